Context: an optimization exercise on an open-source flow, tuned for small area, a short achievable clock period and few clock cycles per item. The choices shown serve that exercise and are no tape-out recipe.
Function was checked by simulation only, so behaviour that the tests miss may differ from the original.
The runs stand in the order in which they began. Some may have run side by side, so a run need not build on the results above it, and the first need not be the original design.
Not every run is shown, and edits may drop behaviour that the tests do not exercise.
No activity file was given, so power comes from the tool's default toggle rates.

--- flow/run.sh ---
#!/bin/bash
# synth_recipe.tcl (not shown) runs the flow's synth.tcl, then flattens the netlist and writes it again
# the make line also repeats each setting of config.mk as NAME=value (left out here)
make -C /OpenROAD-flow-scripts/flow DESIGN_CONFIG=/design/flow/config.mk WORK_HOME=/design/flow/orfs CLKGATE_MAP_FILE= SYNTH_SCRIPT=/design/flow/synth_recipe.tcl finish
--- flow/constraint.sdc ---
create_clock -name core_clock -period 10.0 [get_ports {clk}]
set_input_delay 2.0000 -clock core_clock [delete_from_list [all_inputs] [get_ports {clk}]]
set_output_delay 2.0000 -clock core_clock [all_outputs]
set_load 0.01 [all_outputs]
--- flow/design.v ---
module pdc_muldiv (
    input  wire         clk,
    input  wire         rst,        
    input  wire         in_valid,
    output wire         in_ready,
    input  wire [255:0] tgt,
    input  wire [63:0]  ma,
    input  wire [63:0]  mb,
    output reg          done,
    output reg          err,
    output wire [319:0] q
);
    localparam [1:0] S_IDLE = 2'd0,
                     S_MUL  = 2'd1,
                     S_DIV  = 2'd2;
    reg [1:0]   state;
    reg [8:0]   count;
    reg [255:0] mcand;     
    reg [63:0]  divisor;
    reg [319:0] work;      
    reg [63:0]  rem;
    assign in_ready = (state == S_IDLE);
    assign q        = work;
    wire [256:0] mul_sum = {1'b0, work[319:64]} + (work[0] ? {1'b0, mcand} : 257'd0);
    wire [64:0]  rem_sh  = {rem, work[319]};
    wire [64:0]  rem_sub = rem_sh - {1'b0, divisor};
    wire         q_bit   = ~rem_sub[64];
    always @(posedge clk) begin
        if (rst) begin
            state <= S_IDLE;
            done  <= 1'b0;
            err   <= 1'b0;
            count <= 9'd0;
        end else begin
            done <= 1'b0;
            case (state)
                S_IDLE: begin
                    if (in_valid) begin
                        if (mb == 64'd0) begin
                            work  <= 320'd0;
                            err   <= 1'b1;
                            done  <= 1'b1;
                        end else begin
                            mcand   <= tgt;
                            divisor <= mb;
                            work    <= {256'd0, ma};
                            err     <= 1'b0;
                            count   <= 9'd0;
                            state   <= S_MUL;
                        end
                    end
                end
                S_MUL: begin
                    work  <= {mul_sum, work[63:1]};
                    count <= count + 9'd1;
                    if (count == 9'd63) begin
                        count <= 9'd0;
                        rem   <= 64'd0;
                        state <= S_DIV;
                    end
                end
                S_DIV: begin
                    rem   <= q_bit ? rem_sub[63:0] : rem_sh[63:0];
                    work  <= {work[318:0], q_bit};
                    count <= count + 9'd1;
                    if (count == 9'd319) begin
                        done  <= 1'b1;
                        state <= S_IDLE;
                    end
                end
                default: state <= S_IDLE;
            endcase
        end
    end
endmodule
--- flow/config.mk ---
export PLATFORM = sky130hd
export DESIGN_NAME = pdc_muldiv
export DESIGN_NICKNAME = pdc_muldiv
export VERILOG_FILES = /design/flow/design.v
export SDC_FILE = /design/flow/constraint.sdc
export NUM_CORES = 4
export LEC_CHECK = 0
export CAP_MARGIN = 20
export CORE_MARGIN = 2
export CORE_UTILIZATION = 40
export SLEW_MARGIN = 20
==> results.toml, run 1 <==
[timing]
fin_ws_ns = 3.14
layout_min_cycle_time_ns = 6.86
slew_violations = 0
worstMarginPinSlew_ns = 1.27
fin_tns_setup_ns = 0
fin_skew_ns = 0.0400
slew_headroom_pct = 15.4
setup_viol = 0
hold_viol_final = 0
whs_ns = 0.499
finalCritPeriodShare_pct = 68.6
grt_setup_unrepaired = "no"
fmaxAchievable_mhz = 146

[cells_and_area]
final_common_cell = "nand2_1"
drive_gt1_share_pct = 3.80
layout_common_cells = "nand2_1, clkdlybuf4s50_1, edfxtp_1"
fin_nets = 6936
layout-area-overhead-vs-synth_pct = 22.0
fillers = 12200
final_util_pct = 49.2

[run_status]
outcome = "no timing/DRC/antenna violations"

[worst_setup_path]
cp.arrival_ns = 7.27
slowest_delay_ns = 0.87
path_class = "flip-flop to flip-flop"
r2r_end = "work[271]$_DFFE_PP_"
worstRegToRegCells = 20
r2r-start = "work[0]$_DFFE_PP_"
cp_cell_sequence = "buf_4 -> and2_1 -> ha_1 -> inv_1 -> fa_1 -> nand2b_1 -> a21oi_1 -> o21ai_0 -> a21oi_1 -> nor2_1 -> nor2_1 -> o2111ai_1 -> and2_1 -> o21a_1 -> o21ai_1 -> a31o_2 -> a21oi_1 -> o21ai_0 -> xnor2_1 -> o21ai_0"
cp_max_fo = 45
cp-end-kind = "flip-flop"
required_ns = 10.42
critPathLaunchType = "flip-flop"
slowest_stage = "edfxtp_1"
reg2reg_slack_ns = 3.14

[drt]
ant_nets = 0
drtIter0Drc = 4211
viasPerCell = 5.90
wl_per_cell_um = 26.1
drt-total-wl_um = 208000
first_pass_iters = 6
remaining_drc_errors = 0
vias = 47000

[clock_tree]
cts_root_buf = "clkbuf_16"
cts_tree = "done"
hold_buffers = 0
htree_levels = 3
numCtsBuffers = 88
ctsResizeCount = 0
cts.clk_slew.worst_paths_ns = 0.07
clockBufferDepth = 3
cts_setup_buffers = 0
cts_sinks = 717
clkLatencyLatePin_ns = 0.71

[pwr]
p_clk_share_pct = 18.7
comb_power_share_pct = 53.3
p_seq_share_pct = 27.9
p_int_w = 0.00933
peakVddDrop_mv = 0.155
switching_power_w = 0.00771
p_per_area_nw_per_um2 = 272
p_leak_nw = 23.3
swShare_pct = 45.3

[yosys]
syn_area_sq_um = 51300
synthesis.nets = 6403
synth.avg_cell_area_sq_um = 9.02
yosysUniqueCellTypes = 94
async_reset_ff_share_pct = 0
ys_seq_elements = 717
ys_warn_count = 1
synth_edf_count = 704
synth_flop_cell = "edfxtp_1"
yosysSeqAreaShare_pct = 41.7
synth_cells = 5689

[worst_hold_path]
min_from = "err$_SDFFE_PP0P_"
hold_end = "err$_SDFFE_PP0P_"
hold_path_class = "flip-flop to flip-flop"
whs_path_depth = 2

[global_route]
gr-total-overflow = 0
grt_use_met3_pct = 6.83
antenna_found_initial = 15
gr-usage-all-layers_pct = 30.5
grt.busiest_layer = "met2"
grt_max_degree = 150
grt_pass1_wl_um = 301000
grt_pass1_vias = 45500
grtUsageMet1_pct = 41.5
use_met2_pct = 47.9

[placement]
dpl.hpwl_um = 163000
preCtsSetupSlack_ns = 3.22
io_buffers = 709
gp_congestion = 1.02

[floorplanning]
fp-row-count = 131
chipHeight_um = 362
fp.dieArea_sq_um = 131000
ioPinCount = 710
die_w_um = 362
initial_utilization_pct = 40.3
fp.coreArea_sq_um = 127000

[run]
cap_violations = 0
-- registers in the layout, summed over array words and instances, names as in the netlist --
name,cells
err,1
state,2
rem,64
divisor,64
count,9
work,320
done,1
mcand,256
-- logic make-up after synthesis --
kind of cell | after synthesis | synth area share (%)
AND/OR/NAND/NOR | 1990 | 18.5
AO/OA/AOI/OAI | 1866 | 22.8
flip-flops | 717 | 41.7
buffers and inverters | 468 | 3.49
adder cells (fa/ha/maj) | 327 | 8.00
XOR/XNOR | 318 | 5.43
multiplexers | 3 | 0.0585
-- how the worst max path moves through the flow --
stage,start,end,slack [ns]
after detailed placement,work[0]$_DFFE_PP_,work[271]$_DFFE_PP_,3.22
after global placement,work[0]$_DFFE_PP_,work[271]$_DFFE_PP_,3.41
after CTS,work[0]$_DFFE_PP_,work[271]$_DFFE_PP_,3.18
after global routing,work[0]$_DFFE_PP_,work[295]$_DFFE_PP_,2.66
final,work[0]$_DFFE_PP_,work[271]$_DFFE_PP_,3.14
after floorplan,mb[58],divisor[0]$_DFFE_PP_,-0.99
-- synthesized netlist by cell type, drive strengths merged (112+ instances only) --
cell	n	area, sq um
o21ai	552	2780
edfxtp	704	21100
clkbuf	264	992
inv	171	642
nor2	343	1290
and2	275	1720
nor2b	112	701
xor2	128	1120
ha	325	4070
o21bai	121	908
nand2	811	3040
a21oi	540	2710
xnor2	190	1660
nand4	162	1010
a21o	159	1190
-- final cells by class --
cell class              instances  area (sq um)  area share (%)
repair buffers                740          7380            11.8
inverters                     171           642            1.03
diodes                          3          7.51          0.0120
multi-input cells            4504         28300            45.2
well taps                    1662          2080            3.32
flip-flops and latches        717         21400            34.2
clock inverters                62           490           0.784
clock buffers                 101          2340            3.73
-- worst max-delay path, delay by kind of cell (launching register included) --
| kind | cells | cell delay (ns) |
|---|---|---|
| compound gates | 10 | 3.27 |
| buf+inv | 2 | 0.56 |
| xor+xnor | 1 | 0.17 |
| simple gates | 5 | 1.08 |
| flops | 1 | 0.87 |
| fa+ha+maj | 2 | 0.57 |
-- power by group through the flow --
stage | clock network, W | logic, W | registers, W
global route | 0.00336 | 0.00983 | 0.00481
finish | 0.00319 | 0.00909 | 0.00476
CTS | 0.00326 | 0.00899 | 0.00476
floorplan | 0 | 0.00567 | 0.00479
detailed placement | 0 | 0.00894 | 0.00481
global placement | 0 | 0.00897 | 0.00481
-- stage by stage --
step	cells	instance area, sq um	power (W)
after global placement	7794	59800	0.0138
after global routing	7957	62600	0.0180
final	7960	62600	0.0170
after floorplan	5689	51400	0.0105
after detailed placement	7794	59800	0.0137
after CTS	7957	62600	0.0170
-- metal layers --
metal  wire (um)  vias to the layer above
met5          84                        -
met4        7950                       16
met1       90900                    22800
li1            -                    21900
met2       92200                     1933
met3       16800                      339
Testbench counts, summed over its fixed seeds: cycles 924,008, items 2,400.
==> run 2: changes to the inputs <==
==> flow/design.v (replaced) <==
module pdc_muldiv (
    input  wire         clk,
    input  wire         rst,        
    input  wire         in_valid,
    output wire         in_ready,
    input  wire [255:0] tgt,
    input  wire [63:0]  ma,
    input  wire [63:0]  mb,
    output reg          done,
    output reg          err,
    output wire [319:0] q
);
    localparam [2:0] S_IDLE  = 3'd0,
                     S_SETUP = 3'd1,
                     S_MUL   = 3'd2,
                     S_DIV   = 3'd3,
                     S_ERR   = 3'd4;
    reg [2:0]   state;
    reg         rdy;         
    reg         first;       
    reg         chk;         
    reg         fb;          
    reg [8:0]   cnt;
    reg [6:0]   nm;          
    reg [319:0] work;
    reg [63:0]  R;
    reg [63:0]  M1;
    reg [65:0]  M3;
    assign in_ready = rdy;
    assign q        = work;
    wire        setup = (state == S_SETUP);
    wire        isdiv = (state == S_DIV);
    wire [1:0]  d_lo  = setup ? 2'd2 : work[1:0];
    wire [1:0]  d_hi  = setup ? 2'd0 : work[3:2];
    function [65:0] msel(input [1:0] d, input [63:0] m1, input [65:0] m3);
        case (d)
            2'd0: msel = 66'd0;
            2'd1: msel = {2'b0, m1};
            2'd2: msel = {1'b0, m1, 1'b0};
            default: msel = m3;
        endcase
    endfunction
    wire [67:0] pp0 = {2'b0, msel(d_lo, M1, M3)};
    wire [67:0] pp1 = {msel(d_hi, M1, M3), 2'b0};
    wire [67:0] xm  = {4'b0, R};
    wire [67:0] cs_s = xm ^ pp0 ^ pp1;
    wire [67:0] cs_c = {(xm[66:0] & pp0[66:0]) | (xm[66:0] & pp1[66:0]) | (pp0[66:0] & pp1[66:0]), 1'b0};
    wire        xb   = fb ? work[319] : work[255];
    wire [64:0] X    = {R, xb};
    wire [67:0] add_a = isdiv ? {3'b0, X} : cs_s;
    wire [67:0] add_b = isdiv ? {4'hf, ~M1} : cs_c;
    wire [67:0] sum   = add_a + add_b + {67'd0, isdiv};
    wire        qbit  = ~sum[67];             
    wire [63:0] rnew  = qbit ? sum[63:0] : X[63:0];
    wire        ge    = (R >= M1);
    wire        m1one = (M1 == 64'd1);
    wire        tq    = work[319] & m1one;    
    wire        tr    = work[319] & ~m1one;
    reg [6:0] nm_enc;
    integer i;
    always @* begin
        nm_enc = 7'd1;
        for (i = 1; i < 64; i = i + 1)
            if (work[4*i +: 4] != 4'd0) nm_enc = i[6:0] + 7'd1;
    end
    wire mul_last = first ? (nm_enc == 7'd1) : (cnt == 9'd0);
    always @(posedge clk) begin
        work <= 320'd0;
        R    <= 64'd0;
        case (state)
            S_IDLE: begin
                R  <= ma;
                M1 <= ma;
            end
            S_SETUP: begin
                M3           <= sum[65:0];
                work[255:0]  <= tgt;
                R            <= 64'd0;
            end
            S_MUL: begin
                R             <= sum[67:4];
                work[319:256] <= sum[67:4];
                work[255:0]   <= {sum[3:0], work[255:4]};
                if (mul_last) M1 <= mb;
            end
            S_DIV: begin
                if (chk && ge) begin
                    R         <= {63'd0, tr};
                    work      <= {work[318:0], tq};
                end else begin
                    R         <= rnew;
                    if (fb) work <= {work[318:0], qbit};
                    else    work[255:0] <= {work[254:0], qbit};
                end
            end
            default: ;
        endcase
        if (rst) begin
            state <= S_IDLE;
            rdy   <= 1'b0;
            done  <= 1'b0;
            err   <= 1'b0;
            first <= 1'b0;
            chk   <= 1'b0;
            fb    <= 1'b0;
        end else begin
            done  <= 1'b0;
            rdy   <= 1'b0;
            first <= 1'b0;
            chk   <= 1'b0;
            case (state)
                S_IDLE: begin
                    if (in_valid) begin
                        if (mb == 64'd0) begin
                            state <= S_ERR;
                            rdy   <= 1'b1;
                        end else begin
                            state <= S_SETUP;
                        end
                    end
                end
                S_SETUP: begin
                    state <= S_MUL;
                    first <= 1'b1;
                    fb    <= 1'b0;
                end
                S_MUL: begin
                    if (first) begin
                        nm  <= nm_enc;
                        cnt <= {2'b0, nm_enc} - 9'd2;
                    end else begin
                        cnt <= cnt - 9'd1;
                    end
                    if (mul_last) begin
                        state <= S_DIV;
                        chk   <= 1'b1;
                        cnt   <= {(first ? nm_enc : nm), 2'b00} - 9'd1;
                    end
                end
                S_DIV: begin
                    if (chk && ge) begin
                        fb  <= 1'b1;
                        cnt <= cnt + 9'd63;
                    end else begin
                        cnt <= cnt - 9'd1;
                    end
                    if (!chk && cnt == 9'd1) rdy <= 1'b1;
                    if (!chk && cnt == 9'd0) begin
                        state <= S_IDLE;
                        done  <= 1'b1;
                        err   <= 1'b0;
                    end
                end
                S_ERR: begin
                    state <= S_IDLE;
                    done  <= 1'b1;
                    err   <= 1'b1;
                end
                default: state <= S_IDLE;
            endcase
        end
    end
endmodule
==> run 2 against run 1 <==
  * Critical path depth rose by 1
  * Clock power shrank 18%
  * Worst setup slack got worse by 1.3 ns
  * Utilization grew 3.0 points
  * Still clean on timing, DRC and antenna
  * Register-to-register slack got worse by 1.3 ns
  * Power shrank 18%
  * Sequential cell count is 178 lower
  * Clock-buffer cell count down 1
  * Synthesized area decreased by 32%
  * Synthesized cell count is 29% lower
  * Via count fell by 26%
  * Critical path type unchanged
==> results.toml, run 2 <==
[clock_tree]
numCtsBuffers = 68
clockBufferDepth = 3
cts_root_buf = "clkbuf_16"
clkLatencyLatePin_ns = 0.63
ctsResizeCount = 0
hold_buffers = 0
cts_setup_buffers = 0
cts_tree = "done"
cts.clk_slew.worst_paths_ns = 0.06
htree_levels = 3
cts_sinks = 539

[yosys]
synth_flop_cell = "dfxtp_1"
ys_top_cells_by_count = "nand2_1, mux2i_1, dfxtp_1"
yosysTopAreaCell = "dfxtp_1"
yosysSeqAreaShare_pct = 35.2
yosysTopAreaCellShare_pct = 22.6
syn_area_sq_um = 34800
synthesis.nets = 4635
synth_edf_count = 146
yosysUniqueCellTypes = 75
ys_warn_count = 1
synth_cells = 4046
synth_area_leaders = "dfxtp_1, edfxtp_1, mux2i_1, nand2_1, a211oi_1"
yosysMostFrequentCell = "nand2_1"
async_reset_ff_share_pct = 0
synth.avg_cell_area_sq_um = 8.60
ys_seq_elements = 539

[floorplanning]
fp.coreArea_sq_um = 86500
fp.dieArea_sq_um = 89400
fp-row-count = 108
die_w_um = 299
ioPinCount = 710
chipHeight_um = 299
initial_utilization_pct = 40.2

[cells_and_area]
final_util_pct = 52.1
fin_nets = 5168
fillers = 8219
layout-area-overhead-vs-synth_pct = 29.5
final_common_cell = "clkdlybuf4s50_1"
layout.cells.non_filler = 5800
largest_reg_flops = 320
drive_gt1_share_pct = 4.08
layout_common_cells = "clkdlybuf4s50_1, nand2_1, mux2i_1"
top_regs = "work: 320 flops, M3: 66 flops"
regMostFlops = "work"

[global_route]
grt_use_met3_pct = 8.83
use_met2_pct = 53.2
gr-usage-all-layers_pct = 33.5
antenna_found_initial = 26
grt_pass1_vias = 33100
grt.busiest_layer = "met2"
grt_pass1_wl_um = 226000
gr-total-overflow = 0
grt_max_degree = 260
grtUsageMet1_pct = 43.1

[timing]
setup_viol = 0
slew_violations = 0
grt_setup_unrepaired = "no"
hold_viol_final = 0
worstMarginPinSlew_ns = 1.29
slew_headroom_pct = 13.4
fin_tns_setup_ns = 0
fmaxAchievable_mhz = 123
fin_skew_ns = 0.0287
layout_min_cycle_time_ns = 8.14
finalCritPeriodShare_pct = 81.4
fin_ws_ns = 1.86

[placement]
dpl.hpwl_um = 117000
gp_congestion = 0.955
io_buffers = 709
place_inst = 5664
preCtsSetupSlack_ns = 2.04

[pwr]
p_total_w = 0.0139
p_per_area_nw_per_um2 = 308
peakVddDrop_mv = 0.149
p_leak_nw = 17.7

[run_status]
outcome = "no timing/DRC/antenna violations"

[worst_setup_path]
crit_family = "buffers and inverters"
cp_cell_sequence = "nand2b_1 -> nand2b_1 -> inv_4 -> buf_4 -> nor2_1 -> fa_1 -> nand2_1 -> nand2_1 -> ha_1 -> and2_1 -> a21oi_1 -> o2111ai_1 -> o31ai_1 -> a211oi_1 -> nand4_1 -> a211oi_1 -> nor3_4 -> xnor2_4 -> buf_12 -> mux2i_1 -> o22ai_1"
path_class = "flip-flop to flip-flop"
required_ns = 10.46
cp-end-kind = "flip-flop"
cp_max_fo = 85
cp.arrival_ns = 8.60
crit_buf_inv = 3
slowest_stage = "dfxtp_4"
critPathLaunchType = "flip-flop"
slowest_delay_ns = 0.91

[drt]
drtIter0Drc = 3353
viasPerCell = 6.00
vias = 34800
remaining_drc_errors = 0
first_pass_iters = 6
ant_nets = 0
drt-total-wl_um = 155000
wl_per_cell_um = 26.8

[worst_hold_path]
hold_path_class = "flip-flop to flip-flop"

[run]
cap_violations = 0
-- run 2: changes by cell type after synthesis, moves of 106 or more --
cell / previous run / this run
and2_1: 275 / 14
nand2_1: 811 / 679
mux2i_1: 3 / 420
o21ai_0: 508 / 257
a21oi_1: 538 / 345
ha_1: 325 / 138
dfxtp_1: 13 / 393
xnor2_1: 190 / 43
nand4_1: 162 / 43
o21bai_1: 121 / 8
a211oi_1: 11 / 267
nor2_1: 343 / 158
edfxtp_1: 704 / 146
a21o_1: 159 / 53
-- run 2: worst paths after layout --
path                                             from           endpoint  slack (ns)  cells past startpoint
worst max-delay path            state[0]$_SDFFE_PP0P_       R[8]$_DFF_P_        1.86                     21
worst max register to register  state[0]$_SDFFE_PP0P_       R[8]$_DFF_P_        1.86                     21
worst min-delay path                work[297]$_DFF_P_  work[298]$_DFF_P_        0.45                      2
worst min register to register      work[297]$_DFF_P_  work[298]$_DFF_P_        0.45                      2
-- run 2: power breakdown --
part | internal, W | total (W) | switching (W)
clock network | 0.00155 | 0.00261 | 0.00106
registers | 0.00310 | 0.00402 | 0.000928
logic | 0.00288 | 0.00726 | 0.00438
total | 0.00753 | 0.0139 | 0.00637
-- run 2: worst register-to-register path, cell delays in order, from the launching register on --
cell and delay (ns):
dfxtp_4 0.91, nand2b_1 0.29, nand2b_1 0.44, inv_4 0.79, buf_4 0.80, nor2_1 0.24, fa_1 0.48, nand2_1 0.07
nand2_1 0.07, ha_1 0.35, and2_1 0.21, a21oi_1 0.10, o2111ai_1 0.20, o31ai_1 0.14, a211oi_1 0.39, nand4_1 0.42
a211oi_1 0.50, nor3_4 0.16, xnor2_4 0.64, buf_12 0.36, mux2i_1 0.32, o22ai_1 0.10
-- run 2: through the flow --
step | area [sq um] | hold slack [ns]
after global routing | 45100 | 0.477
after global placement | 42700 | 0.449
after floorplan | 34800 | 0.467
after CTS | 45100 | 0.456
final | 45100 | 0.451
after detailed placement | 42700 | 0.438
-- run 2: logic make-up after synthesis --
group	share of synthesized area (%)
flops	35.2
compound gates	22.5
mux	12.5
xor+xnor	1.86
buf+inv	4.35
simple gates	15.0
fa+ha+maj	8.64
-- run 2: per-layer routing --
layer | vias to the layer above | share of wire [%]
li1 | 16000 | -
met2 | 1601 | 45
met4 | 24 | 4.7
met1 | 16800 | 40
met3 | 305 | 9.3
met5 | - | 0.10
-- run 2: cell type report --
cell class              count  area, sq um  area share (%)
clock buffers             100         2030            4.50
clock inverters            25          307           0.680
repair buffers            755         7480            16.6
flip-flops and latches    539        12300            27.2
inverters                 109          417           0.924
diodes                     11         27.5          0.0611
well taps                1155         1450            3.21
multi-input cells        3106        21100            46.8
Testbench counts for the RTL of run 2, summed over its fixed seeds: cycles 589,272, items 2,400.
==> run 3: changes to the inputs <==
==> flow/design.v (replaced) <==
module pdc_muldiv (
    input  wire         clk,
    input  wire         rst,        
    input  wire         in_valid,
    output wire         in_ready,
    input  wire [255:0] tgt,
    input  wire [63:0]  ma,
    input  wire [63:0]  mb,
    output reg          done,
    output reg          err,
    output wire [319:0] q
);
    localparam [2:0] S_IDLE  = 3'd0,
                     S_SETUP = 3'd1,
                     S_MUL   = 3'd2,
                     S_DIV   = 3'd3,
                     S_ERR   = 3'd4;
    reg [2:0]   state;
    reg         rdy;         
    reg         first;       
    reg         chk;         
    reg         fb;          
    reg [8:0]   cnt;
    reg [6:0]   nm;          
    reg [3:0]   dg;          
    reg [319:0] work;
    reg [63:0]  R;
    reg [63:0]  M1;
    reg [65:0]  M3;
    assign in_ready = rdy;
    assign q        = work;
    wire [67:0] xm  = {4'b0, R};
    wire [67:0] pp0 = {4'b0, M1 & {64{dg[0]}}};
    wire [67:0] pp1 = {3'b0, M1 & {64{dg[1]}}, 1'b0};
    wire [67:0] pp2 = {2'b0, M1 & {64{dg[2]}}, 2'b0};
    wire [67:0] pp3 = {1'b0, M1 & {64{dg[3]}}, 3'b0};
    wire [67:0] s1 = xm ^ pp0 ^ pp1;
    wire [67:0] c1 = {(xm[66:0] & pp0[66:0]) | (xm[66:0] & pp1[66:0]) | (pp0[66:0] & pp1[66:0]), 1'b0};
    wire [67:0] s2 = pp2 ^ pp3 ^ s1;
    wire [67:0] c2 = {(pp2[66:0] & pp3[66:0]) | (pp2[66:0] & s1[66:0]) | (pp3[66:0] & s1[66:0]), 1'b0};
    wire [67:0] s3 = c1 ^ s2 ^ c2;
    wire [67:0] c3 = {(c1[66:0] & s2[66:0]) | (c1[66:0] & c2[66:0]) | (s2[66:0] & c2[66:0]), 1'b0};
    wire [67:0] msum = s3 + c3;
    wire [1:0]  xb  = fb ? work[319:318] : work[255:254];
    wire [65:0] X   = {R, xb};
    wire [66:0] d1  = {1'b0, X} - {3'b0, M1};
    wire [66:0] d2  = {1'b0, X} - {2'b0, M1, 1'b0};
    wire [66:0] d3  = {1'b0, X} - {1'b0, M3};
    wire        g1  = ~d1[66];
    wire        g2  = ~d2[66];
    wire        g3  = ~d3[66];
    wire [1:0]  qd  = g3 ? 2'd3 : g2 ? 2'd2 : g1 ? 2'd1 : 2'd0;
    wire [63:0] rnew = g3 ? d3[63:0] : g2 ? d2[63:0] : g1 ? d1[63:0] : X[63:0];
    wire        ge    = (R >= M1);
    wire [1:0]  tx    = work[319:318];
    wire        m1small = (M1[63:2] == 62'd0);
    reg  [1:0]  tq, tr;
    always @* begin
        tq = 2'd0;
        tr = tx;
        if (m1small) begin
            case (M1[1:0])
                2'd1: begin tq = tx; tr = 2'd0; end
                2'd2: begin tq = {1'b0, tx[1]}; tr = {1'b0, tx[0]}; end
                2'd3: begin tq = {1'b0, tx == 2'd3}; tr = (tx == 2'd3) ? 2'd0 : tx; end
                default: ;
            endcase
        end
    end
    reg [6:0] nm_enc;
    integer i;
    always @* begin
        nm_enc = 7'd1;
        for (i = 1; i < 64; i = i + 1)
            if (work[4*i +: 4] != 4'd0) nm_enc = i[6:0] + 7'd1;
    end
    wire mul_last = first ? (nm_enc == 7'd1) : (cnt == 9'd0);
    always @(posedge clk) begin
        work  <= 320'd0;
        R     <= 64'd0;
        dg    <= 4'd0;
        first <= 1'b0;
        chk   <= 1'b0;
        rdy   <= 1'b0;
        done  <= 1'b0;
        case (state)
            S_IDLE: begin
                R  <= mb;
                M1 <= mb;
                dg <= 4'b0010;
                if (in_valid) begin
                    if (mb == 64'd0) begin
                        state <= S_ERR;
                        rdy   <= 1'b1;
                    end else begin
                        state <= S_SETUP;
                    end
                end
            end
            S_SETUP: begin
                M3          <= msum[65:0];
                M1          <= ma;
                work[255:0] <= tgt;
                dg          <= tgt[3:0];
                fb          <= 1'b0;
                first       <= 1'b1;
                state       <= S_MUL;
            end
            S_MUL: begin
                R             <= msum[67:4];
                work[319:256] <= msum[67:4];
                work[255:0]   <= {msum[3:0], work[255:4]};
                dg            <= work[7:4];
                if (first) begin
                    nm  <= nm_enc;
                    cnt <= {2'b0, nm_enc} - 9'd2;
                end else begin
                    cnt <= cnt - 9'd1;
                end
                if (mul_last) begin
                    M1    <= mb;
                    state <= S_DIV;
                    chk   <= 1'b1;
                    cnt   <= {1'b0, (first ? nm_enc : nm), 1'b0} - 9'd1;
                end
            end
            S_DIV: begin
                if (chk && ge) begin
                    R    <= {62'd0, tr};
                    work <= {work[317:0], tq};
                    fb   <= 1'b1;
                    cnt  <= cnt + 9'd31;
                end else begin
                    R    <= rnew;
                    if (fb) work <= {work[317:0], qd};
                    else    work[255:0] <= {work[253:0], qd};
                    cnt  <= cnt - 9'd1;
                end
                if (!(chk && ge) && cnt == 9'd1) rdy <= 1'b1;
                if (!chk && cnt == 9'd0) begin
                    state <= S_IDLE;
                    done  <= 1'b1;
                    err   <= 1'b0;
                end
            end
            S_ERR: begin
                state <= S_IDLE;
                done  <= 1'b1;
                err   <= 1'b1;
            end
            default: state <= S_IDLE;
        endcase
        if (rst) begin
            state <= S_IDLE;
            rdy   <= 1'b0;
            done  <= 1'b0;
        end
    end
endmodule
--- a/flow/config.mk
+++ b/flow/config.mk
@@ -8,4 +8,5 @@
 export CAP_MARGIN = 20
 export CORE_MARGIN = 2
 export CORE_UTILIZATION = 40
+export SETUP_SLACK_MARGIN = 5
 export SLEW_MARGIN = 20
==> run 3 against run 2 <==
  * Largest cell class unchanged
  * Critical endpoint is now R[44]$_DFF_P_
  * Register-to-register slack gained 2.6 ns
  * Sequential power grew 12%
  * Clock skew grew 0.029 ns
==> results.toml, run 3 <==
[worst_setup_path]
cp.arrival_ns = 6.10
cp-end-kind = "flip-flop"
slowest_delay_ns = 0.51
cp_max_fo = 6
crit_family = "adder cells"
path_class = "flip-flop to flip-flop"
required_ns = 10.52
cp_common_cell = "fa_1"
cp_cell_sequence = "buf_6 -> buf_12 -> nand2_4 -> fa_1 -> fa_1 -> fa_1 -> inv_2 -> fa_2 -> a21oi_4 -> nor2_2 -> o311a_4 -> nor4b_4 -> buf_4 -> o2111ai_4 -> buf_6 -> and4b_2 -> o2111ai_4 -> a21boi_2 -> o21ai_1 -> nand2b_1 -> and3_1 -> or4_1"
critPathLaunchType = "flip-flop"
slowest_stage = "fa_1"
crit_buf_inv = 5

[floorplanning]
initial_utilization_pct = 40.4
ioPinCount = 710
fp.dieArea_sq_um = 118000
fp.coreArea_sq_um = 115000
fp-row-count = 124
chipHeight_um = 344
die_w_um = 344

[timing]
fmaxAchievable_mhz = 179
grt_setup_unrepaired = "yes"
fin_ws_ns = 4.42
fin_skew_ns = 0.0578
whs_ns = 0.444
slew_violations = 0
fin_tns_setup_ns = 0
hold_viol_final = 0
layout_min_cycle_time_ns = 5.58
setup_viol = 0
finalCritPeriodShare_pct = 55.8
slew_headroom_pct = 14.4
worstMarginPinSlew_ns = 1.27

[clock_tree]
htree_levels = 3
hold_buffers = 0
clockBufferDepth = 3
cts_root_buf = "clkbuf_16"
numCtsBuffers = 69
cts.clk_slew.worst_paths_ns = 0.06
clkLatencyLatePin_ns = 0.68
cts_sinks = 543
cts_tree = "done"

[global_route]
use_met2_pct = 54.3
grt_pass1_vias = 44900
grt_use_met3_pct = 6.19
gr-usage-all-layers_pct = 32.4
grt.busiest_layer = "met2"
grt_max_degree = 233
antenna_found_initial = 18
gr-total-overflow = 0
grtUsageMet1_pct = 39.3
grt_pass1_wl_um = 290000

[yosys]
yosysTopAreaCellShare_pct = 17.1
synth.avg_cell_area_sq_um = 8.57
ys_warn_count = 1
yosysMostFrequentCell = "a21oi_1"
yosysTopAreaCell = "dfxtp_1"
ys_top_cells_by_count = "a21oi_1, nand2_1, inv_1"
syn_area_sq_um = 46200
yosysUniqueCellTypes = 97
synth_area_leaders = "dfxtp_1, edfxtp_1, ha_1, fa_1, a21oi_1"
synthesis.nets = 6306
synth_cells = 5394
synth_edf_count = 148
synth_flop_cell = "dfxtp_1"
ys_seq_elements = 543
async_reset_ff_share_pct = 0
yosysSeqAreaShare_pct = 26.7

[drt]
drt-total-wl_um = 198000
first_pass_iters = 8
vias = 45600
ant_nets = 0
remaining_drc_errors = 0
viasPerCell = 5.95
wl_per_cell_um = 25.9
drtIter0Drc = 3786

[cells_and_area]
drive_gt1_share_pct = 9.61
largest_reg_flops = 320
layout.cells.non_filler = 7660
top_regs = "work: 320 flops, M3: 66 flops"
multi_input_area_sq_um = 32600
layout-area-overhead-vs-synth_pct = 28.9
fin_nets = 6987
regMostFlops = "work"
layout_common_cells = "clkdlybuf4s50_1, a21oi_1, nand2_1"
final_common_cell = "clkdlybuf4s50_1"
fillers = 10800
seq_area_sq_um = 12400

[pwr]
peakVddDrop_mv = 0.246
p_per_area_nw_per_um2 = 444
p_leak_nw = 25.0
p_total_w = 0.0265

[placement]
place_inst = 7395
io_buffers = 709
dpl.hpwl_um = 152000
preCtsSetupSlack_ns = 3.06
gp_congestion = 0.959

[worst_hold_path]
hold_path_class = "flip-flop to flip-flop"

[run_status]
outcome = "no timing/DRC/antenna violations"

[run]
cap_violations = 0
==> run 3: repair_timing <==
action / 4_1_cts / 5_1_grt
endpoints found under the setup margin: 184 / 144
gates resized for setup: 177 / 99
setup buffers: 71 / 45
pin swaps: 41 / 55
cloned: 3 / 1
==> run 3: report_power, final <==
group / total (W) / leakage (nW) / switching [W] / internal, W
Clock: 0.00252 / 1.07 / 0.00112 / 0.00141
Sequential: 0.00449 / 4.72 / 0.00114 / 0.00335
Combinational: 0.0195 / 19.2 / 0.0113 / 0.00821
==> run 3: through the flow <==
step,utilization [%],area [sq um]
2_1_floorplan,-,46400
5_1_grt,52.1,59600
3_3_place_gp,47.8,54800
4_1_cts,51.2,58600
6_report,52.1,59600
3_5_place_dp,47.8,54800
==> run 3: final timing paths <==
path	slack [ns]	cells past startpoint	to	from
setup reg to reg	4.42	22	R[44]$_DFF_P_	dg[1]$_DFF_P_
setup / recovery	4.42	22	R[44]$_DFF_P_	dg[1]$_DFF_P_
hold reg to reg	0.44	2	work[274]$_DFF_P_	work[272]$_DFF_P_
hold / removal	0.44	2	work[274]$_DFF_P_	work[272]$_DFF_P_
==> run 3: final cells by class <==
cell class | instances | area share (%)
clock inverter | 29 | 0.598
inverter | 464 | 2.93
multi-input combinational | 4120 | 54.6
tap | 1512 | 3.17
sequential | 543 | 20.8
clock buffer | 96 | 3.18
timing repair buffer | 877 | 14.6
antenna | 19 | 0.0797
==> run 3: routing by layer <==
layer / share of wire, % / wire (um)
met1: 39 / 77200
met2: 48 / 94600
met3: 7.3 / 14500
met4: 6.0 / 11900
met5: 0 / 0
==> run 3: kinds of logic (layout without fill, tap and decap cells) <==
kind of cell,Yosys count,after routing,synth area share [%]
AO/OA/AOI/OAI,1729,1729,24.6
AND/OR/NAND/NOR,1295,1295,13.4
XOR/XNOR,231,231,4.37
multiplexers,340,340,7.56
flip-flops,543,543,26.7
other,0,19,0
buffers and inverters,731,1466,5.97
adder cells (fa/ha/maj),525,525,17.3
==> run 3: tightest hold or removal path: stages (launching register included) <==
cell	delay (ns)
dfxtp_1	0.31
nand2_1	0.05
nand2_1	0.04
Testbench counts for the RTL of run 3, summed over its fixed seeds: cycles 351,800, items 2,400.
==> run 4: changes to the inputs <==
==> flow/design.v (replaced) <==
module pdc_muldiv (
    input  wire         clk,
    input  wire         rst,        
    input  wire         in_valid,
    output wire         in_ready,
    input  wire [255:0] tgt,
    input  wire [63:0]  ma,
    input  wire [63:0]  mb,
    output reg          done,
    output reg          err,
    output wire [319:0] q
);
    localparam [2:0] S_IDLE = 3'd0,
                     S_SET1 = 3'd1,
                     S_SET2 = 3'd2,
                     S_MUL  = 3'd3,
                     S_DIV  = 3'd4,
                     S_ERR  = 3'd5;
    reg [2:0]   state;
    reg         rdy;         
    reg         first;       
    reg         chk;         
    reg         fb;          
    reg [8:0]   cnt;
    reg [6:0]   nm;          
    reg [6:0]   left;        
    reg         lead;        
    reg [3:1]   sl, sh;      
    reg [1:0]   xb;          
    reg [319:0] work;
    reg [63:0]  R;
    reg [63:0]  M1;          
    reg [65:0]  M3;          
    reg [65:0]  A3;          
    assign in_ready = rdy;
    assign q        = work;
    wire [65:0] pp0w = ({66{sl[1]}} & {2'b0, M1}) | ({66{sl[2]}} & {1'b0, M1, 1'b0}) | ({66{sl[3]}} & A3);
    wire [65:0] pp1w = ({66{sh[1]}} & {2'b0, M1}) | ({66{sh[2]}} & {1'b0, M1, 1'b0}) | ({66{sh[3]}} & A3);
    wire [67:0] pp0  = {2'b0, pp0w};
    wire [67:0] pp1  = {pp1w, 2'b0};
    wire [67:0] xm   = {4'b0, R};
    wire [67:0] cs_s = xm ^ pp0 ^ pp1;
    wire [67:0] cs_c = {(xm[66:0] & pp0[66:0]) | (xm[66:0] & pp1[66:0]) | (pp0[66:0] & pp1[66:0]), 1'b0};
    wire [67:0] msum = cs_s + cs_c;
    function [3:1] oh(input [1:0] d);
        oh = {d == 2'd3, d == 2'd2, d == 2'd1};
    endfunction
    wire [65:0] X   = {R, xb};
    wire [66:0] d1  = {1'b0, X} - {3'b0, M1};
    wire [66:0] d2  = {1'b0, X} - {2'b0, M1, 1'b0};
    wire [66:0] d3  = {1'b0, X} - {1'b0, M3};
    wire        g1  = ~d1[66];
    wire        g2  = ~d2[66];
    wire        g3  = ~d3[66];
    wire        e3  = g3;
    wire        e2  = g2 & ~g3;
    wire        e1  = g1 & ~g2;
    wire        e0  = ~g1;
    wire [1:0]  qd  = {g2, e3 | e1};
    wire [63:0] rnew = ({64{e3}} & d3[63:0]) | ({64{e2}} & d2[63:0]) |
                       ({64{e1}} & d1[63:0]) | ({64{e0}} & X[63:0]);
    wire        ge    = (R >= M1);
    wire [1:0]  tx    = work[319:318];
    wire        m1small = (M1[63:2] == 62'd0);
    reg  [1:0]  tq, tr;
    always @* begin
        tq = 2'd0;
        tr = tx;
        if (m1small) begin
            case (M1[1:0])
                2'd1: begin tq = tx; tr = 2'd0; end
                2'd2: begin tq = {1'b0, tx[1]}; tr = {1'b0, tx[0]}; end
                2'd3: begin tq = {1'b0, tx == 2'd3}; tr = (tx == 2'd3) ? 2'd0 : tx; end
                default: ;
            endcase
        end
    end
    reg [6:0] nm_enc;
    integer i;
    always @* begin
        nm_enc = 7'd1;
        for (i = 1; i < 64; i = i + 1)
            if (work[4*i +: 4] != 4'd0) nm_enc = i[6:0] + 7'd1;
    end
    wire [6:0] lft      = first ? nm_enc : left;
    wire       skip     = lead & (work[31:0] == 32'd0) & (lft > 7'd8);
    wire       mul_last = ~skip & (lft == 7'd1);
    always @(posedge clk) begin
        work  <= 320'd0;
        R     <= 64'd0;
        sl    <= 3'd0;
        sh    <= 3'd0;
        xb    <= 2'd0;
        first <= 1'b0;
        chk   <= 1'b0;
        rdy   <= 1'b0;
        done  <= 1'b0;
        case (state)
            S_IDLE: begin
                R  <= mb;
                M1 <= mb;
                sl <= 3'b010;            
                if (in_valid) begin
                    if (mb == 64'd0) begin
                        state <= S_ERR;
                        rdy   <= 1'b1;
                    end else begin
                        state <= S_SET1;
                    end
                end
            end
            S_SET1: begin
                M3    <= msum[65:0];
                R     <= ma;
                M1    <= ma;
                sl    <= 3'b010;
                state <= S_SET2;
            end
            S_SET2: begin
                A3          <= msum[65:0];
                work[255:0] <= tgt;
                sl          <= oh(tgt[1:0]);
                sh          <= oh(tgt[3:2]);
                fb          <= 1'b0;
                first       <= 1'b1;
                lead        <= 1'b1;
                state       <= S_MUL;
            end
            S_MUL: begin
                if (first) nm <= nm_enc;
                if (skip) begin
                    work[255:0] <= {32'd0, work[255:32]};
                    sl          <= oh(work[33:32]);
                    sh          <= oh(work[35:34]);
                    left        <= lft - 7'd8;
                end else begin
                    R             <= msum[67:4];
                    work[319:256] <= msum[67:4];
                    work[255:0]   <= {msum[3:0], work[255:4]};
                    sl            <= oh(work[5:4]);
                    sh            <= oh(work[7:6]);
                    left          <= lft - 7'd1;
                    lead          <= lead & (work[3:0] == 4'd0);
                end
                xb <= msum[3:2];
                if (mul_last) begin
                    M1    <= mb;
                    state <= S_DIV;
                    chk   <= 1'b1;
                    cnt   <= {1'b0, (first ? nm_enc : nm), 1'b0} - 9'd1;
                end
            end
            S_DIV: begin
                if (chk && ge) begin
                    R    <= {62'd0, tr};
                    work <= {work[317:0], tq};
                    xb   <= work[317:316];
                    fb   <= 1'b1;
                    cnt  <= cnt + 9'd31;
                end else begin
                    R    <= rnew;
                    if (fb) begin
                        work <= {work[317:0], qd};
                        xb   <= work[317:316];
                    end else begin
                        work[255:0] <= {work[253:0], qd};
                        xb   <= work[253:252];
                    end
                    cnt  <= cnt - 9'd1;
                end
                if (!(chk && ge) && cnt == 9'd1) rdy <= 1'b1;
                if (!chk && cnt == 9'd0) begin
                    state <= S_IDLE;
                    done  <= 1'b1;
                    err   <= 1'b0;
                end
            end
            S_ERR: begin
                state <= S_IDLE;
                done  <= 1'b1;
                err   <= 1'b1;
            end
            default: state <= S_IDLE;
        endcase
        if (rst) begin
            state <= S_IDLE;
            rdy   <= 1'b0;
            done  <= 1'b0;
        end
    end
endmodule
==> flow/flow/run.sh (new file) <==
#!/bin/bash
# The standard ORFS layout (standard.sh), unchanged except that the port
# buffers are built from the smallest buffer cell instead of the default.
set -euo pipefail
cd "$(dirname "$0")/.."
bash standard.sh "BUFFER_PORTS_ARGS=-buffer_cell sky130_fd_sc_hd__buf_1" finish > standard.log 2>&1
==> flow/standard.sh (new file) <==
#!/bin/bash
# synth_recipe.tcl (not shown) runs the flow's synth.tcl, then flattens the netlist and writes it again
# the make line also repeats each setting of config.mk as NAME=value (left out here)
make -C /OpenROAD-flow-scripts/flow DESIGN_CONFIG=/design/flow/config.mk WORK_HOME=/design/flow/orfs CLKGATE_MAP_FILE= SYNTH_SCRIPT=/design/flow/synth_recipe.tcl "${@:-finish}"
removed: flow/run.sh
==> run 4 against run 3 <==
  * Still clean on timing, DRC and antenna
  * Sequential power is 23% higher
  * Synthesized area is 1.7% lower
  * Critical path depth is 3 lower
  * Via count is 6.4% higher
  * Synthesized cell count is 1.7% lower
  * Clock skew is 0.00085 ns higher
  * Clock power is 17% higher
  * Register-to-register slack better by 0.63 ns
  * Routed wire length is 11% higher
  * Final area is 9.8% lower
  * Non-clock buffer count is 36 lower
  * Critical path type unchanged
==> results.toml, run 4 <==
[run_status]
outcome = "no timing/DRC/antenna violations"

[global_route]
grt_pass1_vias = 46000
grt_use_met3_pct = 7.54
gr-total-overflow = 0
gr-usage-all-layers_pct = 36.0
grt_pass1_wl_um = 313000
use_met2_pct = 57.9
antenna_found_initial = 33
grtUsageMet1_pct = 45.7
grt.busiest_layer = "met2"
grt_max_degree = 162

[clock_tree]
clockBufferDepth = 3
htree_levels = 3
clkLatencyLatePin_ns = 0.71
cts_tree = "done"
cts_root_buf = "clkbuf_16"
numCtsBuffers = 78
cts.clk_slew.worst_paths_ns = 0.06
cts_sinks = 621
hold_buffers = 0

[yosys]
synthMuxAreaShare_pct = 1.04
synth_adder_area_share_pct = 12.1
synth-simple-area-share_pct = 15.3
synth.avg_cell_area_sq_um = 8.57
ys_warn_count = 1
yosysTopAreaCell = "dfxtp_1"
synth_xor_area_share_pct = 4.88
synth_area_leaders = "dfxtp_1, edfxtp_1, ha_1, nand2_1, a21oi_1"
synth_edf_count = 222
yosysSeqAreaShare_pct = 32.2
ys_top_cells_by_count = "nand2_1, a21oi_1, dfxtp_1"
yosysMostFrequentCell = "nand2_1"
ys_seq_elements = 621
yosysUniqueCellTypes = 94
async_reset_ff_share_pct = 0
synth_flop_cell = "dfxtp_1"
synth_cells = 5301
yosysTopAreaCellShare_pct = 17.6
synth-compound-area-share_pct = 28.6
syn_area_sq_um = 45400
synthesis.nets = 6088
synth_comb_area_leader = "compound AO/OA/AOI/OAI gates"

[drt]
viasPerCell = 6.43
drtIter0Drc = 6718
drt-total-wl_um = 220000
ant_nets = 0
first_pass_iters = 12
wl_per_cell_um = 29.2
remaining_drc_errors = 0
vias = 48500

[placement]
gp_congestion = 1.00
dpl.hpwl_um = 166000
place_inst = 7296
preCtsSetupSlack_ns = 3.20
io_buffers = 709

[worst_setup_path]
path_class = "flip-flop to flip-flop"
slowest_delay_ns = 0.47
cp.arrival_ns = 5.50
critPathLaunchType = "flip-flop"
crit_buf_inv = 4
slowest_stage = "a222oi_1"
cp_max_fo = 40
crit_family = "compound AO/OA/AOI/OAI gates"
cp_cell_sequence = "buf_6 -> a222oi_1 -> inv_1 -> fa_1 -> ha_2 -> o21a_4 -> o2111ai_4 -> o211ai_1 -> buf_4 -> a41oi_2 -> buf_6 -> o22a_4 -> o221a_4 -> a21oi_4 -> nor2_4 -> o31a_1 -> xnor2_2 -> a222oi_1 -> o221ai_1"
required_ns = 10.54
cp-end-kind = "flip-flop"

[cells_and_area]
layout.cells.non_filler = 7541
seq_area_sq_um = 14700
final_util_pct = 47.7
multi_input_area_sq_um = 29000
drive_gt1_share_pct = 7.00
fillers = 11200
fin_nets = 6740
regMostFlops = "work"
layout-area-overhead-vs-synth_pct = 18.3
largest_reg_flops = 320
top_regs = "work: 320 flops, A3: 66 flops, M3: 66 flops"
final_common_cell = "nand2_1"
layout_common_cells = "nand2_1, buf_1, a21oi_1"

[timing]
setup_viol = 0
hold_viol_final = 0
fin_ws_ns = 5.04
fmaxAchievable_mhz = 202
slew_headroom_pct = 19.9
layout_min_cycle_time_ns = 4.96
slew_violations = 0
fin_tns_setup_ns = 0
worstMarginPinSlew_ns = 1.20
fin_skew_ns = 0.0586
whs_ns = 0.444
grt_setup_unrepaired = "yes"
finalCritPeriodShare_pct = 49.6

[floorplanning]
chipHeight_um = 341
ioPinCount = 710
fp-row-count = 123
fp.coreArea_sq_um = 113000
fp.dieArea_sq_um = 116000
initial_utilization_pct = 40.3
die_w_um = 341

[pwr]
p_per_area_nw_per_um2 = 491
p_leak_nw = 22.1
peakVddDrop_mv = 0.288

[worst_hold_path]
hold_path_class = "flip-flop to flip-flop"

[run]
cap_violations = 0
run 4: cell count changes in the layout (fill, tap and decap cells not counted), moves of 67 or more:
cell             change
nor2_1              -67
buf_1              +709
clkdlybuf4s50_1    -709
a221o_1            +159
mux2i_1            -217
edfxtp_1            +74
mux2_2              -73
a211oi_1           -262
a222oi_1           +157
nand2_1            +318
fa_1               -124
a21oi_1             -81
inv_1               -83
run 4: logic make-up after synthesis:
kind of cell | count (synthesis)
DFF | 621
buffers and inverters | 649
AOI/OAI and AO/OA | 1817
and+or+nand+nor | 1514
muxes | 47
xor gates and xnor gates | 253
adders and majority gates | 400
run 4: worst paths after layout:
| check | cells past startpoint | start | slack (ns) | end |
|---|---|---|---|---|
| worst max-delay path | 19 | sl[1]$_SDFF_PN0_ | 5.04 | R[59]$_SDFF_PN0_ |
| worst min-delay path | 2 | work[284]$_SDFF_PN0_ | 0.44 | work[286]$_SDFF_PN0_ |
| worst max register to register | 19 | sl[1]$_SDFF_PN0_ | 5.04 | R[59]$_SDFF_PN0_ |
| worst min register to register | 2 | work[284]$_SDFF_PN0_ | 0.44 | work[286]$_SDFF_PN0_ |
run 4: per-layer routing:
metal	part of all wire, %	wire length, um
met5	0.054	118
met4	5.7	12600
met3	10	22300
met2	45	100000
met1	39	85100
run 4: per-stage QoR:
stage | total power, W | area (sq um)
after floorplan | 0.0163 | 45400
final | 0.0264 | 53800
after global placement | 0.0216 | 49300
after global routing | 0.0278 | 53800
after CTS | 0.0252 | 52700
after detailed placement | 0.0216 | 49300
run 4: repair_timing:
item | CTS | global route
setup buffers | 28 | 44
pin swaps | 16 | 54
resized for setup | 87 | 104
gates cloned | 3 | 2
endpoints found under the setup margin | 518 | 339
run 4: area by class of cell:
cell class                      count  share of cell area [%]
Sequential cell                   621                    27.3
Antenna cell                       23                   0.107
Inverter                          379                    2.67
Timing Repair Buffer              841                    7.55
Clock buffer                      112                    4.28
Clock inverter                     33                   0.717
Tap cell                         1500                    3.49
Multi-Input combinational cell   4032                    53.9
run 4: worst reg2reg max path, cell delays in order (launching register included):
cell       delay [ns]
dfxtp_2          0.32
buf_6            0.20
a222oi_1         0.40
inv_1            0.09
fa_1             0.45
ha_2             0.36
o21a_4           0.16
o2111ai_4        0.14
o211ai_1         0.19
buf_4            0.19
a41oi_2          0.13
buf_6            0.17
o22a_4           0.27
o221a_4          0.29
a21oi_4          0.18
nor2_4           0.07
o31a_1           0.35
xnor2_2          0.18
a222oi_1         0.47
o221ai_1         0.22
run 4: report_power, final:
group	total, W	internal (W)	switching (W)
combinational	0.0179	0.00675	0.0112
clock	0.00296	0.00170	0.00126
sequential	0.00551	0.00405	0.00146
Testbench counts for the RTL of run 4, summed over its fixed seeds: cycles 325,689, items 2,400.
==> run 5: changes to the inputs <==
--- a/flow/design.v
+++ b/flow/design.v
@@ -11,9 +11,9 @@
     output wire [319:0] q
 );
     localparam [2:0] S_IDLE = 3'd0,
-                     S_SET1 = 3'd1,
-                     S_SET2 = 3'd2,
-                     S_MUL  = 3'd3,
+                     S_SET  = 3'd1,
+                     S_MUL  = 3'd2,
+                     S_FIN  = 3'd3,
                      S_DIV  = 3'd4,
                      S_ERR  = 3'd5;
     reg [2:0]   state;
@@ -27,15 +27,15 @@
     reg         lead;        
     reg [3:1]   sl, sh;      
     reg [1:0]   xb;          
+    reg [1:0]   xt;          
     reg [319:0] work;
     reg [63:0]  R;
     reg [63:0]  M1;          
     reg [65:0]  M3;          
-    reg [65:0]  A3;          
     assign in_ready = rdy;
     assign q        = work;
-    wire [65:0] pp0w = ({66{sl[1]}} & {2'b0, M1}) | ({66{sl[2]}} & {1'b0, M1, 1'b0}) | ({66{sl[3]}} & A3);
-    wire [65:0] pp1w = ({66{sh[1]}} & {2'b0, M1}) | ({66{sh[2]}} & {1'b0, M1, 1'b0}) | ({66{sh[3]}} & A3);
+    wire [65:0] pp0w = ({66{sl[1]}} & {2'b0, M1}) | ({66{sl[2]}} & {1'b0, M1, 1'b0}) | ({66{sl[3]}} & M3);
+    wire [65:0] pp1w = ({66{sh[1]}} & {2'b0, M1}) | ({66{sh[2]}} & {1'b0, M1, 1'b0}) | ({66{sh[3]}} & M3);
     wire [67:0] pp0  = {2'b0, pp0w};
     wire [67:0] pp1  = {pp1w, 2'b0};
     wire [67:0] xm   = {4'b0, R};
@@ -59,18 +59,17 @@
     wire [1:0]  qd  = {g2, e3 | e1};
     wire [63:0] rnew = ({64{e3}} & d3[63:0]) | ({64{e2}} & d2[63:0]) |
                        ({64{e1}} & d1[63:0]) | ({64{e0}} & X[63:0]);
-    wire        ge    = (R >= M1);
-    wire [1:0]  tx    = work[319:318];
+    wire        ge      = (R >= M1);
     wire        m1small = (M1[63:2] == 62'd0);
     reg  [1:0]  tq, tr;
     always @* begin
         tq = 2'd0;
-        tr = tx;
+        tr = xt;
         if (m1small) begin
             case (M1[1:0])
-                2'd1: begin tq = tx; tr = 2'd0; end
-                2'd2: begin tq = {1'b0, tx[1]}; tr = {1'b0, tx[0]}; end
-                2'd3: begin tq = {1'b0, tx == 2'd3}; tr = (tx == 2'd3) ? 2'd0 : tx; end
+                2'd1: begin tq = xt; tr = 2'd0; end
+                2'd2: begin tq = {1'b0, xt[1]}; tr = {1'b0, xt[0]}; end
+                2'd3: begin tq = {1'b0, xt == 2'd3}; tr = (xt == 2'd3) ? 2'd0 : xt; end
                 default: ;
             endcase
         end
@@ -97,27 +96,20 @@
         done  <= 1'b0;
         case (state)
             S_IDLE: begin
-                R  <= mb;
-                M1 <= mb;
+                R  <= ma;
+                M1 <= ma;
                 sl <= 3'b010;            
                 if (in_valid) begin
                     if (mb == 64'd0) begin
                         state <= S_ERR;
                         rdy   <= 1'b1;
                     end else begin
-                        state <= S_SET1;
+                        state <= S_SET;
                     end
                 end
             end
-            S_SET1: begin
-                M3    <= msum[65:0];
-                R     <= ma;
-                M1    <= ma;
-                sl    <= 3'b010;
-                state <= S_SET2;
-            end
-            S_SET2: begin
-                A3          <= msum[65:0];
+            S_SET: begin
+                M3          <= msum[65:0];
                 work[255:0] <= tgt;
                 sl          <= oh(tgt[1:0]);
                 sh          <= oh(tgt[3:2]);
@@ -142,29 +134,40 @@
                     left          <= lft - 7'd1;
                     lead          <= lead & (work[3:0] == 4'd0);
                 end
-                xb <= msum[3:2];
                 if (mul_last) begin
+                    R     <= mb;
                     M1    <= mb;
-                    state <= S_DIV;
-                    chk   <= 1'b1;
-                    cnt   <= {1'b0, (first ? nm_enc : nm), 1'b0} - 9'd1;
+                    sl    <= 3'b010;     
+                    sh    <= 3'b000;
+                    state <= S_FIN;
                 end
+            end
+            S_FIN: begin
+                M3            <= msum[65:0];
+                R             <= work[319:256];
+                xt            <= work[319:318];
+                work[319:256] <= {work[317:256], work[255:254]};
+                work[255:0]   <= {work[253:0], 2'b00};
+                xb            <= work[255:254];
+                chk           <= 1'b1;
+                cnt           <= {1'b0, nm, 1'b0} - 9'd1;
+                state         <= S_DIV;
             end
             S_DIV: begin
                 if (chk && ge) begin
                     R    <= {62'd0, tr};
                     work <= {work[317:0], tq};
-                    xb   <= work[317:316];
+                    xb   <= work[319:318];
                     fb   <= 1'b1;
                     cnt  <= cnt + 9'd31;
                 end else begin
                     R    <= rnew;
                     if (fb) begin
                         work <= {work[317:0], qd};
-                        xb   <= work[317:316];
+                        xb   <= work[319:318];
                     end else begin
                         work[255:0] <= {work[253:0], qd};
-                        xb   <= work[253:252];
+                        xb   <= work[255:254];
                     end
                     cnt  <= cnt - 9'd1;
                 end
==> run 5 against run 4 <==
  * Still clean
  * Clock skew grew 0.0034 ns
  * Sequential power shrank 41%
  * Combinational power shrank 64%
  * Synthesized cell count grew 0.30%
  * Global-route usage grew 1.9 points
  * Final cell count shrank 1.2%
  * Synthesized area shrank 3.3%
  * Worst hold slack gained 0.078 ns
  * Fmax shrank 5.6%
  * Routed wire length grew 2.5%
  * Sequential cell count shrank 64
  * Largest cell class unchanged
  * Largest power group unchanged
==> results.toml, run 5 <==
[run_status]
outcome = "no timing/DRC/antenna violations"

[worst_hold_path]
min_from = "work[265]$_SDFF_PN0_"
hold_path_class = "flip-flop to flip-flop"

[timing]
hold_viol_final = 0
fin_tns_setup_ns = 0
fin_skew_ns = 0.0620
layout_min_cycle_time_ns = 5.25
slew_headroom_pct = 8.37
fin_ws_ns = 4.75
fmaxAchievable_mhz = 190
setup_viol = 0
grt_setup_unrepaired = "yes"
worstMarginPinSlew_ns = 1.37
finalCritPeriodShare_pct = 52.5
slew_violations = 0

[cells_and_area]
regMostFlops = "work"
top_regs = "work: 320 flops, M3: 66 flops"
fin_nets = 6758
drive_gt1_share_pct = 8.10
final_common_cell = "nand2_1"
fillers = 10800
largest_reg_flops = 320
layout_common_cells = "nand2_1, buf_1, a21oi_1"
layout-area-overhead-vs-synth_pct = 19.0

[clock_tree]
numCtsBuffers = 69
clockBufferDepth = 3
htree_levels = 3
cts_root_buf = "clkbuf_16"
cts.clk_slew.worst_paths_ns = 0.07
cts_tree = "done"
hold_buffers = 0
clkLatencyLatePin_ns = 0.70
cts_sinks = 557

[drt]
viasPerCell = 6.60
drt-total-wl_um = 226000
first_pass_iters = 14
remaining_drc_errors = 0
ant_nets = 0
wl_per_cell_um = 30.3
drtIter0Drc = 7575
vias = 49200

[floorplanning]
die_w_um = 335
fp.coreArea_sq_um = 109000
fp-row-count = 121
ioPinCount = 710
initial_utilization_pct = 40.4
fp.dieArea_sq_um = 112000
chipHeight_um = 335

[yosys]
ys_top_cells_by_count = "nand2_1, a21oi_1, dfxtp_1"
async_reset_ff_share_pct = 0
synth_flop_cell = "dfxtp_1"
synth_area_leaders = "dfxtp_1, edfxtp_1, ha_1, nand2_1, a21oi_1"
yosysTopAreaCell = "dfxtp_1"
yosysSeqAreaShare_pct = 29.0
synth_cells = 5317
yosysUniqueCellTypes = 100
ys_seq_elements = 557
synth.avg_cell_area_sq_um = 8.26
yosysTopAreaCellShare_pct = 18.2
syn_area_sq_um = 43900
synthesis.nets = 6104
synth_edf_count = 158
ys_warn_count = 1
yosysMostFrequentCell = "nand2_1"

[worst_setup_path]
slowest_delay_ns = 0.49
cp_cell_sequence = "buf_6 -> a222oi_1 -> inv_1 -> fa_1 -> ha_4 -> nand4_1 -> a211oi_4 -> o211ai_1 -> a311oi_2 -> buf_6 -> nand4_1 -> and3_4 -> o31a_1 -> o31a_1 -> o21ai_2 -> a21oi_2 -> xnor2_2 -> a221o_1"
path_class = "flip-flop to flip-flop"
slowest_stage = "fa_1"
cp.arrival_ns = 5.80
cp_max_fo = 6
required_ns = 10.55
crit_family = "compound AO/OA/AOI/OAI gates"
critPathLaunch = "sh[2]$_SDFF_PN0_"
r2r-start = "sh[2]$_SDFF_PN0_"
reg2reg_slack_ns = 4.75
critPathLaunchType = "flip-flop"
cp-end-kind = "flip-flop"
crit_buf_inv = 3

[run]
cap_violations = 0

[global_route]
antenna_found_initial = 27
grt_pass1_vias = 46000
grt_max_degree = 172
grt_pass1_wl_um = 318000
gr-usage-all-layers_pct = 37.8
gr-total-overflow = 0

[pwr]
comb_power_share_pct = 52.2
peakVddDrop_mv = 0.132
p_int_w = 0.00667
swShare_pct = 46.1
p_total_w = 0.0124
p_per_area_nw_per_um2 = 237
p_clk_share_pct = 21.5
switching_power_w = 0.00570
p_leak_nw = 21.3
p_seq_share_pct = 26.3

[placement]
io_buffers = 709
dpl.hpwl_um = 166000
gp_congestion = 1.01
preCtsSetupSlack_ns = 3.99
[run 5: cell count changes after synthesis, moves of 33 or more]
cell | before | now
nor2_1 | 152 | 185
o2111ai_1 | 40 | 5
a222oi_1 | 167 | 225
a221o_1 | 165 | 208
a211oi_1 | 28 | 62
o211ai_1 | 28 | 75
edfxtp_1 | 222 | 158
o21ai_0 | 162 | 231
o21ai_1 | 96 | 10
a22oi_1 | 85 | 35
a21o_1 | 159 | 126
mux2i_1 | 47 | 11
a221oi_1 | 63 | 27
a22o_1 | 29 | 65
[run 5: worst paths after layout]
check | end | cells after the start
max reg2reg | R[61]$_SDFF_PN0_ | 18
max | R[61]$_SDFF_PN0_ | 18
min reg2reg | work[267]$_SDFF_PN0_ | 2
min | work[267]$_SDFF_PN0_ | 2
[run 5: area by class of cell]
type                            count  area [sq um]  share of cell area, %
Antenna cell                       12          30.0                 0.0575
Clock buffer                       92          1930                   3.68
Clock inverter                     35           454                  0.869
Inverter                          371          1400                   2.68
Multi-Input combinational cell   4109         29700                   56.8
Sequential cell                   557         12800                   24.4
Tap cell                         1414          1770                   3.38
Timing Repair Buffer              863          4250                   8.14
[run 5: per-stage QoR]
| stage | hold slack [ns] | instance area, sq um | util, % | instances |
|---|---|---|---|---|
| 3_3_place_gp | 0.492 | 47700 | 43.8 | 7202 |
| 4_1_cts | 0.513 | 51400 | 47.3 | 7407 |
| 3_5_place_dp | 0.498 | 47800 | 43.9 | 7208 |
| 2_1_floorplan | 0.494 | 43900 | - | 5317 |
| 6_report | 0.522 | 52300 | 48.0 | 7453 |
| 5_1_grt | 0.536 | 52300 | 48.0 | 7450 |
[run 5: repair_timing]
action | 4_1_cts | 5_1_grt
setup buffers | 65 | 27
endpoints found under the setup margin | 469 | 301
cloned | 7 | 5
pin swaps | 52 | 59
endpoints found under the hold margin | 0 | 0
resized for setup | 124 | 95
[run 5: cell families after synthesis]
kind of cell               synth area share [%]
AOI/OAI and AO/OA                          31.0
buffers and inverters                      5.88
muxes                                     0.328
DFF                                        29.0
and+or+nand+nor                            16.4
xor gates and xnor gates                   4.89
adders and majority gates                  12.5
[run 5: power groups by stage]
stage	registers, W	logic [W]	clock network [W]
2_1_floorplan	0.00304	0.00403	0
3_3_place_gp	0.00329	0.00569	0
3_5_place_dp	0.00328	0.00572	0
4_1_cts	0.00322	0.00605	0.00267
5_1_grt	0.00326	0.00691	0.00275
6_report	0.00325	0.00646	0.00266
[run 5: layer usage]
metal | GRT usage [%] | wire length [um] | share of wire, % | up-vias
met3 | 10.7 | 27000 | 12 | 610
met2 | 59.7 | 100000 | 44 | 3269
met5 | 0 | 181 | 0.080 | -
met1 | 47.2 | 85200 | 38 | 23700
li1 | - | - | - | 21600
met4 | 18.7 | 13100 | 5.8 | 28
[run 5: tightest hold or removal path, delay by kind of cell, from the launching register on]
kind | cells | cell delay [ns]
DFF | 1 | 0.33
and+or+nand+nor | 1 | 0.07
AOI/OAI and AO/OA | 1 | 0.07
Testbench counts for the RTL of run 5, summed over its fixed seeds: cycles 325,689, items 2,400.
==> run 6: changes to the inputs <==
--- a/flow/design.v
+++ b/flow/design.v
@@ -34,6 +34,27 @@
     reg [65:0]  M3;          
     assign in_ready = rdy;
     assign q        = work;
+    function [67:0] padd(input [67:0] a, input [67:0] b, input cin);
+        reg [67:0] p, G, P;
+        reg [68:0] c;
+        integer l, k, j;
+        begin
+            p = a ^ b;
+            G = a & b;
+            P = p;
+            G[0] = G[0] | (P[0] & cin);
+            for (l = 0; l < 7; l = l + 1)
+                for (k = 0; k < 68; k = k + 1)
+                    if ((k >> l) & 1) begin
+                        j = ((k >> l) << l) - 1;
+                        G[k] = G[k] | (P[k] & G[j]);
+                        P[k] = P[k] & P[j];
+                    end
+            c[0] = cin;
+            for (k = 1; k < 69; k = k + 1) c[k] = G[k-1];
+            padd = p ^ c[67:0];
+        end
+    endfunction
     wire [65:0] pp0w = ({66{sl[1]}} & {2'b0, M1}) | ({66{sl[2]}} & {1'b0, M1, 1'b0}) | ({66{sl[3]}} & M3);
     wire [65:0] pp1w = ({66{sh[1]}} & {2'b0, M1}) | ({66{sh[2]}} & {1'b0, M1, 1'b0}) | ({66{sh[3]}} & M3);
     wire [67:0] pp0  = {2'b0, pp0w};
@@ -41,17 +62,17 @@
     wire [67:0] xm   = {4'b0, R};
     wire [67:0] cs_s = xm ^ pp0 ^ pp1;
     wire [67:0] cs_c = {(xm[66:0] & pp0[66:0]) | (xm[66:0] & pp1[66:0]) | (pp0[66:0] & pp1[66:0]), 1'b0};
-    wire [67:0] msum = cs_s + cs_c;
+    wire [67:0] msum = padd(cs_s, cs_c, 1'b0);
     function [3:1] oh(input [1:0] d);
         oh = {d == 2'd3, d == 2'd2, d == 2'd1};
     endfunction
     wire [65:0] X   = {R, xb};
-    wire [66:0] d1  = {1'b0, X} - {3'b0, M1};
-    wire [66:0] d2  = {1'b0, X} - {2'b0, M1, 1'b0};
-    wire [66:0] d3  = {1'b0, X} - {1'b0, M3};
-    wire        g1  = ~d1[66];
-    wire        g2  = ~d2[66];
-    wire        g3  = ~d3[66];
+    wire [67:0] d1  = padd({2'b0, X}, ~{4'b0, M1}, 1'b1);
+    wire [67:0] d2  = padd({2'b0, X}, ~{3'b0, M1, 1'b0}, 1'b1);
+    wire [67:0] d3  = padd({2'b0, X}, ~{2'b0, M3}, 1'b1);
+    wire        g1  = ~d1[67];
+    wire        g2  = ~d2[67];
+    wire        g3  = ~d3[67];
     wire        e3  = g3;
     wire        e2  = g2 & ~g3;
     wire        e1  = g1 & ~g2;
@@ -85,6 +106,10 @@
     wire       skip     = lead & (work[31:0] == 32'd0) & (lft > 7'd8);
     wire       mul_last = ~skip & (lft == 7'd1);
     always @(posedge clk) begin
+        if (state == S_FIN || state == S_DIV || (state == S_MUL && mul_last))
+            M1 <= mb;
+        else
+            M1 <= ma;
         work  <= 320'd0;
         R     <= 64'd0;
         sl    <= 3'd0;
@@ -97,7 +122,6 @@
         case (state)
             S_IDLE: begin
                 R  <= ma;
-                M1 <= ma;
                 sl <= 3'b010;            
                 if (in_valid) begin
                     if (mb == 64'd0) begin
@@ -136,7 +160,6 @@
                 end
                 if (mul_last) begin
                     R     <= mb;
-                    M1    <= mb;
                     sl    <= 3'b010;     
                     sh    <= 3'b000;
                     state <= S_FIN;
==> run 6 against run 5 <==
  * Still clean
  * Synthesized cell count shrank 11%
  * Clock power is 7.5% higher
  * Worst setup slack better by 0.093 ns
  * Sequential share of layout area rose by 0.34 points
  * Global-route usage shrank 0.44 points
  * Die area decreased by 6.7%
  * Highest routed layer unchanged
==> results.toml, run 6 <==
[run_status]
outcome = "no timing/DRC/antenna violations"

[worst_setup_path]
path_class = "flip-flop to flip-flop"
crit_family = "compound AO/OA/AOI/OAI gates"
cp_cell_sequence = "buf_12 -> a222oi_1 -> inv_1 -> fa_1 -> ha_1 -> a21o_1 -> a2111o_1 -> a21o_1 -> a21oi_4 -> o41ai_2 -> buf_4 -> a221oi_4 -> nor2b_1 -> nor2_1 -> fa_2 -> xnor2_2 -> mux2_4 -> a222oi_1 -> o221ai_1"
r2r-start = "sh[1]$_SDFF_PN0_"
crit_buf_inv = 3
critPathLaunch = "sh[1]$_SDFF_PN0_"
slowest_stage = "fa_1"
slowest_delay_ns = 0.50
required_ns = 10.50
cp.arrival_ns = 5.66
critPathLaunchType = "flip-flop"
cp-end-kind = "flip-flop"
cp_max_fo = 7

[yosys]
synth_adder_area_share_pct = 14.3
synth_area_leaders = "dfxtp_1, ha_1, edfxtp_1, nand2_1, a222oi_1"
ys_warn_count = 1
synth-compound-area-share_pct = 29.0
synth_xor_area_share_pct = 4.71
synth.avg_cell_area_sq_um = 8.67
syn_area_sq_um = 40900
yosysUniqueCellTypes = 92
synthesis.nets = 5526
yosysSeqAreaShare_pct = 29.5
yosysMostFrequentCell = "nand2_1"
yosysTopAreaCellShare_pct = 22.6
synthMuxAreaShare_pct = 2.83
synth_cells = 4722
synth-simple-area-share_pct = 13.5
ys_top_cells_by_count = "nand2_1, dfxtp_1, a21oi_1"
ys_seq_elements = 557
synth_comb_area_leader = "compound AO/OA/AOI/OAI gates"
yosysTopAreaCell = "dfxtp_1"
synth_edf_count = 94
synth_flop_cell = "dfxtp_1"
async_reset_ff_share_pct = 0

[timing]
fmaxAchievable_mhz = 194
slew_headroom_pct = 23.9
fin_tns_setup_ns = 0
hold_viol_final = 0
grt_setup_unrepaired = "yes"
layout_min_cycle_time_ns = 5.16
fin_skew_ns = 0.0402
setup_viol = 0
finalCritPeriodShare_pct = 51.6
slew_violations = 0
worstMarginPinSlew_ns = 1.13

[placement]
gp_congestion = 0.991
dpl_cell_area_sq_um = 44800
place_inst = 6590
dpl.hpwl_um = 152000
io_buffers = 709

[drt]
remaining_drc_errors = 0
drtIter0Drc = 5981
vias = 44100
wl_per_cell_um = 30.2
viasPerCell = 6.46
ant_nets = 0
first_pass_iters = 11
drt-total-wl_um = 206000

[global_route]
grt_max_degree = 99
gr-usage-all-layers_pct = 37.4
antenna_found_initial = 43
gr-total-overflow = 0
grt_pass1_vias = 41500
grt_pass1_wl_um = 290000

[pwr]
p_per_area_nw_per_um2 = 243
p_leak_nw = 20.2
p_total_w = 0.0119
p_clk_share_pct = 24.1
p_int_w = 0.00666
comb_power_share_pct = 48.5
switching_power_w = 0.00523
p_seq_share_pct = 27.5
peakVddDrop_mv = 0.111
swShare_pct = 44.0

[floorplanning]
fp.dieArea_sq_um = 105000
ioPinCount = 710
initial_utilization_pct = 40.3
die_w_um = 324
fp.coreArea_sq_um = 102000
chipHeight_um = 324
fp-row-count = 117

[cells_and_area]
finish.instance_area_sq_um = 48900
top_regs = "work: 320 flops, M3: 66 flops"
layout-area-overhead-vs-synth_pct = 19.6
layout_common_cells = "buf_1, nand2_1, dfxtp_1"
largest_reg_flops = 320
fillers = 10200
fin_nets = 6161
seq_area_sq_um = 12100
regMostFlops = "work"
final_common_cell = "buf_1"
drive_gt1_share_pct = 7.43
layout.cells.non_filler = 6820
multi_input_area_sq_um = 27200

[run]
cap_violations = 0

[worst_hold_path]
hold_path_class = "flip-flop to flip-flop"
min_from = "work[282]$_SDFF_PN0_"

[clock_tree]
cts_root_buf = "clkbuf_16"
cts.clk_slew.worst_paths_ns = 0.06
numCtsBuffers = 72
hold_buffers = 0
cts_sinks = 557
htree_levels = 3
clockBufferDepth = 3
cts_tree = "done"
clkLatencyLatePin_ns = 0.68
run 6: worst reg2reg max path, stage by stage, from the launching register on:
cell and delay, ns:
dfxtp_4 0.43, buf_12 0.18, a222oi_1 0.31, inv_1 0.11, fa_1 0.50, ha_1 0.33
a21o_1 0.21, a2111o_1 0.36, a21o_1 0.23, a21oi_4 0.28, o41ai_2 0.13, buf_4 0.17
a221oi_4 0.30, nor2b_1 0.08, nor2_1 0.15, fa_2 0.23, xnor2_2 0.08, mux2_4 0.27
a222oi_1 0.48, o221ai_1 0.20
run 6: stage by stage:
step / setup slack [ns] / hold WS [ns] / utilization [%]
floorplan: 5.06 / 0.497 / -
CTS: 4.88 / 0.499 / 47.5
global placement: 3.64 / 0.484 / 44.1
finish: 4.84 / 0.493 / 48.2
global route: 4.71 / 0.528 / 48.1
detailed placement: 3.54 / 0.482 / 44.1
run 6: power by group through the flow:
| stage | registers (W) | clock network (W) | logic (W) |
|---|---|---|---|
| floorplan | 0.00305 | 0 | 0.00369 |
| global placement | 0.00330 | 0 | 0.00521 |
| detailed placement | 0.00329 | 0 | 0.00523 |
| CTS | 0.00325 | 0.00288 | 0.00547 |
| global route | 0.00329 | 0.00297 | 0.00621 |
| finish | 0.00327 | 0.00286 | 0.00577 |
run 6: metal layers:
layer / global-route usage [%] / wire length, um / share of wire [%]
met5: 0 / 92 / 0.045
met4: 20.0 / 12400 / 6.0
met3: 8.75 / 19800 / 9.6
met2: 60.9 / 95600 / 46
met1: 45.7 / 78000 / 38
run 6: cells by family after synthesis:
group | Yosys count
flip-flops | 557
buffers and inverters | 639
AO/OA/AOI/OAI | 1602
adder cells (fa/ha/maj) | 417
multiplexers | 103
AND/OR/NAND/NOR | 1184
XOR/XNOR | 220
run 6: final cells by class:
type                       instances  area share, %
multi-input combinational       3532           55.5
sequential                       557           24.7
timing repair buffer             818           7.91
clock buffer                     102           4.35
tap                             1368           3.50
inverter                         376           2.90
clock inverter                    29          0.895
antenna                           38          0.194
run 6: repair_timing:
action | in CTS | in global routing
setup buffers | 29 | 21
cloned | 6 | 4
gates resized for setup | 113 | 71
pin swaps | 36 | 52
setup endpoints to repair | 464 | 195
run 6: worst paths after layout:
kind | end | slack [ns] | cells past startpoint
max | R[29]$_SDFF_PN0_ | 4.84 | 19
min | work[284]$_SDFF_PN0_ | 0.49 | 2
max reg2reg | R[29]$_SDFF_PN0_ | 4.84 | 19
min reg2reg | work[284]$_SDFF_PN0_ | 0.49 | 2
Testbench counts for the RTL of run 6, summed over its fixed seeds: cycles 325,689, items 2,400.
==> run 7: changes to the inputs <==
--- a/flow/design.v
+++ b/flow/design.v
@@ -21,6 +21,7 @@
     reg         first;       
     reg         chk;         
     reg         fb;          
+    reg         fh;          
     reg [8:0]   cnt;
     reg [6:0]   nm;          
     reg [6:0]   left;        
@@ -81,6 +82,7 @@
     wire [63:0] rnew = ({64{e3}} & d3[63:0]) | ({64{e2}} & d2[63:0]) |
                        ({64{e1}} & d1[63:0]) | ({64{e0}} & X[63:0]);
     wire        ge      = (R >= M1);
+    wire        ge32    = ({32'd0, R[63:32]} >= M1);
     wire        m1small = (M1[63:2] == 62'd0);
     reg  [1:0]  tq, tr;
     always @* begin
@@ -138,6 +140,7 @@
                 sl          <= oh(tgt[1:0]);
                 sh          <= oh(tgt[3:2]);
                 fb          <= 1'b0;
+                fh          <= 1'b0;
                 first       <= 1'b1;
                 lead        <= 1'b1;
                 state       <= S_MUL;
@@ -177,7 +180,14 @@
                 state         <= S_DIV;
             end
             S_DIV: begin
-                if (chk && ge) begin
+                if (chk && ge && !ge32) begin
+                    R    <= {32'd0, R[63:32]};
+                    work <= {30'd0, work[287:0], 2'b00};
+                    xb   <= work[289:288];
+                    fb   <= 1'b1;
+                    fh   <= 1'b1;
+                    cnt  <= cnt + 9'd16;
+                end else if (chk && ge) begin
                     R    <= {62'd0, tr};
                     work <= {work[317:0], tq};
                     xb   <= work[319:318];
@@ -187,7 +197,8 @@
                     R    <= rnew;
                     if (fb) begin
                         work <= {work[317:0], qd};
-                        xb   <= work[319:318];
+                        if (fh) work[319:290] <= 30'd0;
+                        xb   <= fh ? work[289:288] : work[319:318];
                     end else begin
                         work[255:0] <= {work[253:0], qd};
                         xb   <= work[255:254];
==> run 7 against run 6 <==
  * Sequential power hardly changed
  * Synthesized cell count up 5.3%
  * Clock skew fell by 0.010 ns
  * Global-route usage grew 0.82 points
  * Non-clock buffer count grew 38
  * Utilization grew 0.31 points
  * Routed wire length up 5.9%
  * Clock power increased by 2%
  * Register-to-register slack better by 0.12 ns
  * Critical endpoint is now R[63]$_SDFF_PN0_
  * Largest power group unchanged
==> results.toml, run 7 <==
[timing]
fmaxAchievable_mhz = 199
setup_viol = 0
layout_min_cycle_time_ns = 5.03
fin_skew_ns = 0.0302
finalCritPeriodShare_pct = 50.3
fin_tns_setup_ns = 0
hold_viol_final = 0
worstMarginPinSlew_ns = 1.19
grt_setup_unrepaired = "yes"
fin_ws_ns = 4.97
slew_violations = 0
slew_headroom_pct = 19.7

[floorplanning]
fp.coreArea_sq_um = 105000
fp.dieArea_sq_um = 108000
fp-row-count = 119
die_w_um = 329
ioPinCount = 710
initial_utilization_pct = 40.3
chipHeight_um = 329

[cells_and_area]
final_util_pct = 48.5
layout_common_cells = "buf_1, nand2_1, dfxtp_1"
fin_nets = 6477
layout.cells.non_filler = 7099
regMostFlops = "work"
drive_gt1_share_pct = 7.94
layout-area-overhead-vs-synth_pct = 20.4
final_common_cell = "buf_1"
largest_reg_flops = 320
top_regs = "work: 320 flops, M3: 66 flops"
finish.instance_area_sq_um = 50900

[clock_tree]
numCtsBuffers = 71
cts.clk_slew.worst_paths_ns = 0.06
cts_sinks = 558
cts_root_buf = "clkbuf_16"
cts_tree = "done"
hold_buffers = 0
clkLatencyLatePin_ns = 0.68
htree_levels = 3
clockBufferDepth = 3

[global_route]
gr-total-overflow = 0
grtUsageMet1_pct = 45.7
antenna_found_initial = 16
grt_use_met3_pct = 8.79
use_met2_pct = 62.0
gr-usage-all-layers_pct = 38.2
grt.busiest_layer = "met2"
grt_pass1_wl_um = 308000
grt_max_degree = 114
grt_pass1_vias = 44800

[placement]
place_inst = 6874
io_buffers = 709
dpl.hpwl_um = 158000
gp_congestion = 1.02
preCtsSetupSlack_ns = 2.83
dpl_cell_area_sq_um = 46400

[drt]
viasPerCell = 6.62
remaining_drc_errors = 0
drtIter0Drc = 6857
vias = 47000
ant_nets = 0
first_pass_iters = 14
wl_per_cell_um = 30.7
drt-total-wl_um = 218000

[yosys]
synth_area_leaders = "dfxtp_1, ha_1, edfxtp_1, nand2_1, a222oi_1"
async_reset_ff_share_pct = 0
yosysSeqAreaShare_pct = 28.7
yosysTopAreaCell = "dfxtp_1"
syn_area_sq_um = 42300
synth_cells = 4972
synthesis.nets = 5811
ys_seq_elements = 558
yosysMostFrequentCell = "nand2_1"
ys_warn_count = 1
yosysTopAreaCellShare_pct = 21.9
synth.avg_cell_area_sq_um = 8.50
yosysUniqueCellTypes = 89
synth_flop_cell = "dfxtp_1"
ys_top_cells_by_count = "nand2_1, dfxtp_1, a21oi_1"
synth_edf_count = 95

[worst_setup_path]
cp_max_fo = 17
path_class = "flip-flop to flip-flop"
critPathLaunchType = "flip-flop"
cp.arrival_ns = 5.61
required_ns = 10.58
worstRegToRegCells = 20
cp-end-kind = "flip-flop"

[worst_hold_path]
whs_path_depth = 2
hold_path_class = "flip-flop to flip-flop"

[run_status]
outcome = "no timing/DRC/antenna violations"

[pwr]
p_per_area_nw_per_um2 = 232
p_seq_share_pct = 27.7
peakVddDrop_mv = 0.141
p_int_w = 0.00658
switching_power_w = 0.00523
comb_power_share_pct = 47.5
swShare_pct = 44.3
p_leak_nw = 20.5
p_clk_share_pct = 24.8

[run]
cap_violations = 0
## run 7: cell types whose count changed after synthesis, moves of 33 or more
cell      before  now
ha_1         332  367
clkbuf_1     147  203
nand2_1      606  639
nor2_1       155  199
a21o_1       113   61
buf_2         76   24
## run 7: power groups by stage
stage                     clock (W)  sequential, W  combinational [W]
after floorplan                   0        0.00303            0.00352
after global placement            0        0.00329            0.00503
after detailed placement          0        0.00329            0.00505
after CTS                   0.00294        0.00324            0.00525
after global routing        0.00301        0.00328            0.00604
final                       0.00293        0.00327            0.00561
## run 7: what timing repair did
| item | CTS | global route |
|---|---|---|
| setup buffers | 36 | 31 |
| setup endpoints to repair | 494 | 347 |
| gates cloned | 12 | 3 |
| pin swaps | 30 | 55 |
| resized for setup | 100 | 110 |
## run 7: worst max-delay path: stages, from the launching register on
cell and delay (ns):
dfxtp_4 0.38, buf_4 0.18, buf_8 0.16, a222oi_1 0.33, inv_1 0.10, fa_1 0.57
ha_4 0.23, a21oi_2 0.13, a21boi_2 0.08, a311oi_2 0.26, buf_6 0.19, a211oi_4 0.08
buf_12 0.15, o41a_4 0.55, a41oi_4 0.34, a311oi_2 0.18, buf_4 0.19, o311a_4 0.31
mux2i_1 0.16, nor2_1 0.06, a211o_1 0.27
## run 7: routing by layer
layer / wire (um) / vias up / share of wire, %
met1: 79500 / 22900 / 36
li1: - / 20400 / -
met5: 60 / - / 0.028
met4: 15700 / 10 / 7.2
met3: 22900 / 675 / 11
met2: 99900 / 3119 / 46
## run 7: path summary, 6_finish.rpt
kind | startpoint | to | slack (ns)
worst max-delay path | sl[2]$_SDFF_PN0_ | R[63]$_SDFF_PN0_ | 4.97
worst min-delay path | work[278]$_SDFF_PN0_ | work[280]$_SDFF_PN0_ | 0.49
worst max register to register | sl[2]$_SDFF_PN0_ | R[63]$_SDFF_PN0_ | 4.97
worst min register to register | work[278]$_SDFF_PN0_ | work[280]$_SDFF_PN0_ | 0.49
## run 7: cell families (layout without fill, tap and decap cells)
logic type                 after synthesis  in the layout  share of synthesized area [%]
muxes                                   80             80                           2.09
xor gates and xnor gates               218            218                           4.52
and+or+nand+nor                       1342           1346                           14.8
other                                    0             12                              0
buffers and inverters                  650           1370                           5.86
adders and majority gates              452            452                           14.9
DFF                                    558            558                           28.7
AOI/OAI and AO/OA                     1672           1672                           29.1
## run 7: layout make-up
type | instances | area, sq um
fill | 10300 | 54100
multi-input combinational | 3768 | 28700
sequential | 558 | 12100
timing repair buffer | 856 | 4200
clock buffer | 99 | 2100
tap | 1391 | 1740
inverter | 383 | 1450
clock inverter | 32 | 541
antenna | 12 | 30.0
## run 7: stage by stage
stage,power [W],hold slack [ns]
2_1_floorplan,0.00655,0.482
3_3_place_gp,0.00833,0.471
3_5_place_dp,0.00834,0.489
4_1_cts,0.0114,0.499
5_1_grt,0.0123,0.520
6_report,0.0118,0.494
Testbench counts for the RTL of run 7, summed over its fixed seeds: cycles 319,779, items 2,400.
==> run 8: changes to the inputs <==
--- a/flow/design.v
+++ b/flow/design.v
@@ -18,7 +18,6 @@
                      S_ERR  = 3'd5;
     reg [2:0]   state;
     reg         rdy;         
-    reg         first;       
     reg         chk;         
     reg         fb;          
     reg         fh;          
@@ -30,7 +29,8 @@
     reg [1:0]   xb;          
     reg [1:0]   xt;          
     reg [319:0] work;
-    reg [63:0]  R;
+    reg [63:0]  R;           
+    reg [63:0]  A;           
     reg [63:0]  M1;          
     reg [65:0]  M3;          
     assign in_ready = rdy;
@@ -60,7 +60,7 @@
     wire [65:0] pp1w = ({66{sh[1]}} & {2'b0, M1}) | ({66{sh[2]}} & {1'b0, M1, 1'b0}) | ({66{sh[3]}} & M3);
     wire [67:0] pp0  = {2'b0, pp0w};
     wire [67:0] pp1  = {pp1w, 2'b0};
-    wire [67:0] xm   = {4'b0, R};
+    wire [67:0] xm   = {4'b0, A};
     wire [67:0] cs_s = xm ^ pp0 ^ pp1;
     wire [67:0] cs_c = {(xm[66:0] & pp0[66:0]) | (xm[66:0] & pp1[66:0]) | (pp0[66:0] & pp1[66:0]), 1'b0};
     wire [67:0] msum = padd(cs_s, cs_c, 1'b0);
@@ -102,9 +102,9 @@
     always @* begin
         nm_enc = 7'd1;
         for (i = 1; i < 64; i = i + 1)
-            if (work[4*i +: 4] != 4'd0) nm_enc = i[6:0] + 7'd1;
+            if (tgt[4*i +: 4] != 4'd0) nm_enc = i[6:0] + 7'd1;
     end
-    wire [6:0] lft      = first ? nm_enc : left;
+    wire [6:0] lft      = left;
     wire       skip     = lead & (work[31:0] == 32'd0) & (lft > 7'd8);
     wire       mul_last = ~skip & (lft == 7'd1);
     always @(posedge clk) begin
@@ -114,16 +114,16 @@
             M1 <= ma;
         work  <= 320'd0;
         R     <= 64'd0;
+        A     <= 64'd0;
         sl    <= 3'd0;
         sh    <= 3'd0;
         xb    <= 2'd0;
-        first <= 1'b0;
         chk   <= 1'b0;
         rdy   <= 1'b0;
         done  <= 1'b0;
         case (state)
             S_IDLE: begin
-                R  <= ma;
+                A  <= ma;
                 sl <= 3'b010;            
                 if (in_valid) begin
                     if (mb == 64'd0) begin
@@ -141,19 +141,19 @@
                 sh          <= oh(tgt[3:2]);
                 fb          <= 1'b0;
                 fh          <= 1'b0;
-                first       <= 1'b1;
+                nm          <= nm_enc;
+                left        <= nm_enc;
                 lead        <= 1'b1;
                 state       <= S_MUL;
             end
             S_MUL: begin
-                if (first) nm <= nm_enc;
                 if (skip) begin
                     work[255:0] <= {32'd0, work[255:32]};
                     sl          <= oh(work[33:32]);
                     sh          <= oh(work[35:34]);
                     left        <= lft - 7'd8;
                 end else begin
-                    R             <= msum[67:4];
+                    A             <= msum[67:4];
                     work[319:256] <= msum[67:4];
                     work[255:0]   <= {msum[3:0], work[255:4]};
                     sl            <= oh(work[5:4]);
@@ -162,7 +162,7 @@
                     lead          <= lead & (work[3:0] == 4'd0);
                 end
                 if (mul_last) begin
-                    R     <= mb;
+                    A     <= mb;
                     sl    <= 3'b010;     
                     sh    <= 3'b000;
                     state <= S_FIN;
==> run 8 against run 7 <==
  * Still clean on timing, DRC and antenna
  * Clock skew grew 0.0096 ns
  * Via count shrank 5.9%
  * Die area grew 0.80%
  * Sequential cell count grew 63
  * Utilization shrank 1.0 points
  * Final cell count shrank 4.3%
  * Global-route usage shrank 1.4 points
  * Critical path type unchanged
  * Largest cell class unchanged
  * Highest routed layer unchanged
==> results.toml, run 8 <==
[run_status]
outcome = "no timing/DRC/antenna violations"

[worst_hold_path]
min_from = "xb[0]$_SDFF_PN0_"
hold_path_class = "flip-flop to flip-flop"
hold_end = "R[0]$_SDFF_PN0_"
whs_path_depth = 2

[clock_tree]
cts.clk_slew.worst_paths_ns = 0.07
clockBufferDepth = 3
cts_sinks = 621
htree_levels = 3
cts_root_buf = "clkbuf_16"
numCtsBuffers = 76
clkLatencyLatePin_ns = 0.67
cts_tree = "done"

[placement]
io_buffers = 709
dpl.hpwl_um = 161000
gp_congestion = 1.02
dpl_cell_area_sq_um = 46600

[floorplanning]
fp.dieArea_sq_um = 109000
fp-row-count = 119
fp.coreArea_sq_um = 105000
initial_utilization_pct = 40.4
die_w_um = 330
ioPinCount = 710
chipHeight_um = 330

[drt]
ant_nets = 0
drt-total-wl_um = 212000
vias = 44200
routed.top_layer = "met5"
met1_length_um = 80500
dr_wl_met2_um = 94600
remaining_drc_errors = 0
routed-wl-met3_um = 23000
first_pass_iters = 22
drtIter0Drc = 6667
viasPerCell = 6.51
wl_per_cell_um = 31.1

[yosys]
synth_flop_cell = "dfxtp_1"
ys_warn_count = 1
synth_edf_count = 95
synthMuxAreaShare_pct = 7.31
yosysSeqAreaShare_pct = 31.4
synth_adder_area_share_pct = 14.8
yosysMostFrequentCell = "dfxtp_1"
synth_comb_area_leader = "compound AO/OA/AOI/OAI gates"
ys_top_cells_by_count = "dfxtp_1, o21ai_0, ha_1, inv_1, nand2_1"
syn_area_sq_um = 42600
ys_seq_elements = 621
synth-simple-area-share_pct = 10.3
synth-compound-area-share_pct = 26.3
yosysUniqueCellTypes = 89
async_reset_ff_share_pct = 0
synth_cells = 4698
synth_area_leaders = "dfxtp_1, ha_1, edfxtp_1, mux2i_1, o21ai_0"
synth.avg_cell_area_sq_um = 9.07
yosysTopAreaCellShare_pct = 24.7
synth_xor_area_share_pct = 4.42
yosysTopAreaCell = "dfxtp_1"
synthesis.nets = 5537

[timing]
slew_violations = 0
fmaxAchievable_mhz = 202
fin_tns_setup_ns = 0
hold_viol_final = 0
grt_setup_unrepaired = "yes"
layout_min_cycle_time_ns = 4.95
slew_headroom_pct = 20.2
fin_skew_ns = 0.0398
setup_viol = 0
finalCritPeriodShare_pct = 49.5
worstMarginPinSlew_ns = 1.19

[worst_setup_path]
r2r-start = "sh[1]$_SDFF_PN0_"
worstRegToRegCells = 17
cp_cell_sequence = "buf_4 -> clkbuf_16 -> a222oi_1 -> inv_1 -> fa_1 -> ha_1 -> nor3_1 -> o31ai_4 -> a211oi_4 -> nor2_4 -> buf_4 -> nor2_2 -> o21bai_2 -> a31oi_1 -> o21bai_1 -> xor2_1 -> a221o_1"
cp_common_cell = "buf_4"
crit_buf_inv = 4
cp-end-kind = "flip-flop"
path_class = "flip-flop to flip-flop"
reg2reg_slack_ns = 5.05
slowest_stage = "nor3_1"
r2r_end = "A[50]$_SDFF_PN0_"
cp_max_fo = 32
crit_family = "compound AO/OA/AOI/OAI gates"
critPathLaunchType = "flip-flop"
cp.arrival_ns = 5.49
required_ns = 10.54
slowest_delay_ns = 0.68

[pwr]
p_int_w = 0.00595
swShare_pct = 39.9
switching_power_w = 0.00394
peakVddDrop_mv = 0.130
p_leak_nw = 20.6
p_per_area_nw_per_um2 = 198
comb_power_share_pct = 34.4
p_seq_share_pct = 35.6
p_clk_share_pct = 30.0
p_total_w = 0.00989

[cells_and_area]
fin_nets = 6153
layout-area-overhead-vs-synth_pct = 17.4
top_regs = "work: 320 flops, M3: 66 flops"
finish.instance_area_sq_um = 50000
fillers = 10400
drive_gt1_share_pct = 7.12
regMostFlops = "work"
final_common_cell = "buf_1"
largest_reg_flops = 320
final_util_pct = 47.5
layout_common_cells = "buf_1, dfxtp_1, o21ai_0"

[run]
cap_violations = 0

[global_route]
gr-usage-all-layers_pct = 36.9
antenna_found_initial = 40
grt_pass1_vias = 41300
grt_max_degree = 198
grt_pass1_wl_um = 295000
gr-total-overflow = 0
## run 8: changes by cell type after synthesis, moves of 64 or more
cell     before  now
nand2_1     639  267
a22oi_1      58  254
a221o_1     211   14
o21ai_0     184  446
a21oi_1     421  223
mux2_1       64    0
mux2i_1      14  238
## run 8: power groups by stage
stage,sequential (W),combinational (W),clock (W)
after detailed placement,0.00354,0.00315,0
after floorplan,0.00331,0.00203,0
after global placement,0.00355,0.00313,0
final,0.00352,0.00340,0.00297
after CTS,0.00349,0.00324,0.00298
after global routing,0.00352,0.00366,0.00308
## run 8: area by class of cell
class | instances | area, sq um | area share, %
multi-input combinational | 3465 | 27400 | 54.8
sequential | 621 | 13400 | 26.8
timing repair buffer | 780 | 3400 | 6.79
clock buffer | 108 | 2230 | 4.45
tap | 1391 | 1740 | 3.48
inverter | 370 | 1400 | 2.79
clock inverter | 32 | 394 | 0.788
antenna | 28 | 70.1 | 0.140
## run 8: metrics by stage
| step | hold WS (ns) | instances | setup WS (ns) |
|---|---|---|---|
| 2_1_floorplan | 0.454 | 4698 | 5.21 |
| 3_3_place_gp | 0.506 | 6605 | 3.85 |
| 3_5_place_dp | 0.506 | 6605 | 4.08 |
| 4_1_cts | 0.511 | 6754 | 4.99 |
| 5_1_grt | 0.526 | 6787 | 4.89 |
| 6_report | 0.500 | 6795 | 5.05 |
## run 8: repair_timing
action                     4_1_cts  5_1_grt
pin swaps                       16       24
cloned                           2        3
setup endpoints to repair      179      189
gates resized for setup         53       56
hold buffers                     0        0
setup buffers                    7       10
## run 8: kinds of logic (layout without fill, tap and decap cells)
family	count (synthesis)	after routing
flip-flops	621	621
multiplexers	303	303
buffers and inverters	614	1290
XOR/XNOR	215	215
other	0	28
AO/OA/AOI/OAI	1608	1609
adder cells (fa/ha/maj)	452	452
AND/OR/NAND/NOR	885	886
## run 8: how the worst max path moves through the flow
stage	start	endpoint	slack, ns	cells past startpoint
after floorplan	sh[1]$_SDFF_PN0_	A[61]$_SDFF_PN0_	5.21	19
after global placement	sl[1]$_SDFF_PN0_	A[60]$_SDFF_PN0_	3.85	18
after detailed placement	M1[0]$_DFF_P_	R[45]$_SDFF_PN0_	4.08	15
after CTS	sl[1]$_SDFF_PN0_	A[60]$_SDFF_PN0_	4.99	18
after global routing	sh[1]$_SDFF_PN0_	A[50]$_SDFF_PN0_	4.89	18
final	sh[1]$_SDFF_PN0_	A[50]$_SDFF_PN0_	5.05	17
## run 8: metal layers
| layer | up-vias | global-route usage [%] |
|---|---|---|
| met3 | 603 | 8.47 |
| li1 | 19200 | - |
| met4 | 28 | 19.0 |
| met5 | - | 0 |
| met1 | 21500 | 47.2 |
| met2 | 2918 | 58.0 |
## run 8: worst register-to-register path, cell delays in order, from the launching register on
cell and delay, ns:
dfxtp_4 0.38, buf_4 0.18, clkbuf_16 0.23, a222oi_1 0.38
inv_1 0.10, fa_1 0.47, ha_1 0.23, nor3_1 0.68
o31ai_4 0.18, a211oi_4 0.53, nor2_4 0.11, buf_4 0.17
nor2_2 0.16, o21bai_2 0.12, a31oi_1 0.26, o21bai_1 0.11
xor2_1 0.20, a221o_1 0.34
Testbench counts for the RTL of run 8, summed over its fixed seeds: cycles 319,779, items 2,400.
==> run 9: changes to the inputs <==
--- a/flow/design.v
+++ b/flow/design.v
@@ -107,8 +107,10 @@
     wire [6:0] lft      = left;
     wire       skip     = lead & (work[31:0] == 32'd0) & (lft > 7'd8);
     wire       mul_last = ~skip & (lft == 7'd1);
+    wire       div_last  = (state == S_DIV) & ~chk & (cnt == 9'd0);
+    wire       load_next = div_last & ~rdy & in_valid;
     always @(posedge clk) begin
-        if (state == S_FIN || state == S_DIV || (state == S_MUL && mul_last))
+        if (state == S_FIN || (state == S_DIV && !load_next) || (state == S_MUL && mul_last))
             M1 <= mb;
         else
             M1 <= ma;
@@ -205,11 +207,22 @@
                     end
                     cnt  <= cnt - 9'd1;
                 end
-                if (!(chk && ge) && cnt == 9'd1) rdy <= 1'b1;
-                if (!chk && cnt == 9'd0) begin
+                if (!(chk && ge) && ((!chk && cnt == 9'd2) || (chk && cnt == 9'd1)))
+                    rdy <= 1'b1;
+                if (div_last) begin
                     state <= S_IDLE;
                     done  <= 1'b1;
                     err   <= 1'b0;
+                    if (load_next) begin
+                        A  <= ma;
+                        sl <= 3'b010;    
+                        if (mb == 64'd0) begin
+                            state <= S_ERR;
+                            rdy   <= 1'b1;
+                        end else begin
+                            state <= S_SET;
+                        end
+                    end
                 end
             end
             S_ERR: begin
==> run 9 against run 8 <==
  * Still clean
  * Combinational power decreased by 3%
  * Clock-buffer cell count increased by 6
  * Non-clock buffer count down 6
  * Global-route usage is 0.18 points higher
  * Sequential share of layout area down 0.11 points
  * Worst hold slack improved by 0.022 ns
  * Die area up 1.1%
  * Via count is 1.0% higher
  * Register-to-register slack worse by 0.02 ns
  * Sequential cell count is the same
==> results.toml, run 9 <==
[drt]
drtIter0Drc = 6713
remaining_drc_errors = 0
met1_length_um = 81400
first_pass_iters = 14
viasPerCell = 6.53
routed.top_layer = "met5"
ant_nets = 0
vias = 44700
drt-total-wl_um = 214000
dr_wl_met2_um = 95200
wl_per_cell_um = 31.3
routed-wl-met3_um = 23100

[yosys]
synth_xor_area_share_pct = 4.31
synth_area_leaders = "dfxtp_1, ha_1, edfxtp_1, mux2i_1, o21ai_0"
synthesis.nets = 5577
ys_seq_elements = 621
ys_warn_count = 1
syn_area_sq_um = 43100
synth-simple-area-share_pct = 10.6
synth_cells = 4737
synth_flop_cell = "dfxtp_1"
yosysSeqAreaShare_pct = 31.1
yosysMostFrequentCell = "dfxtp_1"
yosysTopAreaCellShare_pct = 24.4
synth_adder_area_share_pct = 14.6
ys_top_cells_by_count = "dfxtp_1, o21ai_0, inv_1"
synthMuxAreaShare_pct = 7.28
synth_edf_count = 95
yosysUniqueCellTypes = 89
yosysTopAreaCell = "dfxtp_1"
synth-compound-area-share_pct = 26.6
synth_comb_area_leader = "compound AO/OA/AOI/OAI gates"
async_reset_ff_share_pct = 0
synth.avg_cell_area_sq_um = 9.09

[floorplanning]
fp.dieArea_sq_um = 110000
die_w_um = 332
ioPinCount = 710
fp-row-count = 120
fp.coreArea_sq_um = 107000
initial_utilization_pct = 40.3
chipHeight_um = 332

[pwr]
p_total_w = 0.00976
p_per_area_nw_per_um2 = 194
p_leak_nw = 20.5
peakVddDrop_mv = 0.117

[timing]
slew_headroom_pct = 18.1
fin_skew_ns = 0.0396
grt_setup_unrepaired = "yes"
worstMarginPinSlew_ns = 1.22
setup_viol = 0
fmaxAchievable_mhz = 201
layout_min_cycle_time_ns = 4.96
whs_ns = 0.522
slew_violations = 0
finalCritPeriodShare_pct = 49.6
fin_tns_setup_ns = 0
hold_viol_final = 0

[clock_tree]
cts_sinks = 621
cts_root_buf = "clkbuf_16"
cts.clk_slew.worst_paths_ns = 0.06
numCtsBuffers = 77
clockBufferDepth = 3
cts_tree = "done"
htree_levels = 3
clkLatencyLatePin_ns = 0.68

[worst_setup_path]
critPathLaunchType = "flip-flop"
slowest_stage = "dfxtp_1"
required_ns = 10.57
slowest_delay_ns = 0.62
path_class = "flip-flop to flip-flop"
worstRegToRegCells = 15
cp_cell_sequence = "inv_1 -> ha_1 -> nand2_1 -> nor2_1 -> o2111ai_1 -> a31oi_1 -> o311ai_2 -> a21oi_2 -> buf_4 -> a311oi_4 -> o21a_4 -> nor2_2 -> buf_6 -> a221oi_1 -> o221ai_1"
cp_max_fo = 33
cp-end-kind = "flip-flop"
cp.arrival_ns = 5.53

[worst_hold_path]
whs_path_depth = 1
hold_path_class = "flip-flop to flip-flop"

[placement]
dpl.hpwl_um = 165000
io_buffers = 709
dpl_cell_area_sq_um = 47100
gp_congestion = 1.04

[run]
cap_violations = 0

[global_route]
grt_pass1_vias = 42200
grt_pass1_wl_um = 303000
gr-total-overflow = 0
antenna_found_initial = 62
grt_max_degree = 133
gr-usage-all-layers_pct = 37.0

[cells_and_area]
layout_common_cells = "buf_1, dfxtp_1, o21ai_0"
drive_gt1_share_pct = 6.55
final_util_pct = 47.0
regMostFlops = "work"
final_common_cell = "buf_1"
finish.instance_area_sq_um = 50200
layout-area-overhead-vs-synth_pct = 16.6
fin_nets = 6181
top_regs = "work: 320 flops, M3: 66 flops"
largest_reg_flops = 320

[run_status]
outcome = "no timing/DRC/antenna violations"
-- run 9: cell types whose count changed after synthesis, sizes merged, moves of 11 or more --
cell	previous run	this run
nor3	65	76
o21a	32	43
buf	60	46
o21ai	449	437
a21o	92	78
nand2	267	244
a21oi	224	186
clkbuf	184	204
a211oi	29	42
-- run 9: path summary, 6_finish.rpt --
kind / start / end / slack, ns
max reg2reg: M1[26]$_DFF_P_ / R[13]$_SDFF_PN0_ / 5.04
min reg2reg: work[278]$_SDFF_PN0_ / work[280]$_SDFF_PN0_ / 0.52
min: work[278]$_SDFF_PN0_ / work[280]$_SDFF_PN0_ / 0.52
max: M1[26]$_DFF_P_ / R[13]$_SDFF_PN0_ / 5.04
-- run 9: final cells by class --
cell class	count	area (sq um)
sequential	621	13400
antenna	40	100
tap	1403	1760
clock inverter	26	290
fill	10700	56700
inverter	378	1430
timing repair buffer	774	3220
multi-input combinational	3489	27800
clock buffer	114	2260
-- run 9: repair_timing --
action,in CTS,in global routing
gates resized for setup,25,36
endpoints found under the setup margin,178,106
hold buffers,0,0
cloned,1,0
pin swaps,5,12
setup buffers,7,5
hold endpoints to repair,0,0
-- run 9: logic make-up after synthesis --
family	count (synthesis)
buffers and inverters	628
AOI/OAI and AO/OA	1613
DFF	621
muxes	305
adders and majority gates	453
xor gates and xnor gates	212
and+or+nand+nor	905
-- run 9: metal layers --
metal	track usage [%]	vias up
li1	-	19500
met1	46.3	21800
met2	57.4	2794
met3	9.53	596
met4	22.2	34
met5	0	-
-- run 9: metrics by stage --
step                worst slack (ns)  cells
floorplan                       5.39   4737
global placement                4.06   6652
detailed placement              4.04   6652
CTS                             4.95   6800
global route                    4.98   6838
finish                          5.04   6845
-- run 9: where the power goes --
group | total, W | switching, W | internal (W) | leakage, nW
Combinational | 0.00331 | 0.00206 | 0.00125 | 14.0
Clock | 0.00291 | 0.00125 | 0.00166 | 1.25
Sequential | 0.00354 | 0.000562 | 0.00298 | 5.21
-- run 9: worst max-delay path: cells and delay by family (launching register included) --
kind                     cells  cell delay [ns]
buffers and inverters        3             0.93
AO/OA/AOI/OAI                8             1.92
adder cells (fa/ha/maj)      1             0.46
flip-flops                   1             0.62
AND/OR/NAND/NOR              3             0.88
Testbench counts for the RTL of run 9, summed over its fixed seeds: cycles 317,391, items 2,400.

==> afterwards: timing with drivers on the ports <==
The results above use ideal ports. As a check the final layouts listed here were re-extracted and re-timed, cells and wires unchanged.
Step 1 assumes that a clkbuf_16 drives the clock port and a buf_2 every other input.
Step 2 moves the port delays by t, midway between the first and last clock arrival at a register: inputs arrive t later, outputs are due t later. That takes back most of the time a late clock gives input paths.
Three values: ideal, step 1, step 2; two values: the first two.
run	shift t [ns]	slack for setup (ns)	clock arrival spread, ns
run 1	0.773	3.144 / 3.144 / 3.144	0.040 / 0.040
run 2	0.682	1.857 / 1.857 / 1.857	0.032 / 0.032
run 3	0.736	4.415 / 4.415 / 4.175	0.058 / 0.058
run 4	0.768	5.040 / 5.040 / 5.033	0.058 / 0.059
run 5	0.742	4.747 / 4.747 / 4.747	0.062 / 0.062
run 6	0.732	4.840 / 4.840 / 4.700	0.040 / 0.040
run 7	0.756	4.965 / 4.965 / 4.965	0.030 / 0.031
run 8	0.732	5.053 / 5.053 / 4.397	0.043 / 0.043
run 9	0.740	5.037 / 5.037 / 4.386	0.041 / 0.041
After both steps every run listed still meets setup and hold. The setup slack of run 8, which loses most, moves by 0.000 ns with the drivers and by -0.656 ns with both steps.
